Background: an optimization exercise with open tools, aiming at small area, a short achievable clock period and few clock cycles. Do not read the settings as production practice.
In this exercise RTL edits were held to simulation tests only and were not proved equivalent to the original.
Order is by start time. A run may have started before the one above it ended, and the first run may already hold edits.
Some runs may be left out. An edit can pass the tests and still lose a function that they never use.

==> design.v <==
module aurora_core (
    input  wire        clk,
    input  wire        rst,           
    output reg         mem_valid,
    output reg         mem_we,
    output reg         mem_wsize,     
    output reg  [26:0] mem_addr,
    output reg  [31:0] mem_wdata,
    input  wire        mem_ready,
    input  wire [15:0] mem_rdata,
    output wire        halted,
    output wire [1:0]  fault_kind,
    output wire [31:0] fault_info,
    output wire [31:0] fault_pc,
    output wire [31:0] pc_out,
    output wire [31:0] psw_out,
    output wire [31:0] cycles_out,
    input  wire [4:0]  dbg_idx,
    output wire [31:0] dbg_rdata
);
    localparam [5:0] OP_SUB   = 6'b000010;
    localparam [5:0] OP_JMP   = 6'b000110;
    localparam [5:0] OP_MOV   = 6'b010000;
    localparam [5:0] OP_MOVEA = 6'b101000;
    localparam [5:0] OP_MOVHI = 6'b101111;
    localparam [5:0] OP_STB   = 6'b110100;
    localparam [5:0] OP_OUTW  = 6'b111111;
    localparam [1:0] F_DECODE   = 2'd0;
    localparam [1:0] F_UNMAP_RD = 2'd1;
    localparam [1:0] F_UNMAP_WR = 2'd2;
    localparam [1:0] F_RO_WR    = 2'd3;
    localparam [1:0] P_F = 2'd0;
    localparam [1:0] P_X = 2'd1;
    localparam [1:0] P_W = 2'd2;
    localparam [1:0] P_H = 2'd3;
    localparam [31:0] RESET_VECTOR = 32'hFFFFFFF0;
    function is_rom;
        input [26:0] a;
        is_rom = (a[26:24] == 3'b111);               
    endfunction
    function is_rw;
        input [26:0] a;
        is_rw = (a[26:16] == 11'h500);               
    endfunction
    reg [31:0] regs [1:31];
    reg [31:0] pc;             
    reg        flag_z, flag_s, flag_ov, flag_cy;
    reg [31:0] cycles;
    reg [1:0]  ph;
    reg [15:0] ir;             
    reg [31:0] ea;             
    reg [1:0]  fkind;
    reg [1:0]  foff;           
    wire [5:0] opcode = ir[15:10];
    wire [4:0] reg1   = ir[4:0];
    wire [4:0] reg2   = ir[9:5];
    wire op_sub   = (opcode == OP_SUB);
    wire op_jmp   = (opcode == OP_JMP);
    wire op_mov   = (opcode == OP_MOV);
    wire op_movea = (opcode == OP_MOVEA);
    wire op_movhi = (opcode == OP_MOVHI);
    wire op_stb   = (opcode == OP_STB);
    wire op_outw  = (opcode == OP_OUTW);
    wire op_short = op_sub | op_mov;
    wire op_long  = op_movea | op_movhi | op_stb | op_outw;
    wire op_store = op_stb | op_outw;
    wire op_valid = op_short | op_long | op_jmp;
    wire in_f = (ph == P_F);
    wire in_x = (ph == P_X);
    wire in_w = (ph == P_W);
    wire in_h = (ph == P_H);
    wire [31:0] rs1 = (reg1 == 5'd0) ? 32'd0 : regs[reg1];
    wire [31:0] rs2 = (reg2 == 5'd0) ? 32'd0 : regs[reg2];
    assign dbg_rdata = rs1;
    wire [31:0] imm5_sx  = {{27{ir[4]}}, ir[4:0]};
    wire [31:0] imm16_sx = {{16{mem_rdata[15]}}, mem_rdata};
    wire [32:0] sub_full = {1'b0, rs2} - {1'b0, rs1};
    wire [31:0] sub_res  = sub_full[31:0];
    wire        sub_z    = (rs2 == rs1);
    wire        sub_s    = sub_res[31];
    wire        sub_ov   = (rs2[31] ^ rs1[31]) & (rs2[31] ^ sub_res[31]);
    wire        sub_cy   = sub_full[32];
    wire [31:0] add_res   = rs1 + imm16_sx;      
    wire [31:0] movhi_res = {rs1[31:16] + mem_rdata, rs1[15:0]};
    wire [26:0] st_addr = op_outw ? {ea[26:2], 2'b00} : ea[26:0];
    wire        st_rw   = is_rw(st_addr);
    wire [26:0] fetch_addr = {pc[26:1], 1'b0};
    wire        fetch_ok   = is_rom(fetch_addr) | is_rw(fetch_addr);
    wire [1:0]  dec_off = in_h ? foff : 2'd1;
    wire [31:0] pc_dec  = pc - {29'd0, dec_off, 1'b0};
    always @(*) begin
        mem_valid = 1'b0;
        mem_we    = 1'b0;
        mem_wsize = 1'b0;
        mem_addr  = fetch_addr;
        mem_wdata = rs2;
        case (ph)
            P_F: mem_valid = fetch_ok;
            P_X: mem_valid = fetch_ok & (op_short | op_long);
            P_W: begin
                mem_valid = st_rw;
                mem_we    = 1'b1;
                mem_wsize = op_outw;
                mem_addr  = st_addr;
            end
            default: ;
        endcase
    end
    wire        x_fetch = in_x & fetch_ok & mem_ready;
    wire        wr_en   = in_x & (op_short | ((op_movea | op_movhi) & fetch_ok & mem_ready));
    wire [31:0] wr_data = op_mov   ? imm5_sx :
                          op_sub   ? sub_res :
                          op_movea ? add_res : movhi_res;
    wire [31:0] wr_d    = rst ? 32'd0 : wr_data;
    genvar gi;
    generate
        for (gi = 1; gi < 32; gi = gi + 1) begin : g_reg
            always @(posedge clk)
                if (rst | (wr_en & (reg2 == gi)))
                    regs[gi] <= wr_d;
        end
    endgenerate
    always @(posedge clk) begin
        if (rst) begin
            ph      <= P_F;
            pc      <= RESET_VECTOR;
            flag_z  <= 1'b0;
            flag_s  <= 1'b0;
            flag_ov <= 1'b0;
            flag_cy <= 1'b0;
            cycles  <= 32'd0;
        end else begin
            case (ph)
                P_F: begin
                    if (!fetch_ok) begin
                        fkind <= F_UNMAP_RD;
                        foff  <= 2'd0;
                        ph    <= P_H;
                    end else if (mem_ready) begin
                        ir <= mem_rdata;
                        pc <= pc + 32'd2;
                        ph <= P_X;
                    end
                end
                P_X: begin
                    if (!op_valid) begin
                        fkind <= F_DECODE;
                        foff  <= 2'd0;
                        ea    <= {16'h0000, ir};
                        pc    <= pc_dec;
                        ph    <= P_H;
                    end else if (op_jmp) begin
                        pc     <= rs1;
                        cycles <= cycles + 32'd3;
                        ph     <= P_F;
                    end else if (op_short) begin
                        cycles <= cycles + 32'd1;
                        if (op_sub) begin
                            flag_z  <= sub_z;
                            flag_s  <= sub_s;
                            flag_ov <= sub_ov;
                            flag_cy <= sub_cy;
                        end
                        if (!fetch_ok) begin
                            fkind <= F_UNMAP_RD;
                            foff  <= 2'd0;
                            ph    <= P_H;
                        end else if (mem_ready) begin
                            ir <= mem_rdata;
                            pc <= pc + 32'd2;
                        end else begin
                            ph <= P_F;
                        end
                    end else begin
                        if (!fetch_ok) begin
                            fkind <= F_UNMAP_RD;
                            foff  <= 2'd1;
                            ph    <= P_H;
                        end else if (mem_ready) begin
                            pc <= pc + 32'd2;
                            if (op_store) begin
                                ea <= add_res;
                                ph <= P_W;
                            end else begin
                                cycles <= cycles + 32'd1;
                                ph     <= P_F;
                            end
                        end
                    end
                end
                P_W: begin
                    if (!st_rw) begin
                        fkind <= is_rom(st_addr) ? F_RO_WR : F_UNMAP_WR;
                        foff  <= 2'd2;
                        ph    <= P_H;
                    end else if (mem_ready) begin
                        cycles <= cycles + 32'd1;
                        ph     <= P_F;
                    end
                end
                default: begin
                    ir[4:0] <= dbg_idx;
                end
            endcase
        end
    end
    assign halted     = in_h;
    assign fault_kind = fkind;
    assign fault_info = (fkind == F_UNMAP_RD) ? pc : ea;
    assign fault_pc   = pc_dec;
    assign pc_out     = pc;
    assign cycles_out = cycles;
    assign psw_out = {16'h0000, 1'b1, 11'b0, flag_cy, flag_ov, flag_s, flag_z};
endmodule
==> run.sh <==
#!/bin/bash
# synth_recipe.tcl (not shown) runs the flow's synth.tcl, then flattens the netlist and writes it again
# the make line also repeats each setting of config.mk as NAME=value (left out here)
make -C /OpenROAD-flow-scripts/flow DESIGN_CONFIG=/design/flow/config.mk WORK_HOME=/design/flow/orfs CLKGATE_MAP_FILE= SYNTH_SCRIPT=/design/flow/synth_recipe.tcl finish
==> config.mk <==
export PLATFORM = sky130hd
export DESIGN_NAME = aurora_core
export DESIGN_NICKNAME = aurora_core
export VERILOG_FILES = /design/flow/design.v
export SDC_FILE = /design/flow/constraint.sdc
export NUM_CORES = 4
export LEC_CHECK = 0
export CAP_MARGIN = 20
export CORE_MARGIN = 2
export CORE_UTILIZATION = 40
export PLACE_DENSITY = 0.6
export SLEW_MARGIN = 20
==> constraint.sdc <==
create_clock -name core_clock -period 9.0 [get_ports {clk}]
set_input_delay 1.8000 -clock core_clock [delete_from_list [all_inputs] [get_ports {clk}]]
set_output_delay 1.8000 -clock core_clock [all_outputs]
set_load 0.01 [all_outputs]
==> impl_metrics.tcl, run 1 <==
set metrics [dict create \
    htreeDepth 3 \
    timing.critical_path.mode_cell "buf_4" \
    pin_count 281 \
    drt-total-wl_um 282000 \
    cts_root_buffer "clkbuf_16" \
    yosysSeqAreaShare 0.607 \
    dr.pass1.iters 15 \
    routabilityCongestion 1.05 \
    critical_path_required_ps 9420 \
    synth.ff_latch_count 1114 \
    synth_top_area_share 0.581 \
    track_usage 0.398 \
    vias_per_cell 7.51 \
    syn_avg_cell_area_um2 12.1 \
    post_cts_buffers 0 \
    num_rows 134 \
    die_area_um2 138000 \
    cts_tree "built" \
    ys_top_cells_by_count "edfxtp_1, a22oi_1, nand2_1" \
    drive_gt1_frac 0.125 \
    ant_nets 0 \
    tightest_slew_ps 1250 \
    hold_path_class "reg2reg" \
    grt_pass1_vias 45600 \
    finalSetupTns_ps 0 \
    io_buffers 252 \
    core_area_um2 134000 \
    synth_edf_count 1044 \
    min_period_ps 8200 \
    vias 49200 \
    drt_iter0_drc 12100 \
    dp_hpwl_um 180000 \
    initial_core_util 0.404 \
    synth-main-ff-cell "edfxtp_1" \
    area_growth_syn_to_layout_pct 17.7 \
    netlist_area_um2 54000 \
    synth_top_area_cell "edfxtp_1" \
    fillCellCount 11900 \
    die_h_um 371 \
    cp.arrival_ps 8620 \
    grt_max_degree 57 \
    antenna_found_initial 13 \
    async_flop_share 0 \
    hold_viol 0 \
    syn_inst 4449 \
    startpoint_type "flip-flop" \
    cp-end-kind "flip-flop" \
    cts.clk_slew.worst_paths_ps 70 \
    timing.max_cap.violations 0 \
    die_w_um 371 \
    setup_viol 0 \
    top_usage_layer "met2" \
    fin_worst_skew_ps 65.7 \
    yosysWarnings 34 \
    cts_buffers 113 \
    ys_types 79 \
    status "complete, no violations" \
    synth.area.top_cells "edfxtp_1, a22oi_1, dfxtp_1" \
    gr-total-overflow 0 \
    grt_pass1_wl_um 379000 \
    rsz0062_at_grt "false" \
    critPathKind "reg2reg" \
    slew_headroom 0.170 \
    post_cts_resized 0 \
    gr-usage-met1 0.464 \
    drc 0 \
    clkLatencyLatePin_ps 800 \
    postCtsHoldBufs 0 \
    finalMaxSlewViolations 0 \
    grtUsageMet3 0.169 \
    cts_buffer_depth 3 \
    path_cells "nand3b_1 -> nor2_4 -> buf_4 -> a22oi_1 -> nand4_1 -> nor2_1 -> a21oi_1 -> buf_4 -> ha_1 -> inv_1 -> fa_1 -> a21o_1 -> a31oi_1 -> o211ai_1 -> o2111ai_1 -> a32oi_1 -> a2111oi_0 -> o31ai_1 -> mux2i_1 -> o211a_1" \
    avgRoutedWirePerCell_um 43.1 \
    synth.most_common_cell "edfxtp_1" \
    fin_crit_sh 0.911 \
    cp_slowest_stage_delay_ps 1000 \
    clock.fmax_mhz 122 \
    cp_max_fo 31 \
    grtUsageMet2 0.585 \
    clock-sinks 1114 \
    critPathSlowestCell "edfxtp_1" \
    fin_nets 4804 \
]
[cell type report]
type / instances / area (um^2) / share of cell area
inverter: 74 / 278 / 0.00437
tap: 1768 / 2210 / 0.0348
clock inverter: 83 / 1070 / 0.0169
sequential: 1114 / 32800 / 0.516
antenna: 5 / 12.5 / 0.000197
multi-input combinational: 2935 / 20300 / 0.320
timing repair buffer: 451 / 4020 / 0.0632
clock buffer: 126 / 2880 / 0.0453
[state kept, by name, summed over array words and instances (netlist names)]
signal   flops
flag_cy      1
ea          32
ir          16
regs       992
fkind        2
foff         2
flag_s       1
ph           2
cycles      32
flag_ov      1
flag_z       1
pc          32
[cells by family (layout without fill, tap and decap cells)]
kind of cell	count (synthesis)	in the layout	synth area share
compound gates	1523	1523	0.206
flops	1114	1114	0.607
simple gates	1098	1098	0.0986
buf+inv	426	734	0.0324
xor+xnor	132	132	0.0214
fa+ha+maj	92	92	0.0218
mux	62	62	0.0127
other cells	2	33	0.000139
[stage by stage]
stage | hold slack [ps] | worst slack [ps] | area [um^2] | util | std cells
floorplan | 455 | 2650 | 54100 | - | 4475
CTS | 498 | 1230 | 63500 | 0.475 | 6551
global placement | 482 | 1460 | 59500 | 0.446 | 6341
global route | 512 | 654 | 63500 | 0.475 | 6551
finish | 507 | 803 | 63500 | 0.475 | 6556
detailed placement | 475 | 1300 | 59600 | 0.446 | 6342
[worst max-delay path: cells and delay by family (launching register included)]
kind	cells	cell delay (ps)
flip-flops	1	1000
multiplexers	1	170
buffers and inverters	3	710
adder cells (fa/ha/maj)	2	590
AND/OR/NAND/NOR	4	1520
AO/OA/AOI/OAI	10	3760
[cell usage in the layout, fill, tap and decap left out, types with 118 or more instances in the layout]
cell and n:
a21oi_1 253, a221oi_1 126, a22o_1 118, a22oi_1 595, buf_4 199, clkdlybuf4s50_1 251
edfxtp_1 1044, nand2_1 295, nand3_1 128, nand4_1 119, nor2_1 185
[routing by layer]
layer,routed length (um),share of wire
met5,163,0.00058
met4,27600,0.098
met3,46700,0.17
met2,116000,0.41
met1,91700,0.32
[final timing paths]
path / from / to / slack, ps / depth (start not counted)
min reg2reg: flag_ov / flag_ov / 510 / 2
min: flag_ov / flag_ov / 510 / 2
max: ir[1] / regs[8][30] / 800 / 20
max reg2reg: ir[1] / regs[8][30] / 800 / 20
Testbench counts, summed over its fixed seeds: cycles 56,338.
Power of run 1 is not shown: the default activity estimate is doubtful for this run.
==> run 2, diff against run 1 <==
==> design.v (replaced) <==
module aurora_core (
    input  wire        clk,
    input  wire        rst,           
    output reg         mem_valid,
    output reg         mem_we,
    output reg         mem_wsize,     
    output reg  [26:0] mem_addr,
    output wire [31:0] mem_wdata,
    input  wire        mem_ready,
    input  wire [15:0] mem_rdata,
    output wire        halted,
    output wire [1:0]  fault_kind,
    output wire [31:0] fault_info,
    output wire [31:0] fault_pc,
    output wire [31:0] pc_out,
    output wire [31:0] psw_out,
    output wire [31:0] cycles_out,
    input  wire [4:0]  dbg_idx,
    output wire [31:0] dbg_rdata
);
    localparam [5:0] OP_SUB   = 6'b000010;
    localparam [5:0] OP_JMP   = 6'b000110;
    localparam [5:0] OP_MOV   = 6'b010000;
    localparam [5:0] OP_MOVEA = 6'b101000;
    localparam [5:0] OP_MOVHI = 6'b101111;
    localparam [5:0] OP_STB   = 6'b110100;
    localparam [5:0] OP_OUTW  = 6'b111111;
    localparam [1:0] F_DECODE   = 2'd0;
    localparam [1:0] F_UNMAP_RD = 2'd1;
    localparam [1:0] F_UNMAP_WR = 2'd2;
    localparam [1:0] F_RO_WR    = 2'd3;
    localparam [1:0] P_F = 2'd0;
    localparam [1:0] P_X = 2'd1;
    localparam [1:0] P_W = 2'd2;
    localparam [1:0] P_H = 2'd3;
    localparam [31:0] RESET_VECTOR = 32'hFFFFFFF0;
    function is_rom;
        input [26:0] a;
        is_rom = (a[26:24] == 3'b111);               
    endfunction
    function is_rw;
        input [26:0] a;
        is_rw = (a[26:16] == 11'h500);               
    endfunction
    function [31:1] onehot;
        input [4:0] idx;
        integer k;
        for (k = 1; k < 32; k = k + 1)
            onehot[k] = (idx == k);
    endfunction
    reg [31:0] regs [1:31];
    reg [31:0] pc;             
    reg        flag_z, flag_s, flag_ov, flag_cy;
    reg [31:0] cycles;
    reg [1:0]  ph;
    reg        hlt;
    reg [15:0] ir;
    reg [31:0] opr;            
    reg        opr_ok;         
    reg [31:1] rsel_q;         
    reg [4:0]  ridx_q;         
    reg [31:0] rd_q;           
    reg [1:0]  fkind;
    reg [1:0]  foff;           
    reg        e_we;           
    reg [4:0]  e_dst;
    reg        e_mov;          
    reg        e_sub;          
    reg        e_alu;          
    wire [5:0] opcode = ir[15:10];
    wire [4:0] reg1   = ir[4:0];
    wire [4:0] reg2   = ir[9:5];
    wire op_sub   = (opcode == OP_SUB);
    wire op_jmp   = (opcode == OP_JMP);
    wire op_mov   = (opcode == OP_MOV);
    wire op_movea = (opcode == OP_MOVEA);
    wire op_movhi = (opcode == OP_MOVHI);
    wire op_stb   = (opcode == OP_STB);
    wire op_outw  = (opcode == OP_OUTW);
    wire op_long  = op_movea | op_movhi | op_stb | op_outw;
    wire op_store = op_stb | op_outw;
    wire op_valid = op_sub | op_mov | op_long | op_jmp;
    wire in_f = (ph == P_F);
    wire in_x = (ph == P_X);
    wire in_w = (ph == P_W);
    wire in_h = (ph == P_H);
    wire [31:0] imm5_sx = {{27{ir[4]}}, ir[4:0]};
    wire       f_jmp = (mem_rdata[15:10] == OP_JMP);
    wire [31:0] add_a    = e_alu ? rd_q : {{16{mem_rdata[15]}}, mem_rdata};
    wire [31:0] e_b      = e_sub ? ~opr : opr;
    wire [32:0] e_full   = {1'b0, add_a} + {1'b0, e_b} + {32'd0, e_sub};
    wire [31:0] e_res    = e_mov ? rd_q : e_full[31:0];
    wire        rd_early = in_f | (in_x & op_mov) | in_h;
    wire [4:0]  rd_eidx  = in_h ? dbg_idx : mem_rdata[4:0];
    wire [4:0]  rd_idx   = rd_early ? rd_eidx : ridx_q;
    wire [31:1] rsel     = rd_early ? onehot(rd_eidx) : rsel_q;
    reg  [31:0] rp;
    integer i;
    always @(*) begin
        rp = 32'd0;
        for (i = 1; i < 32; i = i + 1)
            rp = rp | (regs[i] & {32{rsel[i]}});
    end
    wire        fwd_x  = in_x & op_mov & (reg2 == rd_eidx) & (reg2 != 5'd0);
    wire        fwd_e  = e_we & (e_dst == rd_idx);
    wire [31:0] rv     = fwd_x ? imm5_sx : fwd_e ? e_res : rp;
    assign dbg_rdata = rd_q;
    assign mem_wdata = rd_q;
    wire [31:0] ea      = e_full[31:0];
    wire [26:0] st_addr = op_outw ? {opr[26:2], 2'b00} : opr[26:0];
    wire        st_rw   = is_rw(st_addr);
    wire [26:0] fetch_addr = {pc[26:1], 1'b0};
    wire        fetch_ok   = is_rom(fetch_addr) | is_rw(fetch_addr);
    wire [1:0]  dec_off = in_h ? foff : 2'd1;
    wire [31:0] pc_dec  = pc - {29'd0, dec_off, 1'b0};
    wire x_stall = (op_sub | op_store) & !opr_ok;
    wire x_go    = op_valid & !x_stall;
    wire x_fetch = x_go & (op_mov | op_sub | op_long);
    always @(*) begin
        mem_valid = 1'b0;
        mem_we    = 1'b0;
        mem_wsize = 1'b0;
        mem_addr  = fetch_addr;
        case (ph)
            P_F: mem_valid = fetch_ok;
            P_X: mem_valid = fetch_ok & x_fetch;
            P_W: begin
                mem_valid = st_rw;
                mem_we    = 1'b1;
                mem_wsize = op_outw;
                mem_addr  = st_addr;
            end
            default: ;
        endcase
    end
    wire [31:0] wr_d   = rst ? 32'd0 : e_res;
    wire [31:1] wr_sel = onehot(e_dst);
    genvar gi;
    generate
        for (gi = 1; gi < 32; gi = gi + 1) begin : g_reg
            always @(posedge clk)
                if (rst | (e_we & wr_sel[gi]))
                    regs[gi] <= wr_d;
        end
    endgenerate
    reg        rsel_en;
    reg  [4:0] rsel_idx;
    always @(*) begin
        rsel_en  = 1'b0;
        rsel_idx = mem_rdata[9:5];
        case (ph)
            P_F: rsel_en = 1'b1;
            P_X: begin
                if (x_stall | op_long) begin
                    rsel_en  = 1'b1;
                    rsel_idx = reg2;
                end else if (op_mov | op_sub) begin
                    rsel_en  = 1'b1;
                    rsel_idx = op_mov ? mem_rdata[9:5] : mem_rdata[4:0];
                end
            end
            default: ;
        endcase
    end
    always @(posedge clk)
        if (rsel_en) begin
            rsel_q <= onehot(rsel_idx);
            ridx_q <= rsel_idx;
        end
    always @(posedge clk) begin
        if (rst) begin
            e_we    <= 1'b0;
            e_sub   <= 1'b0;
            e_alu   <= 1'b0;
            flag_z  <= 1'b0;
            flag_s  <= 1'b0;
            flag_ov <= 1'b0;
            flag_cy <= 1'b0;
        end else begin
            if (e_sub) begin
                flag_z  <= (e_res == 32'd0);
                flag_s  <= e_res[31];
                flag_ov <= (rd_q[31] ^ opr[31]) & (rd_q[31] ^ e_res[31]);
                flag_cy <= ~e_full[32];
            end
            e_dst <= reg2;
            e_mov <= op_mov;
            if (in_x & x_go & (op_mov | op_sub)) begin
                e_we  <= (reg2 != 5'd0);
                e_sub <= op_sub;
                e_alu <= op_sub;
            end else if (in_x & x_go & (op_movea | op_movhi) & fetch_ok & mem_ready) begin
                e_we  <= (reg2 != 5'd0);
                e_sub <= 1'b0;
                e_alu <= 1'b1;
            end else begin
                e_we  <= 1'b0;
                e_sub <= 1'b0;
                e_alu <= 1'b0;
            end
        end
    end
    always @(posedge clk) begin
        if (rst) begin
            ph      <= P_F;
            hlt     <= 1'b0;
            pc      <= RESET_VECTOR;
            cycles  <= 32'd0;
        end else begin
            case (ph)
                P_F: begin
                    if (!fetch_ok) begin
                        fkind <= F_UNMAP_RD;
                        foff  <= 2'd0;
                        ph    <= P_H;
                    end else if (mem_ready) begin
                        if (f_jmp) begin
                            pc     <= rv;
                            cycles <= cycles + 32'd3;
                        end else begin
                            ir     <= mem_rdata;
                            pc     <= pc + 32'd2;
                            opr    <= rv;
                            opr_ok <= 1'b1;
                            ph     <= P_X;
                        end
                    end
                end
                P_X: begin
                    if (!op_valid) begin
                        fkind <= F_DECODE;
                        foff  <= 2'd0;
                        opr   <= {16'h0000, ir};
                        pc    <= pc_dec;
                        ph    <= P_H;
                    end else if (x_stall) begin
                        opr    <= rv;
                        opr_ok <= 1'b1;
                    end else if (op_jmp) begin
                        pc     <= opr_ok ? opr : rv;
                        cycles <= cycles + 32'd3;
                        ph     <= P_F;
                    end else if (op_mov | op_sub) begin
                        cycles <= cycles + 32'd1;
                        rd_q   <= op_mov ? imm5_sx : rv;
                        if (!fetch_ok) begin
                            fkind <= F_UNMAP_RD;
                            foff  <= 2'd0;
                            ph    <= P_H;
                        end else if (mem_ready) begin
                            ir     <= mem_rdata;
                            pc     <= pc + 32'd2;
                            if (op_mov)
                                opr <= rv;
                            opr_ok <= op_mov;
                        end else begin
                            ph <= P_F;
                        end
                    end else begin
                        if (!fetch_ok) begin
                            fkind <= F_UNMAP_RD;
                            foff  <= 2'd1;
                            ph    <= P_H;
                        end else if (mem_ready) begin
                            pc <= pc + 32'd2;
                            if (op_store) begin
                                opr  <= ea;
                                rd_q <= rv;
                                ph   <= P_W;
                            end else begin
                                rd_q   <= opr_ok ? opr : rv;
                                opr    <= op_movhi ? {mem_rdata, 16'h0000} :
                                                     {{16{mem_rdata[15]}}, mem_rdata};
                                cycles <= cycles + 32'd1;
                                ph     <= P_F;
                            end
                        end else if (!opr_ok) begin
                            opr    <= rv;
                            opr_ok <= 1'b1;
                        end
                    end
                end
                P_W: begin
                    if (!st_rw) begin
                        fkind <= is_rom(st_addr) ? F_RO_WR : F_UNMAP_WR;
                        foff  <= 2'd2;
                        ph    <= P_H;
                    end else if (mem_ready) begin
                        cycles <= cycles + 32'd1;
                        ph     <= P_F;
                    end
                end
                default: begin
                    rd_q <= rv;
                    hlt  <= 1'b1;
                end
            endcase
        end
    end
    assign halted     = hlt;
    assign fault_kind = fkind;
    assign fault_info = (fkind == F_UNMAP_RD) ? pc : opr;
    assign fault_pc   = pc_dec;
    assign pc_out     = pc;
    assign cycles_out = cycles;
    assign psw_out = {16'h0000, 1'b1, 11'b0, flag_cy, flag_ov, flag_s, flag_z};
endmodule
--- a/config.mk
+++ b/config.mk
@@ -7,6 +7,7 @@
 export LEC_CHECK = 0
 export CAP_MARGIN = 20
 export CORE_MARGIN = 2
-export CORE_UTILIZATION = 40
+export CORE_UTILIZATION = 35
 export PLACE_DENSITY = 0.6
+export SETUP_SLACK_MARGIN = 4.0
 export SLEW_MARGIN = 20
==> impl_metrics.tcl, run 2 <==
set metrics [dict create \
    status "complete, no violations" \
    wl_met1_um 84200 \
    dp_hpwl_um 140000 \
    drt_iter0_drc 7168 \
    htreeDepth 3 \
    track_usage 0.272 \
    synth-main-ff-cell "edfxtp_1" \
    syn_avg_cell_area_um2 12.4 \
    final_cell_mix "edfxtp_1, a22oi_1, nand2_1, buf_4, nor2_1" \
    fin_worst_skew_ps 87.8 \
    clkLatencyLatePin_ps 790 \
    drt-total-wl_um 228000 \
    min_period_ps 5060 \
    drive_gt1_frac 0.178 \
    cp_max_fo 5 \
    rsz0062_at_grt "true" \
    largest_register_ffs 992 \
    antenna_found_initial 10 \
    die_area_um2 162000 \
    synth_top_area_cell "edfxtp_1" \
    initial_core_util 0.352 \
    maxUsedRoutingLayer "met5" \
    r2r_setup_slack_ps 4110 \
    clock.fmax_mhz 198 \
    reg2reg_from "ir[15]" \
    netlist_area_um2 55600 \
    cp_slowest_stage_delay_ps 530 \
    clock-sinks 1193 \
    cts_root_buffer "clkbuf_16" \
    setup_viol 0 \
    critPathLaunch "ph[1]" \
    num_rows 146 \
    critPathKind "reg2out" \
    critPathSlowestCell "or4b_4" \
    cts_tree "built" \
    min_from "flag_z" \
    synth_edf_count 1119 \
    syn_inst 4472 \
    grt_pass1_vias 41200 \
    hold_end "flag_z" \
    core_area_um2 158000 \
    pre_cts_slack_ps 1740 \
    tightest_slew_ps 1130 \
    ys_top_cells_by_count "edfxtp_1, a22oi_1, nand2_1" \
    synth_top_area_share 0.604 \
    cts_buffer_depth 3 \
    dr_wl_met2_um 103000 \
    finalSetupTns_ps 0 \
    critPathTopFamily "simple AND/OR/NAND/NOR gates" \
    finalMaxSlewViolations 0 \
    cts_buffers 121 \
    rr_worst_depth 14 \
    fillCellCount 14500 \
    ys_types 99 \
    vias 44200 \
    timing.max_cap.violations 0 \
    async_flop_share 0 \
    placedCellCount 6588 \
    yosysWarnings 2 \
    path_cells "ha_4 -> nand2b_4 -> ha_4 -> fa_2 -> or4b_4 -> nor2_4 -> nand4_1 -> buf_6 -> buf_6 -> nor2_4 -> xor2_1 -> buf_2" \
    path_buf_inv 3 \
    io_buffers 252 \
    vias_per_cell 6.37 \
    cp.arrival_ps 3260 \
    hold_viol 0 \
    largest_register "regs" \
    dr.pass1.iters 6 \
    met3_length_um 28100 \
    gr-total-overflow 0 \
    die_w_um 403 \
    drc 0 \
    synth.most_common_cell "edfxtp_1" \
    whs_ps 458 \
    synth.ff_latch_count 1193 \
    hold_path_class "reg2reg" \
    pin_count 281 \
    avgRoutedWirePerCell_um 32.9 \
    yosysSeqAreaShare 0.631 \
    grt_pass1_wl_um 318000 \
    critical_path_required_ps 7200 \
    cts.clk_slew.worst_paths_ps 60 \
    area_growth_syn_to_layout_pct 20.5 \
    synth.area.top_cells "edfxtp_1, a22oi_1, dfxtp_1" \
    startpoint_type "flip-flop" \
    cp-end-kind "output pin" \
    r2r_end "opr[21]" \
    slew_headroom 0.242 \
    fin_nets 4832 \
    grt_max_degree 57 \
    fin_ws_ps 3940 \
    finalNonFillerCells 6937 \
    routabilityCongestion 0.944 \
    final_common_cell "edfxtp_1" \
    min_path_cells 2 \
    ant_nets 0 \
    fin_crit_sh 0.562 \
    die_h_um 403 \
]
[run 2: cell types whose count changed after synthesis, sizes merged, moves of 41 or more]
cell and change:
a21oi -41, edfxtp +75, ha -46, clkbuf -85
nand2 +52, a22o -83, buf +122, a221oi -69
nand4 -59, a22oi -236, a211oi +77, o21ai +83
[run 2: how the worst max path moves through the flow]
stage,cells after the start,end
finish,12,fault_pc[23]
global route,12,fault_pc[23]
CTS,10,regs[17][19]
detailed placement,16,rd_q[30]
global placement,16,rd_q[30]
floorplan,14,rd_q[23]
[run 2: cell type report]
type	instances	area [um^2]	area share
clock buffers	143	3110	0.0464
multi-input cells	2840	20500	0.306
well taps	2072	2590	0.0387
clock inverters	75	731	0.0109
inverters	79	298	0.00444
repair buffers	530	4680	0.0698
diodes	5	12.5	0.000187
flip-flops and latches	1193	35100	0.524
[run 2: what timing repair did]
action	4_1_cts	5_1_grt
setup endpoints to repair	627	226
gates resized for setup	281	127
pin swaps	42	33
gates cloned	3	1
setup buffers	88	31
hold buffers	0	0
[run 2: per-stage QoR]
stage	util	instance area [um^2]
after floorplan	-	55900
after global placement	0.385	60900
after detailed placement	0.385	60900
after CTS	0.419	66300
after global routing	0.424	67000
final	0.424	67000
[run 2: worst register-to-register path: stages, from the launching register on]
cell and delay [ps]:
edfxtp_1 490, buf_4 220, nand4bb_1 430, o21ai_4 350, buf_4 270, buf_4 380
a21oi_4 160, buf_4 260, a2111oi_0 460, nand3_1 190, nor4_4 510, mux2i_1 290
nand2_1 160, nand2_1 80, a221o_1 360
[run 2: routing by layer]
layer / global-route usage / vias to the layer above
li1: - / 18300
met1: 0.354 / 22000
met2: 0.427 / 3354
met3: 0.0631 / 608
met4: 0.129 / 10
met5: 0 / -
[run 2: kinds of logic after synthesis]
family | synth area share
AOI/OAI and AO/OA | 0.182
xor gates and xnor gates | 0.0186
adders and majority gates | 0.00994
buffers and inverters | 0.0397
DFF | 0.631
muxes | 0.0172
other | 0.000135
and+or+nand+nor | 0.102
Testbench counts for the RTL of run 2, summed over its fixed seeds: cycles 57,737.
Power of run 2 is not shown: the default activity estimate is doubtful for this run.
==> run 3, diff against run 2 <==
--- a/design.v
+++ b/design.v
@@ -57,16 +57,15 @@
     reg [15:0] ir;
     reg [31:0] opr;            
     reg        opr_ok;         
-    reg [31:1] rsel_q;         
     reg [4:0]  ridx_q;         
     reg [31:0] rd_q;           
     reg [1:0]  fkind;
     reg [1:0]  foff;           
+    reg [31:0] fpc;            
     reg        e_we;           
     reg [4:0]  e_dst;
     reg        e_mov;          
     reg        e_sub;          
-    reg        e_alu;          
     wire [5:0] opcode = ir[15:10];
     wire [4:0] reg1   = ir[4:0];
     wire [4:0] reg2   = ir[9:5];
@@ -86,33 +85,34 @@
     wire in_h = (ph == P_H);
     wire [31:0] imm5_sx = {{27{ir[4]}}, ir[4:0]};
     wire       f_jmp = (mem_rdata[15:10] == OP_JMP);
-    wire [31:0] add_a    = e_alu ? rd_q : {{16{mem_rdata[15]}}, mem_rdata};
     wire [31:0] e_b      = e_sub ? ~opr : opr;
-    wire [32:0] e_full   = {1'b0, add_a} + {1'b0, e_b} + {32'd0, e_sub};
+    wire [32:0] e_full   = {1'b0, rd_q} + {1'b0, e_b} + {32'd0, e_sub};
     wire [31:0] e_res    = e_mov ? rd_q : e_full[31:0];
     wire        rd_early = in_f | (in_x & op_mov) | in_h;
     wire [4:0]  rd_eidx  = in_h ? dbg_idx : mem_rdata[4:0];
     wire [4:0]  rd_idx   = rd_early ? rd_eidx : ridx_q;
-    wire [31:1] rsel     = rd_early ? onehot(rd_eidx) : rsel_q;
-    reg  [31:0] rp;
-    integer i;
-    always @(*) begin
-        rp = 32'd0;
-        for (i = 1; i < 32; i = i + 1)
-            rp = rp | (regs[i] & {32{rsel[i]}});
-    end
+    wire [31:0] rp;
+    wire [991:0] regs_flat;
+    genvar gr;
+    generate
+        for (gr = 1; gr < 32; gr = gr + 1) begin : g_flat
+            assign regs_flat[(gr-1)*32 +: 32] = regs[gr];
+        end
+    endgenerate
+    aurora_rf_read u_rd (.r(regs_flat), .sel(onehot(rd_idx)), .rp(rp));
     wire        fwd_x  = in_x & op_mov & (reg2 == rd_eidx) & (reg2 != 5'd0);
     wire        fwd_e  = e_we & (e_dst == rd_idx);
     wire [31:0] rv     = fwd_x ? imm5_sx : fwd_e ? e_res : rp;
     assign dbg_rdata = rd_q;
     assign mem_wdata = rd_q;
-    wire [31:0] ea      = e_full[31:0];
+    wire [31:0] ea      = opr + {{16{mem_rdata[15]}}, mem_rdata};
     wire [26:0] st_addr = op_outw ? {opr[26:2], 2'b00} : opr[26:0];
     wire        st_rw   = is_rw(st_addr);
     wire [26:0] fetch_addr = {pc[26:1], 1'b0};
     wire        fetch_ok   = is_rom(fetch_addr) | is_rw(fetch_addr);
-    wire [1:0]  dec_off = in_h ? foff : 2'd1;
-    wire [31:0] pc_dec  = pc - {29'd0, dec_off, 1'b0};
+    wire [31:0] pc_dec  = pc - {29'd0, foff, 1'b0};
+    always @(posedge clk)
+        fpc <= pc_dec;
     wire x_stall = (op_sub | op_store) & !opr_ok;
     wire x_go    = op_valid & !x_stall;
     wire x_fetch = x_go & (op_mov | op_sub | op_long);
@@ -163,15 +163,12 @@
         endcase
     end
     always @(posedge clk)
-        if (rsel_en) begin
-            rsel_q <= onehot(rsel_idx);
+        if (rsel_en)
             ridx_q <= rsel_idx;
-        end
     always @(posedge clk) begin
         if (rst) begin
             e_we    <= 1'b0;
             e_sub   <= 1'b0;
-            e_alu   <= 1'b0;
             flag_z  <= 1'b0;
             flag_s  <= 1'b0;
             flag_ov <= 1'b0;
@@ -188,15 +185,12 @@
             if (in_x & x_go & (op_mov | op_sub)) begin
                 e_we  <= (reg2 != 5'd0);
                 e_sub <= op_sub;
-                e_alu <= op_sub;
             end else if (in_x & x_go & (op_movea | op_movhi) & fetch_ok & mem_ready) begin
                 e_we  <= (reg2 != 5'd0);
                 e_sub <= 1'b0;
-                e_alu <= 1'b1;
             end else begin
                 e_we  <= 1'b0;
                 e_sub <= 1'b0;
-                e_alu <= 1'b0;
             end
         end
     end
@@ -229,9 +223,8 @@
                 P_X: begin
                     if (!op_valid) begin
                         fkind <= F_DECODE;
-                        foff  <= 2'd0;
+                        foff  <= 2'd1;
                         opr   <= {16'h0000, ir};
-                        pc    <= pc_dec;
                         ph    <= P_H;
                     end else if (x_stall) begin
                         opr    <= rv;
@@ -293,6 +286,10 @@
                 default: begin
                     rd_q <= rv;
                     hlt  <= 1'b1;
+                    if (!hlt && fkind == F_DECODE) begin
+                        pc   <= pc_dec;
+                        foff <= 2'd0;
+                    end
                 end
             endcase
         end
@@ -300,8 +297,20 @@
     assign halted     = hlt;
     assign fault_kind = fkind;
     assign fault_info = (fkind == F_UNMAP_RD) ? pc : opr;
-    assign fault_pc   = pc_dec;
+    assign fault_pc   = fpc;
     assign pc_out     = pc;
     assign cycles_out = cycles;
     assign psw_out = {16'h0000, 1'b1, 11'b0, flag_cy, flag_ov, flag_s, flag_z};
 endmodule
+module aurora_rf_read (
+    input  wire [991:0] r,
+    input  wire [31:1]  sel,
+    output reg  [31:0]  rp
+);
+    integer i;
+    always @(*) begin
+        rp = 32'd0;
+        for (i = 1; i < 32; i = i + 1)
+            rp = rp | (r[(i-1)*32 +: 32] & {32{sel[i]}});
+    end
+endmodule
--- a/config.mk
+++ b/config.mk
@@ -9,5 +9,6 @@
 export CORE_MARGIN = 2
 export CORE_UTILIZATION = 35
 export PLACE_DENSITY = 0.6
-export SETUP_SLACK_MARGIN = 4.0
+export SETUP_SLACK_MARGIN = 5.0
 export SLEW_MARGIN = 20
+export SYNTH_HIERARCHICAL = 1
==> impl_metrics.tcl, run 3 <==
set metrics [dict create \
    cts.clk_slew.worst_paths_ps 70 \
    fillCellCount 13600 \
    synth.area.top_cells "edfxtp_1, a22oi_1, dfxtp_1" \
    synth.most_common_cell "edfxtp_1" \
    fin_nets 4794 \
    cts_tree "built" \
    vias 41500 \
    min_from "pc[0]" \
    dp_hpwl_um 128000 \
    clock-sinks 1193 \
    final_cell_mix "edfxtp_1, a22oi_1, buf_4, nand2_1, nor2_1" \
    die_w_um 397 \
    htreeDepth 4 \
    hold_end "fpc[0]" \
    yosysWarnings 9 \
    grt_pass1_wl_um 288000 \
    startpoint_type "primary input" \
    area_growth_syn_to_layout_pct 28.0 \
    r2r_end "opr[12]" \
    status "complete, no violations" \
    final_common_cell "edfxtp_1" \
    netlist_area_um2 54100 \
    rsz0062_at_grt "true" \
    critPathKind "in2reg" \
    synth_top_area_cell "edfxtp_1" \
    fin_area_um2 69300 \
    reg2reg_from "ir[15]" \
    gr-total-overflow 0 \
    cp_max_fo 13 \
    whs_ps 449 \
    drc 0 \
    die_h_um 397 \
    vias_per_cell 6.06 \
    synth_top_area_share 0.604 \
    slew_headroom 0.269 \
    syn_avg_cell_area_um2 12.9 \
    drt-total-wl_um 206000 \
    timing.max_cap.violations 0 \
    cts_buffer_depth 3 \
    synth.ff_latch_count 1193 \
    clock.fmax_mhz 207 \
    fin_crit_sh 0.537 \
    finalSetupTns_ps 0 \
    drive_gt1_frac 0.256 \
    synth_edf_count 1088 \
    hold_path_class "reg2reg" \
    async_flop_share 0 \
    pin_count 281 \
    cp.arrival_ps 5360 \
    avgRoutedWirePerCell_um 30.1 \
    r2r_setup_slack_ps 4190 \
    hold_viol 0 \
    grt_max_degree 60 \
    initial_core_util 0.352 \
    min_path_cells 0 \
    dr.pass1.iters 6 \
    setup_viol 0 \
    ys_types 104 \
    finalMaxSlewViolations 0 \
    die_area_um2 158000 \
    clkLatencyLatePin_ps 790 \
    seq_area_um2 34800 \
    yosysSeqAreaShare 0.642 \
    num_rows 144 \
    largest_register_ffs 992 \
    ys_top_cells_by_count "edfxtp_1, a22oi_1, nor2_1" \
    place_area_um2 59400 \
    multi_input_area_um2 20800 \
    fin_worst_skew_ps 46.2 \
    drt_iter0_drc 5416 \
    min_period_ps 4840 \
    cts_buffers 130 \
    syn_inst 4202 \
    finalNonFillerCells 6839 \
    cts_root_buffer "clkbuf_16" \
    track_usage 0.251 \
    rr_worst_depth 16 \
    routabilityCongestion 0.945 \
    grt_pass1_vias 38800 \
    tightest_slew_ps 1100 \
    io_buffers 252 \
    cp-end-kind "flip-flop" \
    largest_register "regs" \
    core_area_um2 154000 \
    antenna_found_initial 12 \
    critical_path_required_ps 9520 \
    synth-main-ff-cell "edfxtp_1" \
    ant_nets 0 \
    placedCellCount 6320 \
]
run 3: cell type report:
type / instances / share of cell area
flip-flops and latches: 1193 / 0.502
multi-input cells: 2676 / 0.300
repair buffers: 655 / 0.0997
clock buffers: 171 / 0.0508
well taps: 2044 / 0.0369
clock inverters: 59 / 0.00823
inverters: 37 / 0.00211
diodes: 4 / 0.000144
run 3: cells by family (layout without fill, tap and decap cells):
logic type | Yosys count | count (layout) | share of synthesized area
AO/OA/AOI/OAI | 1285 | 1286 | 0.170
XOR/XNOR | 138 | 138 | 0.0226
adder cells (fa/ha/maj) | 77 | 77 | 0.0182
buffers and inverters | 365 | 922 | 0.0319
flip-flops | 1193 | 1193 | 0.642
multiplexers | 92 | 92 | 0.0184
other | 2 | 32 | 0.000139
AND/OR/NAND/NOR | 1050 | 1055 | 0.0964
run 3: repair_timing:
item | in CTS | in global routing
hold buffers | 0 | 0
endpoints found under the setup margin | 814 | 394
cloned | 20 | 6
setup buffers | 175 | 83
pin swaps | 166 | 142
gates resized for setup | 649 | 278
run 3: worst max-delay path: stages:
cell             delay, ps
clkdlybuf4s15_2        340
mux2_4                 370
mux2_4                 370
nand2_8                120
nor2_4                  80
buf_12                 160
a22oi_2                150
nand4_1                360
or4_4                  630
mux2_4                 310
a21oi_4                150
buf_12                 160
a2111oi_2               60
a211o_1                250
run 3: routing by layer:
layer  vias up  track usage  routed length (um)
met5         -            0                  13
met4         2        0.119               10500
met3       487       0.0524               20000
met2      2572        0.392               94400
met1     20800        0.335               80800
li1      17600            -                   -
run 3: worst max-delay path by stage:
stage            startpoint       end  slack, ps  cells past startpoint
2_1_floorplan  mem_rdata[3]   opr[12]       4430                     12
3_3_place_gp   mem_rdata[1]  rd_q[19]       2210                     13
3_5_place_dp   mem_rdata[1]   opr[27]       2160                     14
4_1_cts              ir[15]   opr[12]       4180                     15
5_1_grt              ir[13]    pc[31]       4160                     17
6_report       mem_rdata[0]   opr[12]       4160                     14
run 3: modules after synthesis, one instance, submodules excluded:
module | copies in the design | area, um^2 | cells inside | flip-flops and latches
aurora_core | 1 | 48800 | 3469 | 1193
aurora_rf_read | 1 | 5330 | 733 | 0
run 3: per-stage QoR:
stage,setup slack (ps),util
finish,4160,0.450
global route,4160,0.450
CTS,4180,0.439
detailed placement,2160,0.386
global placement,2210,0.386
floorplan,4430,-
Testbench counts for the RTL of run 3, summed over its fixed seeds: cycles 57,737.
Power of run 3 is not shown: the default activity estimate is doubtful for this run.
==> run 4, diff against run 3 <==
--- a/design.v
+++ b/design.v
@@ -29,10 +29,10 @@
     localparam [1:0] F_UNMAP_RD = 2'd1;
     localparam [1:0] F_UNMAP_WR = 2'd2;
     localparam [1:0] F_RO_WR    = 2'd3;
-    localparam [1:0] P_F = 2'd0;
-    localparam [1:0] P_X = 2'd1;
-    localparam [1:0] P_W = 2'd2;
-    localparam [1:0] P_H = 2'd3;
+    localparam [3:0] P_F = 4'b0001;
+    localparam [3:0] P_X = 4'b0010;
+    localparam [3:0] P_W = 4'b0100;
+    localparam [3:0] P_H = 4'b1000;
     localparam [31:0] RESET_VECTOR = 32'hFFFFFFF0;
     function is_rom;
         input [26:0] a;
@@ -42,6 +42,11 @@
         input [26:0] a;
         is_rw = (a[26:16] == 11'h500);               
     endfunction
+    function [6:0] decode;
+        input [5:0] op;
+        decode = {op == OP_OUTW, op == OP_STB, op == OP_MOVHI, op == OP_MOVEA,
+                  op == OP_MOV, op == OP_JMP, op == OP_SUB};
+    endfunction
     function [31:1] onehot;
         input [4:0] idx;
         integer k;
@@ -52,9 +57,10 @@
     reg [31:0] pc;             
     reg        flag_z, flag_s, flag_ov, flag_cy;
     reg [31:0] cycles;
-    reg [1:0]  ph;
+    reg [3:0]  ph;
     reg        hlt;
     reg [15:0] ir;
+    reg [6:0]  ird;            
     reg [31:0] opr;            
     reg        opr_ok;         
     reg [4:0]  ridx_q;         
@@ -69,20 +75,20 @@
     wire [5:0] opcode = ir[15:10];
     wire [4:0] reg1   = ir[4:0];
     wire [4:0] reg2   = ir[9:5];
-    wire op_sub   = (opcode == OP_SUB);
-    wire op_jmp   = (opcode == OP_JMP);
-    wire op_mov   = (opcode == OP_MOV);
-    wire op_movea = (opcode == OP_MOVEA);
-    wire op_movhi = (opcode == OP_MOVHI);
-    wire op_stb   = (opcode == OP_STB);
-    wire op_outw  = (opcode == OP_OUTW);
+    wire op_sub   = ird[0];
+    wire op_jmp   = ird[1];
+    wire op_mov   = ird[2];
+    wire op_movea = ird[3];
+    wire op_movhi = ird[4];
+    wire op_stb   = ird[5];
+    wire op_outw  = ird[6];
     wire op_long  = op_movea | op_movhi | op_stb | op_outw;
     wire op_store = op_stb | op_outw;
     wire op_valid = op_sub | op_mov | op_long | op_jmp;
-    wire in_f = (ph == P_F);
-    wire in_x = (ph == P_X);
-    wire in_w = (ph == P_W);
-    wire in_h = (ph == P_H);
+    wire in_f = ph[0];
+    wire in_x = ph[1];
+    wire in_w = ph[2];
+    wire in_h = ph[3];
     wire [31:0] imm5_sx = {{27{ir[4]}}, ir[4:0]};
     wire       f_jmp = (mem_rdata[15:10] == OP_JMP);
     wire [31:0] e_b      = e_sub ? ~opr : opr;
@@ -121,17 +127,16 @@
         mem_we    = 1'b0;
         mem_wsize = 1'b0;
         mem_addr  = fetch_addr;
-        case (ph)
-            P_F: mem_valid = fetch_ok;
-            P_X: mem_valid = fetch_ok & x_fetch;
-            P_W: begin
-                mem_valid = st_rw;
-                mem_we    = 1'b1;
-                mem_wsize = op_outw;
-                mem_addr  = st_addr;
-            end
-            default: ;
-        endcase
+        if (in_f)
+            mem_valid = fetch_ok;
+        if (in_x)
+            mem_valid = fetch_ok & x_fetch;
+        if (in_w) begin
+            mem_valid = st_rw;
+            mem_we    = 1'b1;
+            mem_wsize = op_outw;
+            mem_addr  = st_addr;
+        end
     end
     wire [31:0] wr_d   = rst ? 32'd0 : e_res;
     wire [31:1] wr_sel = onehot(e_dst);
@@ -148,19 +153,17 @@
     always @(*) begin
         rsel_en  = 1'b0;
         rsel_idx = mem_rdata[9:5];
-        case (ph)
-            P_F: rsel_en = 1'b1;
-            P_X: begin
-                if (x_stall | op_long) begin
-                    rsel_en  = 1'b1;
-                    rsel_idx = reg2;
-                end else if (op_mov | op_sub) begin
-                    rsel_en  = 1'b1;
-                    rsel_idx = op_mov ? mem_rdata[9:5] : mem_rdata[4:0];
-                end
+        if (in_f)
+            rsel_en = 1'b1;
+        if (in_x) begin
+            if (x_stall | op_long) begin
+                rsel_en  = 1'b1;
+                rsel_idx = reg2;
+            end else if (op_mov | op_sub) begin
+                rsel_en  = 1'b1;
+                rsel_idx = op_mov ? mem_rdata[9:5] : mem_rdata[4:0];
             end
-            default: ;
-        endcase
+        end
     end
     always @(posedge clk)
         if (rsel_en)
@@ -201,8 +204,8 @@
             pc      <= RESET_VECTOR;
             cycles  <= 32'd0;
         end else begin
-            case (ph)
-                P_F: begin
+            case (1'b1)
+                in_f: begin
                     if (!fetch_ok) begin
                         fkind <= F_UNMAP_RD;
                         foff  <= 2'd0;
@@ -213,6 +216,7 @@
                             cycles <= cycles + 32'd3;
                         end else begin
                             ir     <= mem_rdata;
+                            ird    <= decode(mem_rdata[15:10]);
                             pc     <= pc + 32'd2;
                             opr    <= rv;
                             opr_ok <= 1'b1;
@@ -220,7 +224,7 @@
                         end
                     end
                 end
-                P_X: begin
+                in_x: begin
                     if (!op_valid) begin
                         fkind <= F_DECODE;
                         foff  <= 2'd1;
@@ -242,6 +246,7 @@
                             ph    <= P_H;
                         end else if (mem_ready) begin
                             ir     <= mem_rdata;
+                            ird    <= decode(mem_rdata[15:10]);
                             pc     <= pc + 32'd2;
                             if (op_mov)
                                 opr <= rv;
@@ -273,7 +278,7 @@
                         end
                     end
                 end
-                P_W: begin
+                in_w: begin
                     if (!st_rw) begin
                         fkind <= is_rom(st_addr) ? F_RO_WR : F_UNMAP_WR;
                         foff  <= 2'd2;
==> flow/run.sh (new file) <==
#!/bin/bash
# The standard layout (standard.sh: standard synthesis, then ORFS to
# finish), with the port buffers made from sky130_fd_sc_hd__buf_2 instead of
# the slow delay buffer buffer_ports picks by default. Every input and output
# port still gets its own buffer. Each step's full output goes to a log here.
set -euo pipefail
export BUFFER_PORTS_ARGS="-buffer_cell sky130_fd_sc_hd__buf_2"
bash standard.sh synth > synth.log 2>&1
bash standard.sh > layout.log 2>&1
==> standard.sh (new file) <==
#!/bin/bash
# synth_recipe.tcl (not shown) runs the flow's synth.tcl, then flattens the netlist and writes it again
# the make line also repeats each setting of config.mk as NAME=value (left out here)
make -C /OpenROAD-flow-scripts/flow DESIGN_CONFIG=/design/flow/config.mk WORK_HOME=/design/flow/orfs CLKGATE_MAP_FILE= SYNTH_SCRIPT=/design/flow/synth_recipe.tcl "${@:-finish}"
removed: run.sh
==> impl_metrics.tcl, run 4 <==
set metrics [dict create \
    io_buffers 252 \
    final_util 0.444 \
    core_area_um2 152000 \
    synth_top_area_cell "edfxtp_1" \
    drc 0 \
    tightest_slew_ps 1070 \
    pin_count 281 \
    cp_slowest_stage_delay_ps 660 \
    min_period_ps 4630 \
    netlist_area_um2 53500 \
    cts_root_buffer "clkbuf_16" \
    num_rows 143 \
    synth.ff_latch_count 1202 \
    initial_core_util 0.352 \
    startpoint_type "primary input" \
    min_path_cells 0 \
    grt_max_degree 68 \
    hold_viol 0 \
    clock.fmax_mhz 216 \
    vias_per_cell 6.10 \
    min_from "pc[0]" \
    yosysWarnings 9 \
    dp_hpwl_um 120000 \
    track_usage 0.247 \
    critical_path_required_ps 9540 \
    clock-sinks 1202 \
    yosysSeqAreaShare 0.655 \
    die_h_um 395 \
    htreeDepth 3 \
    timing.critical_path.mode_cell "buf_12" \
    gr-total-overflow 0 \
    largest_register "regs" \
    fin_worst_skew_ps 59.9 \
    async_flop_share 0 \
    finalMaxSlewViolations 0 \
    hold_path_class "reg2reg" \
    largest_register_ffs 992 \
    vias 40700 \
    cp_max_fo 7 \
    critPathSlowestCell "or4_4" \
    ys_top_cells_by_count "edfxtp_1, a22oi_1, nor2_1" \
    path_cells "buf_12 -> mux2_4 -> mux2i_4 -> nand2b_4 -> buf_12 -> nor2_4 -> clkbuf_16 -> buf_4 -> a22oi_2 -> nand4_1 -> or4_4 -> a31oi_4 -> o21ai_4 -> a221o_1" \
    status "complete, no violations" \
    final_cell_mix "edfxtp_1, a22oi_1, buf_2, buf_4, nor2_1" \
    cts_buffer_depth 3 \
    die_w_um 395 \
    fin_crit_sh 0.514 \
    cp-end-kind "flip-flop" \
    cts.clk_slew.worst_paths_ps 70 \
    synth.most_common_cell "edfxtp_1" \
    ys_types 99 \
    reg2reg_from "ird[2]" \
    r2r_end "opr[26]" \
    rsz0062_at_grt "true" \
    cp.arrival_ps 5160 \
    slew_headroom 0.287 \
    grt_pass1_vias 37900 \
    area_growth_syn_to_layout_pct 26.2 \
    drt_iter0_drc 5731 \
    whs_ps 389 \
    finalSetupTns_ps 0 \
    setup_viol 0 \
    syn_avg_cell_area_um2 13.2 \
    syn_inst 4046 \
    timing.max_cap.violations 0 \
    r2r_setup_slack_ps 4460 \
    ant_nets 0 \
    fin_nets 4634 \
    drive_gt1_frac 0.303 \
    routabilityCongestion 1.00 \
    avgRoutedWirePerCell_um 30.5 \
    postCtsHoldBufs 0 \
    cts_tree "built" \
    synth_edf_count 1095 \
    synth_top_area_share 0.615 \
    grt_pass1_wl_um 281000 \
    final_common_cell "edfxtp_1" \
    dr.pass1.iters 6 \
    fillCellCount 13400 \
    clkLatencyLatePin_ps 780 \
    hold_end "fpc[0]" \
    rr_worst_depth 18 \
    cts_buffers 121 \
    die_area_um2 156000 \
    drt-total-wl_um 203000 \
    antenna_found_initial 5 \
    critPathKind "in2reg" \
    synth-main-ff-cell "edfxtp_1" \
    synth.area.top_cells "edfxtp_1, a22oi_1, dfxtp_1" \
]
==> run 4: critical path: cells and delay by family <==
kind / cells / cell delay, ps
and+or+nand+nor: 4 / 1370
muxes: 2 / 530
buffers and inverters: 4 / 580
AOI/OAI and AO/OA: 4 / 850
==> run 4: what timing repair did <==
action / CTS / global route
resized for setup: 509 / 170
setup buffers: 159 / 97
pin swaps: 219 / 180
gates cloned: 31 / 11
endpoints found under the setup margin: 873 / 561
==> run 4: cell type report <==
class | instances | area, um^2 | area share
repair buffers | 664 | 6050 | 0.0897
diodes | 4 | 10.0 | 0.000148
flip-flops and latches | 1202 | 35000 | 0.519
clock buffers | 163 | 3210 | 0.0475
multi-input cells | 2504 | 19900 | 0.295
clock inverters | 57 | 515 | 0.00764
inverters | 45 | 170 | 0.00252
well taps | 2030 | 2540 | 0.0376
==> run 4: per-stage QoR <==
| stage | cell area (um^2) | setup WS (ps) | instances |
|---|---|---|---|
| 2_1_floorplan | 54000 | 4180 | 4072 |
| 3_3_place_gp | 57400 | 3110 | 6144 |
| 3_5_place_dp | 57500 | 3090 | 6147 |
| 4_1_cts | 65600 | 4480 | 6557 |
| 5_1_grt | 67500 | 4320 | 6665 |
| 6_report | 67500 | 4370 | 6669 |
==> run 4: layer usage <==
metal / GRT usage / part of all wire / vias up
li1: - / - / 17000
met2: 0.389 / 0.46 / 2675
met3: 0.0488 / 0.11 / 554
met1: 0.323 / 0.38 / 20400
met5: 0 / 0 / -
met4: 0.127 / 0.058 / 0
==> run 4: worst max path at each step <==
stage	start	end	slack [ps]	depth (start not counted)
detailed placement	mem_rdata[3]	opr[23]	3090	13
CTS	pc[20]	mem_valid	4480	6
floorplan	mem_rdata[2]	opr[3]	4180	16
global route	mem_rdata[0]	opr[3]	4320	17
finish	mem_rdata[2]	rd_q[28]	4370	14
global placement	mem_rdata[3]	opr[24]	3110	13
==> run 4: cell families (layout without fill, tap and decap cells) <==
logic type,after synthesis,in the layout,synth area share
other,2,32,0.000140
buffers and inverters,377,929,0.0331
AOI/OAI and AO/OA,1184,1186,0.162
muxes,79,79,0.0165
and+or+nand+nor,974,983,0.0905
xor gates and xnor gates,156,156,0.0257
adders and majority gates,72,72,0.0173
DFF,1202,1202,0.655
==> run 4: modules after synthesis (local to each module, per instance) <==
module	flops+latches	cells	times used	cell area, um^2
aurora_rf_read	0	733	1	5330
aurora_core	1202	3313	1	48100
Testbench counts for the RTL of run 4, summed over its fixed seeds: cycles 57,737.
Power of run 4 is not shown: the default activity estimate is doubtful for this run.
==> run 5, diff against run 4 <==
==> run.sh (new file) <==
#!/bin/bash
# synth_recipe.tcl (not shown) runs the flow's synth.tcl, then flattens the netlist and writes it again
# the make line also repeats each setting of config.mk as NAME=value (left out here)
make -C /OpenROAD-flow-scripts/flow DESIGN_CONFIG=/design/flow/config.mk WORK_HOME=/design/flow/orfs CLKGATE_MAP_FILE= SYNTH_SCRIPT=/design/flow/synth_recipe.tcl finish
--- a/config.mk
+++ b/config.mk
@@ -8,7 +8,8 @@
 export CAP_MARGIN = 20
 export CORE_MARGIN = 2
 export CORE_UTILIZATION = 35
+export CTS_BUF_LIST = sky130_fd_sc_hd__clkbuf_8
 export PLACE_DENSITY = 0.6
-export SETUP_SLACK_MARGIN = 5.0
+export SETUP_SLACK_MARGIN = 4.5
 export SLEW_MARGIN = 20
 export SYNTH_HIERARCHICAL = 1
removed: flow/run.sh
removed: standard.sh
==> impl_metrics.tcl, run 5 <==
set metrics [dict create \
    status "complete, no violations" \
    tightest_slew_ps 1060 \
    synth-main-ff-cell "edfxtp_1" \
    avgRoutedWirePerCell_um 29.0 \
    startpoint_type "primary input" \
    largest_register_ffs 992 \
    postCtsHoldBufs 0 \
    grt_pass1_vias 37300 \
    die_w_um 395 \
    hold_viol 0 \
    largest_register "regs" \
    cp.arrival_ps 5240 \
    vias 40000 \
    netlist_area_um2 53500 \
    critPathKind "in2reg" \
    syn_avg_cell_area_um2 13.2 \
    area_growth_syn_to_layout_pct 21.7 \
    gr-total-overflow 0 \
    drc 0 \
    drt_iter0_drc 5528 \
    num_rows 143 \
    critical_path_required_ps 9650 \
    ant_nets 0 \
    io_buffers 252 \
    slew_headroom 0.293 \
    setup_viol 0 \
    timing.max_cap.violations 0 \
    cts_buffers 193 \
    pin_count 281 \
    async_flop_share 0 \
    drive_gt1_frac 0.195 \
    seq_area_um2 35000 \
    hold_path_class "reg2reg" \
    ys_top_cells_by_count "edfxtp_1, a22oi_1, nor2_1" \
    finalMaxSlewViolations 0 \
    core_area_um2 152000 \
    synth_edf_count 1095 \
    finalSetupTns_ps 0 \
    track_usage 0.236 \
    antenna_found_initial 7 \
    fin_crit_sh 0.510 \
    synth.most_common_cell "edfxtp_1" \
    synth_top_area_share 0.615 \
    yosysWarnings 9 \
    routabilityCongestion 1.01 \
    fillCellCount 13700 \
    synth.area.top_cells "edfxtp_1, a22oi_1, dfxtp_1" \
    clkLatencyLatePin_ps 950 \
    htreeDepth 4 \
    cts.clk_slew.worst_paths_ps 70 \
    grt_max_degree 65 \
    dp_hpwl_um 121000 \
    fin_worst_skew_ps 65.6 \
    clock-sinks 1202 \
    cts_tree "built" \
    final_common_cell "edfxtp_1" \
    grt_pass1_wl_um 270000 \
    cp_max_fo 8 \
    initial_core_util 0.352 \
    final_cell_mix "edfxtp_1, a22oi_1, clkdlybuf4s50_1, nor2_1, nand2_1" \
    fin_nets 4548 \
    cts_buffer_depth 3 \
    min_period_ps 4590 \
    clock.fmax_mhz 218 \
    dr.pass1.iters 9 \
    vias_per_cell 6.01 \
    cts_root_buffer "clkbuf_8" \
    cp-end-kind "flip-flop" \
    ys_types 99 \
    multi_input_area_um2 18300 \
    yosysSeqAreaShare 0.655 \
    die_h_um 395 \
    synth.ff_latch_count 1202 \
    drt-total-wl_um 193000 \
    synth_top_area_cell "edfxtp_1" \
    rsz0062_at_grt "true" \
    die_area_um2 156000 \
    syn_inst 4046 \
]
run 5: final cells by class:
class                      count  share of cell area
clock inverter               155              0.0139
multi-input combinational   2497               0.282
clock buffer                 199              0.0421
sequential                  1202               0.539
inverter                      45             0.00279
antenna                       13            0.000500
timing repair buffer         513              0.0810
tap                         2030              0.0390
run 5: metrics by stage:
| stage | instances | util | setup WS, ps | instance area (um^2) | hold slack (ps) |
|---|---|---|---|---|---|
| 2_1_floorplan | 4072 | - | 4180 | 53800 | 359 |
| 5_1_grt | 6647 | 0.428 | 4330 | 65000 | 450 |
| 6_report | 6654 | 0.428 | 4410 | 65100 | 440 |
| 3_5_place_dp | 6143 | 0.386 | 2440 | 58600 | 429 |
| 3_3_place_gp | 6142 | 0.385 | 2380 | 58600 | 424 |
| 4_1_cts | 6588 | 0.421 | 4210 | 63900 | 440 |
run 5: logic make-up (layout without fill, tap and decap cells):
family / Yosys count / count (layout) / synth area share
flip-flops: 1202 / 1202 / 0.655
buffers and inverters: 377 / 912 / 0.0331
AO/OA/AOI/OAI: 1184 / 1184 / 0.162
other: 2 / 41 / 0.000140
adder cells (fa/ha/maj): 72 / 72 / 0.0173
multiplexers: 79 / 80 / 0.0165
AND/OR/NAND/NOR: 974 / 977 / 0.0905
XOR/XNOR: 156 / 156 / 0.0257
run 5: worst paths after layout:
kind / depth (start not counted) / from / slack [ps] / endpoint
setup / recovery: 15 / mem_rdata[3] / 4410 / rd_q[10]
hold / removal: 0 / pc[0] / 440 / fpc[0]
setup reg to reg: 10 / e_sub / 4440 / regs[25][28]
hold reg to reg: 0 / pc[0] / 440 / fpc[0]
run 5: repair_timing:
item	in CTS	in global routing
setup buffers	81	47
pin swaps	41	71
endpoints found under the setup margin	443	322
resized for setup	211	150
gates cloned	10	6
run 5: layer usage:
| metal | global-route usage | up-vias | share of wire |
|---|---|---|---|
| met5 | 0 | - | 0 |
| met4 | 0.114 | 0 | 0.052 |
| met3 | 0.0513 | 510 | 0.10 |
| met2 | 0.371 | 2676 | 0.46 |
| met1 | 0.309 | 19900 | 0.38 |
| li1 | - | 16900 | - |
run 5: Yosys stat by module (local to each module, per instance):
| module | area [um^2] | copies in the design | cells inside |
|---|---|---|---|
| aurora_rf_read | 5330 | 1 | 733 |
| aurora_core | 48100 | 1 | 3313 |
run 5: critical path: stages:
cell and delay, ps:
buf_12 110, mux2_4 290, mux2i_4 280, or2_4 210, buf_12 110, buf_12 100
nor2_4 60, buf_12 140, buf_4 130, a22oi_2 130, nand4_1 410, or4_4 570
o211ai_1 250, nand2_2 240, a221o_1 390
Power of run 5 is not shown: the default activity estimate is doubtful for this run.
==> run 6, diff against run 5 <==
--- a/config.mk
+++ b/config.mk
@@ -13,3 +13,4 @@
 export SETUP_SLACK_MARGIN = 4.5
 export SLEW_MARGIN = 20
 export SYNTH_HIERARCHICAL = 1
+export TNS_END_PERCENT = 10
==> impl_metrics.tcl, run 6 <==
set metrics [dict create \
    status "complete, no violations" \
    cts_buffers 196 \
    fin_crit_sh 0.521 \
    cp_max_fo 19 \
    startpoint_type "primary input" \
    grt_max_degree 45 \
    synth.most_common_cell "edfxtp_1" \
    final_common_cell "edfxtp_1" \
    cp.arrival_ps 5390 \
    syn_inst 4046 \
    drt_iter0_drc 5751 \
    vias 40400 \
    cp-end-kind "flip-flop" \
    largest_register_ffs 992 \
    ant_nets 0 \
    dp_hpwl_um 124000 \
    cts.clk_slew.worst_paths_ps 80 \
    finalNonFillerCells 6647 \
    clkLatencyLatePin_ps 960 \
    routabilityCongestion 1.04 \
    met3_length_um 22500 \
    fin_nets 4551 \
    final_cell_mix "edfxtp_1, a22oi_1, clkdlybuf4s50_1, buf_4, nor2_1" \
    synth-main-ff-cell "edfxtp_1" \
    antenna_found_initial 11 \
    pin_count 281 \
    syn_avg_cell_area_um2 13.2 \
    drive_gt1_frac 0.186 \
    place_area_um2 58600 \
    fin_ws_ps 4310 \
    die_w_um 395 \
    initial_core_util 0.352 \
    async_flop_share 0 \
    finalMaxSlewViolations 0 \
    drt-total-wl_um 193000 \
    io_buffers 252 \
    cp_slowest_stage_delay_ps 620 \
    timing.max_cap.violations 0 \
    largest_register "regs" \
    placedCellCount 6150 \
    ys_top_cells_by_count "edfxtp_1, a22oi_1, nor2_1" \
    track_usage 0.238 \
    postCtsHoldBufs 0 \
    wl_met1_um 75800 \
    ys_types 99 \
    cts_buffer_depth 3 \
    yosysWarnings 9 \
    drc 0 \
    area_growth_syn_to_layout_pct 20.2 \
    pre_cts_slack_ps 1920 \
    grt_pass1_vias 37700 \
    tightest_slew_ps 1190 \
    die_h_um 395 \
    synth_top_area_share 0.615 \
    gr-total-overflow 0 \
    hold_viol 0 \
    dr.pass1.iters 10 \
    critPathSlowestCell "or4_4" \
    critPathKind "in2reg" \
    grt_pass1_wl_um 273000 \
    yosysSeqAreaShare 0.655 \
    fin_area_um2 64300 \
    num_rows 143 \
    dr_wl_met2_um 85000 \
    slew_headroom 0.203 \
    setup_viol 0 \
    die_area_um2 156000 \
    maxUsedRoutingLayer "met5" \
    synth.area.top_cells "edfxtp_1, a22oi_1, dfxtp_1" \
    rsz0062_at_grt "true" \
    path_cells "buf_6 -> mux2_4 -> mux2i_4 -> nand2b_4 -> buf_6 -> buf_4 -> nor2_4 -> buf_4 -> a22oi_1 -> nand4_1 -> or4_4 -> a21oi_2 -> a21o_1 -> a31oi_2 -> mux2i_1 -> o41ai_1" \
    synth_top_area_cell "edfxtp_1" \
    clock-sinks 1202 \
    min_period_ps 4690 \
    synth.ff_latch_count 1202 \
    htreeDepth 4 \
    core_area_um2 152000 \
    cts_root_buffer "clkbuf_8" \
    netlist_area_um2 53500 \
    finalSetupTns_ps 0 \
    fin_worst_skew_ps 77.9 \
    critical_path_required_ps 9700 \
    hold_path_class "reg2reg" \
    synth_edf_count 1095 \
    vias_per_cell 6.07 \
    avgRoutedWirePerCell_um 29.0 \
    clock.fmax_mhz 213 \
    cts_tree "built" \
]
## run 6: Yosys stat by module, one instance, submodules excluded
module | flops+latches | times used
aurora_core | 1202 | 1
aurora_rf_read | 0 | 1
## run 6: through the flow
stage	utilization	hold slack, ps
3_5_place_dp	0.386	448
5_1_grt	0.423	470
2_1_floorplan	-	359
4_1_cts	0.419	462
3_3_place_gp	0.386	445
6_report	0.423	469
## run 6: worst paths after layout
check	start	to	slack (ps)	depth (start not counted)
min	pc[0]	fpc[0]	470	0
max reg2reg	ph[3]	rd_q[31]	4370	15
max	mem_rdata[2]	rd_q[31]	4310	16
min reg2reg	pc[0]	fpc[0]	470	0
## run 6: metal layers
layer / vias to the layer above / track usage
met4: 4 / 0.112
met3: 525 / 0.0630
met2: 2824 / 0.356
met1: 20100 / 0.321
li1: 16900 / -
met5: - / 0
## run 6: layout make-up
type | count | area, um^2
diodes | 4 | 10.0
clock buffers | 206 | 2840
clock inverters | 150 | 836
fillers | 13900 | 87700
inverters | 45 | 181
multi-input cells | 2503 | 18100
flip-flops and latches | 1202 | 35000
well taps | 2030 | 2540
repair buffers | 507 | 4720
## run 6: critical path, delay by kind of cell
| kind | cells | cell delay [ps] |
|---|---|---|
| AOI/OAI and AO/OA | 5 | 800 |
| buffers and inverters | 4 | 620 |
| muxes | 3 | 890 |
| and+or+nand+nor | 4 | 1230 |
## run 6: cells by family (layout without fill, tap and decap cells)
group / count (synthesis) / count (layout) / synth area share
flops: 1202 / 1202 / 0.655
mux: 79 / 80 / 0.0165
simple gates: 974 / 983 / 0.0905
compound gates: 1184 / 1184 / 0.162
other cells: 2 / 32 / 0.000140
xor+xnor: 156 / 156 / 0.0257
fa+ha+maj: 72 / 72 / 0.0173
buf+inv: 377 / 908 / 0.0331
## run 6: timing repair
item,4_1_cts,5_1_grt
endpoints found under the setup margin,376,391
gates resized for setup,194,60
setup buffers,81,45
pin swaps,57,11
gates cloned,9,1
Power of run 6 is not shown: the default activity estimate is doubtful for this run.
==> run 7, diff against run 6 <==
--- a/design.v
+++ b/design.v
@@ -94,9 +94,12 @@
     wire [31:0] e_b      = e_sub ? ~opr : opr;
     wire [32:0] e_full   = {1'b0, rd_q} + {1'b0, e_b} + {32'd0, e_sub};
     wire [31:0] e_res    = e_mov ? rd_q : e_full[31:0];
-    wire        rd_early = in_f | (in_x & op_mov) | in_h;
+    wire        rd_fetch = in_f | (in_x & op_mov);
+    wire        rd_early = rd_fetch | in_h;
     wire [4:0]  rd_eidx  = in_h ? dbg_idx : mem_rdata[4:0];
-    wire [4:0]  rd_idx   = rd_early ? rd_eidx : ridx_q;
+    wire [4:0]  rd_idx   = ({5{rd_fetch}} & mem_rdata[4:0]) |
+                           ({5{in_h}} & dbg_idx) |
+                           ({5{!rd_early}} & ridx_q);
     wire [31:0] rp;
     wire [991:0] regs_flat;
     genvar gr;
@@ -108,7 +111,6 @@
     aurora_rf_read u_rd (.r(regs_flat), .sel(onehot(rd_idx)), .rp(rp));
     wire        fwd_x  = in_x & op_mov & (reg2 == rd_eidx) & (reg2 != 5'd0);
     wire        fwd_e  = e_we & (e_dst == rd_idx);
-    wire [31:0] rv     = fwd_x ? imm5_sx : fwd_e ? e_res : rp;
     assign dbg_rdata = rd_q;
     assign mem_wdata = rd_q;
     wire [31:0] ea      = opr + {{16{mem_rdata[15]}}, mem_rdata};
@@ -197,11 +199,39 @@
             end
         end
     end
+    wire        fwd      = fwd_x | fwd_e;
+    wire [31:0] rv_alt   = fwd_x ? imm5_sx : e_res;
+    wire        f_take   = fetch_ok & mem_ready;
+    wire        b_dec    = in_x & !op_valid;
+    wire        b_stall  = in_x & x_stall;
+    wire        b_jmp    = in_x & op_jmp;
+    wire        b_ms     = in_x & (op_mov | (op_sub & !x_stall));
+    wire        b_long   = in_x & op_long & !x_stall;
+    wire [31:0] immx     = op_movhi ? {mem_rdata, 16'h0000} :
+                                      {{16{mem_rdata[15]}}, mem_rdata};
+    wire        opr_rv   = !rst & ((in_f & f_take & !f_jmp) | b_stall |
+                                   (b_ms & op_mov & f_take) |
+                                   (b_long & fetch_ok & !mem_ready & !opr_ok));
+    wire [31:0] opr_oth  = (!rst & b_dec) ? {16'h0000, ir} :
+                           (!rst & b_long & f_take) ? (op_store ? ea : immx) : opr;
+    wire        rdq_rv   = !rst & ((b_ms & op_sub) |
+                                   (b_long & f_take & (op_store | !opr_ok)) | in_h);
+    wire [31:0] rdq_oth  = (!rst & b_ms & op_mov) ? imm5_sx :
+                           (!rst & b_long & f_take & !op_store) ? opr : rd_q;
+    wire        pc_rv    = !rst & ((in_f & f_take & f_jmp) | (b_jmp & !opr_ok));
+    wire [31:0] pc_oth   = rst ? RESET_VECTOR :
+                           ((in_f & f_take & !f_jmp) | ((b_ms | b_long) & f_take)) ? pc + 32'd2 :
+                           (b_jmp & opr_ok) ? opr :
+                           (in_h & !hlt & (fkind == F_DECODE)) ? pc_dec : pc;
+    always @(posedge clk) begin
+        opr  <= (opr_rv & !fwd) ? rp : opr_rv ? rv_alt : opr_oth;
+        rd_q <= (rdq_rv & !fwd) ? rp : rdq_rv ? rv_alt : rdq_oth;
+        pc   <= (pc_rv & !fwd) ? rp : pc_rv ? rv_alt : pc_oth;
+    end
     always @(posedge clk) begin
         if (rst) begin
             ph      <= P_F;
             hlt     <= 1'b0;
-            pc      <= RESET_VECTOR;
             cycles  <= 32'd0;
         end else begin
             case (1'b1)
@@ -212,13 +242,10 @@
                         ph    <= P_H;
                     end else if (mem_ready) begin
                         if (f_jmp) begin
-                            pc     <= rv;
                             cycles <= cycles + 32'd3;
                         end else begin
                             ir     <= mem_rdata;
                             ird    <= decode(mem_rdata[15:10]);
-                            pc     <= pc + 32'd2;
-                            opr    <= rv;
                             opr_ok <= 1'b1;
                             ph     <= P_X;
                         end
@@ -228,18 +255,14 @@
                     if (!op_valid) begin
                         fkind <= F_DECODE;
                         foff  <= 2'd1;
-                        opr   <= {16'h0000, ir};
                         ph    <= P_H;
                     end else if (x_stall) begin
-                        opr    <= rv;
                         opr_ok <= 1'b1;
                     end else if (op_jmp) begin
-                        pc     <= opr_ok ? opr : rv;
                         cycles <= cycles + 32'd3;
                         ph     <= P_F;
                     end else if (op_mov | op_sub) begin
                         cycles <= cycles + 32'd1;
-                        rd_q   <= op_mov ? imm5_sx : rv;
                         if (!fetch_ok) begin
                             fkind <= F_UNMAP_RD;
                             foff  <= 2'd0;
@@ -247,9 +270,6 @@
                         end else if (mem_ready) begin
                             ir     <= mem_rdata;
                             ird    <= decode(mem_rdata[15:10]);
-                            pc     <= pc + 32'd2;
-                            if (op_mov)
-                                opr <= rv;
                             opr_ok <= op_mov;
                         end else begin
                             ph <= P_F;
@@ -260,20 +280,13 @@
                             foff  <= 2'd1;
                             ph    <= P_H;
                         end else if (mem_ready) begin
-                            pc <= pc + 32'd2;
                             if (op_store) begin
-                                opr  <= ea;
-                                rd_q <= rv;
                                 ph   <= P_W;
                             end else begin
-                                rd_q   <= opr_ok ? opr : rv;
-                                opr    <= op_movhi ? {mem_rdata, 16'h0000} :
-                                                     {{16{mem_rdata[15]}}, mem_rdata};
                                 cycles <= cycles + 32'd1;
                                 ph     <= P_F;
                             end
                         end else if (!opr_ok) begin
-                            opr    <= rv;
                             opr_ok <= 1'b1;
                         end
                     end
@@ -289,10 +302,8 @@
                     end
                 end
                 default: begin
-                    rd_q <= rv;
                     hlt  <= 1'b1;
                     if (!hlt && fkind == F_DECODE) begin
-                        pc   <= pc_dec;
                         foff <= 2'd0;
                     end
                 end
--- a/config.mk
+++ b/config.mk
@@ -13,4 +13,3 @@
 export SETUP_SLACK_MARGIN = 4.5
 export SLEW_MARGIN = 20
 export SYNTH_HIERARCHICAL = 1
-export TNS_END_PERCENT = 10
==> impl_metrics.tcl, run 7 <==
set metrics [dict create \
    htreeDepth 4 \
    reg2reg_from "ird[2]" \
    timing.max_cap.violations 0 \
    synth_top_area_cell "edfxtp_1" \
    synth.area.top_cells "edfxtp_1, a22oi_1, dfxtp_1" \
    clkLatencyLatePin_ps 960 \
    hold_viol 0 \
    cts_root_buffer "clkbuf_8" \
    finalMaxSlewViolations 0 \
    synth-simple-area-share 0.0874 \
    cts_tree "built" \
    die_h_um 394 \
    synthMuxAreaShare 0.0204 \
    drive_gt1_frac 0.178 \
    clock.fmax_mhz 220 \
    synth_edf_count 1127 \
    gr-total-overflow 0 \
    num_rows 143 \
    critPathLaunch "pc[21]" \
    largest_register_ffs 992 \
    clock-sinks 1202 \
    status "complete, no violations" \
    grt_max_degree 65 \
    rsz0062_at_grt "true" \
    synth_compound_area_frac 0.153 \
    final_cell_mix "edfxtp_1, a22oi_1, clkdlybuf4s50_1, nand2_1, clkbuf_8" \
    cp_max_fo 2 \
    critPathSlowestCell "edfxtp_1" \
    path_buf_inv 2 \
    final_common_cell "edfxtp_1" \
    ys_types 95 \
    syn_avg_cell_area_um2 13.5 \
    drt-total-wl_um 189000 \
    largest_register "regs" \
    critPathTopFamily "simple AND/OR/NAND/NOR gates" \
    cp-end-kind "output pin" \
    rr_worst_depth 16 \
    dp_hpwl_um 120000 \
    timing.critical_path.mode_cell "buf_6" \
    synth_xor_area_frac 0.0254 \
    dr.pass1.iters 9 \
    synth_comb_area_leader "compound AO/OA/AOI/OAI gates" \
    vias_per_cell 5.90 \
    routabilityCongestion 0.959 \
    antenna_found_initial 12 \
    initial_core_util 0.351 \
    postCtsHoldBufs 0 \
    cts.clk_slew.worst_paths_ps 70 \
    yosysSeqAreaShare 0.664 \
    cts_buffer_depth 3 \
    core_area_um2 151000 \
    cp_slowest_stage_delay_ps 450 \
    synth.ff_latch_count 1202 \
    synth-main-ff-cell "edfxtp_1" \
    drt_iter0_drc 4933 \
    pin_count 281 \
    drc 0 \
    grt_pass1_vias 36100 \
    die_area_um2 155000 \
    slew_headroom 0.253 \
    io_buffers 252 \
    hold_path_class "reg2reg" \
    min_period_ps 4540 \
    path_cells "or3_4 -> o41ai_4 -> buf_6 -> and2_4 -> a31o_4 -> buf_6" \
    async_flop_share 0 \
    tightest_slew_ps 1120 \
    fin_worst_skew_ps 70.4 \
    track_usage 0.231 \
    critical_path_required_ps 7200 \
    ant_nets 0 \
    startpoint_type "flip-flop" \
    ys_top_cells_by_count "edfxtp_1, a22oi_1, nor2_1" \
    area_growth_syn_to_layout_pct 19.8 \
    setup_viol 0 \
    synth_top_area_share 0.636 \
    syn_inst 3952 \
    cp.depth 6 \
    die_w_um 394 \
    grt_pass1_wl_um 262000 \
    finalSetupTns_ps 0 \
    netlist_area_um2 53200 \
    fin_nets 4426 \
    yosys.area_share.adder 0.0175 \
    cp.arrival_ps 2740 \
    min_path_cells 2 \
    synth.most_common_cell "edfxtp_1" \
    cts_buffers 194 \
    avgRoutedWirePerCell_um 29.0 \
    critPathKind "reg2out" \
    fin_crit_sh 0.505 \
    min_from "flag_cy" \
    vias 38400 \
    yosysWarnings 9 \
]
[run 7: cell types whose count changed after synthesis, moves of 20 or more]
cell / before / now
o21ai_1: 10 / 49
edfxtp_1: 1095 / 1127
dfxtp_1: 107 / 75
a221o_1: 23 / 3
o211ai_1: 21 / 43
o21ai_0: 164 / 113
a21o_1: 30 / 50
o21a_1: 32 / 8
mux2i_1: 17 / 42
[run 7: cells by family (layout without fill, tap and decap cells)]
logic type / Yosys count / count (layout)
buffers and inverters: 355 / 849
muxes: 101 / 101
adders and majority gates: 73 / 73
AOI/OAI and AO/OA: 1133 / 1133
xor gates and xnor gates: 154 / 154
other: 2 / 32
and+or+nand+nor: 932 / 934
DFF: 1202 / 1202
[run 7: timing repair]
action | CTS | global route
cloned | 2 | 7
pin swaps | 19 | 25
resized for setup | 148 | 89
endpoints found under the setup margin | 466 | 261
setup buffers | 44 | 33
[run 7: worst reg2reg max path, stage by stage (launching register included)]
cell	delay, ps
edfxtp_1	470
buf_4	220
a211oi_4	550
a221oi_4	140
buf_12	180
buf_4	150
nand2_4	150
nor2_2	70
buf_6	190
a22o_1	310
a221oi_2	200
nand3_1	210
or4_1	630
a21oi_1	270
o21ai_2	170
nor2_1	140
a21oi_1	60
[run 7: per-module statistics from Yosys, one instance, submodules excluded]
module / cells / times used / area, um^2
aurora_rf_read: 733 / 1 / 5330
aurora_core: 3219 / 1 / 47900
[run 7: path summary, 6_finish.rpt]
path               endpoint  slack [ps]
setup / recovery  mem_valid        4460
hold / removal      flag_cy         480
setup reg to reg     opr[5]        4580
hold reg to reg     flag_cy         480
[run 7: area by class of cell]
cell class / instances / area [um^2]
tap: 2030 / 2540
clock buffer: 198 / 2730
sequential: 1202 / 35300
antenna: 4 / 10.0
timing repair buffer: 466 / 4520
multi-input combinational: 2423 / 17400
inverter: 43 / 163
fill: 13900 / 87700
clock inverter: 142 / 966
[run 7: stage by stage]
stage                     setup slack (ps)  cell area [um^2]  hold slack (ps)   util  instances
after floorplan                       4510             53400              366      -       3978
after global placement                2530             58300              460  0.385       6074
after detailed placement              2420             58400              476  0.386       6077
after CTS                             4400             62900              485  0.415       6463
after global routing                  4410             63700              522  0.421       6506
final                                 4460             63700              483  0.421       6508
[run 7: layer usage]
| layer | wire length (um) | global-route usage | vias to the layer above | share of wire |
|---|---|---|---|---|
| li1 | - | - | 16400 | - |
| met1 | 77200 | 0.316 | 19400 | 0.41 |
| met2 | 84400 | 0.354 | 2249 | 0.45 |
| met3 | 20000 | 0.0565 | 377 | 0.11 |
| met4 | 6960 | 0.0871 | 4 | 0.037 |
| met5 | 27 | 0 | - | 0.00014 |
Testbench counts for the RTL of run 7, summed over its fixed seeds: cycles 57,737.
Power of run 7 is not shown: the default activity estimate is doubtful for this run.
==> run 8, diff against run 7 <==
--- a/design.v
+++ b/design.v
@@ -42,9 +42,12 @@
         input [26:0] a;
         is_rw = (a[26:16] == 11'h500);               
     endfunction
-    function [6:0] decode;
+    function [8:0] decode;
         input [5:0] op;
-        decode = {op == OP_OUTW, op == OP_STB, op == OP_MOVHI, op == OP_MOVEA,
+        decode = {op == OP_SUB || op == OP_STB || op == OP_OUTW,
+                  op == OP_SUB || op == OP_MOV || op == OP_MOVEA || op == OP_MOVHI ||
+                  op == OP_STB || op == OP_OUTW,
+                  op == OP_OUTW, op == OP_STB, op == OP_MOVHI, op == OP_MOVEA,
                   op == OP_MOV, op == OP_JMP, op == OP_SUB};
     endfunction
     function [31:1] onehot;
@@ -60,7 +63,7 @@
     reg [3:0]  ph;
     reg        hlt;
     reg [15:0] ir;
-    reg [6:0]  ird;            
+    reg [8:0]  ird;            
     reg [31:0] opr;            
     reg        opr_ok;         
     reg [4:0]  ridx_q;         
@@ -121,9 +124,9 @@
     wire [31:0] pc_dec  = pc - {29'd0, foff, 1'b0};
     always @(posedge clk)
         fpc <= pc_dec;
-    wire x_stall = (op_sub | op_store) & !opr_ok;
+    wire x_stall = ird[8] & !opr_ok;
     wire x_go    = op_valid & !x_stall;
-    wire x_fetch = x_go & (op_mov | op_sub | op_long);
+    wire x_fetch = ird[7] & !x_stall;
     always @(*) begin
         mem_valid = 1'b0;
         mem_we    = 1'b0;
==> impl_metrics.tcl, run 8 <==
set metrics [dict create \
    status "complete, no violations" \
    synth.most_common_cell "edfxtp_1" \
    cp_slowest_stage_delay_ps 510 \
    netlist_area_um2 53600 \
    dr.pass1.iters 9 \
    critPathKind "in2reg" \
    synth.area.top_cells "edfxtp_1, a22oi_1, dfxtp_1" \
    synth_top_area_share 0.633 \
    fin_nets 4470 \
    yosysWarnings 9 \
    final_cell_mix "edfxtp_1, a22oi_1, clkdlybuf4s50_1, nor2_1, nand2_1" \
    ant_nets 0 \
    die_w_um 395 \
    critical_path_required_ps 9650 \
    io_buffers 252 \
    vias_per_cell 5.87 \
    reg2reg_from "opr[0]" \
    min_from "cycles[9]" \
    drive_gt1_frac 0.172 \
    finalSetupTns_ps 0 \
    path_cells "clkdlybuf4s50_1 -> buf_4 -> ha_1 -> a21o_1 -> a21o_1 -> a21oi_1 -> o22ai_1 -> a211oi_2 -> and2_1 -> o21bai_1 -> a2111oi_2 -> a2111oi_2 -> o22a_1" \
    clock.fmax_mhz 223 \
    pin_count 281 \
    cp_max_fo 14 \
    min_period_ps 4490 \
    startpoint_type "primary input" \
    gr-total-overflow 0 \
    syn_avg_cell_area_um2 13.3 \
    clkLatencyLatePin_ps 940 \
    cp-end-kind "flip-flop" \
    fin_crit_sh 0.499 \
    path_buf_inv 2 \
    cts_buffers 190 \
    antenna_found_initial 12 \
    hold_path_class "reg2reg" \
    slew_headroom 0.202 \
    grt_pass1_wl_um 261000 \
    timing.max_cap.violations 0 \
    synth_top_area_cell "edfxtp_1" \
    syn_inst 4016 \
    critPathTopFamily "compound AO/OA/AOI/OAI gates" \
    synth_edf_count 1129 \
    final_common_cell "edfxtp_1" \
    synth.ff_latch_count 1204 \
    ys_types 96 \
    largest_register "regs" \
    synth-main-ff-cell "edfxtp_1" \
    critPathSlowestCell "a2111oi_2" \
    async_flop_share 0 \
    cts.clk_slew.worst_paths_ps 60 \
    ys_top_cells_by_count "edfxtp_1, a22oi_1, nor2_1" \
    grt_max_degree 65 \
    cts_tree "built" \
    num_rows 143 \
    track_usage 0.228 \
    drt-total-wl_um 185000 \
    final_util 0.421 \
    die_h_um 395 \
    hold_viol 0 \
    drt_iter0_drc 4574 \
    whs_ps 498 \
    clock-sinks 1204 \
    htreeDepth 4 \
    dp_hpwl_um 119000 \
    vias 38600 \
    grt_pass1_vias 36100 \
    cts_root_buffer "clkbuf_8" \
    finalMaxSlewViolations 0 \
    area_growth_syn_to_layout_pct 19.4 \
    critPathLaunch "mem_rdata[11]" \
    largest_register_ffs 992 \
    avgRoutedWirePerCell_um 28.1 \
    rsz0062_at_grt "true" \
    tightest_slew_ps 1180 \
    setup_viol 0 \
    routabilityCongestion 0.981 \
    die_area_um2 156000 \
    drc 0 \
    core_area_um2 152000 \
    cts_buffer_depth 3 \
    fin_worst_skew_ps 49.3 \
    initial_core_util 0.353 \
    yosysSeqAreaShare 0.661 \
    postCtsHoldBufs 0 \
    cp.arrival_ps 5140 \
]
[run 8: cell type report]
| class | instances | area (um^2) |
|---|---|---|
| diodes | 11 | 27.5 |
| clock buffers | 197 | 2710 |
| clock inverters | 145 | 873 |
| fillers | 13900 | 87900 |
| inverters | 39 | 153 |
| multi-input cells | 2489 | 17900 |
| flip-flops and latches | 1204 | 35400 |
| well taps | 2030 | 2540 |
| repair buffers | 450 | 4420 |
[run 8: per-stage QoR]
step	cell area [um^2]	cells	setup WS, ps
floorplan	53800	4042	4330
global placement	58700	6120	2530
detailed placement	58800	6121	2550
CTS	63500	6527	4400
global route	64000	6558	4440
finish	64000	6565	4510
[run 8: what timing repair did]
| action | 4_1_cts | 5_1_grt |
|---|---|---|
| cloned | 5 | 4 |
| gates resized for setup | 156 | 57 |
| endpoints found under the setup margin | 462 | 229 |
| setup buffers | 59 | 23 |
| pin swaps | 32 | 29 |
[run 8: tightest hold or removal path, delay by kind of cell, from the launching register on]
kind | cells | cell delay (ps)
AOI/OAI and AO/OA | 2 | 130
DFF | 1 | 320
[run 8: logic make-up (layout without fill, tap and decap cells)]
kind of cell | Yosys count | in the layout | share of synthesized area
AO/OA/AOI/OAI | 1140 | 1141 | 0.155
XOR/XNOR | 159 | 159 | 0.0260
adder cells (fa/ha/maj) | 73 | 73 | 0.0174
buffers and inverters | 354 | 831 | 0.0309
flip-flops | 1204 | 1204 | 0.661
multiplexers | 93 | 93 | 0.0189
other | 2 | 39 | 0.000140
AND/OR/NAND/NOR | 991 | 995 | 0.0912
[run 8: path summary, 6_finish.rpt]
| check | slack, ps | depth (start not counted) | end |
|---|---|---|---|
| setup / recovery | 4510 | 13 | opr[26] |
| hold / removal | 500 | 2 | cycles[9] |
| setup reg to reg | 4540 | 14 | pc[28] |
| hold reg to reg | 500 | 2 | cycles[9] |
[run 8: Yosys stat by module (local to each module, per instance)]
module          cells  cell area [um^2]  flip-flops and latches  times used
aurora_core      3283             48300                    1204           1
aurora_rf_read    733              5330                       0           1
[run 8: routing by layer]
metal	GRT usage	part of all wire
met1	0.310	0.41
met2	0.352	0.45
met3	0.0451	0.094
met4	0.102	0.046
met5	0	0
Testbench counts for the RTL of run 8, summed over its fixed seeds: cycles 57,737.
Power of run 8 is not shown: the default activity estimate is doubtful for this run.
==> run 9, diff against run 8 <==
--- a/design.v
+++ b/design.v
@@ -42,12 +42,9 @@
         input [26:0] a;
         is_rw = (a[26:16] == 11'h500);               
     endfunction
-    function [8:0] decode;
+    function [6:0] decode;
         input [5:0] op;
-        decode = {op == OP_SUB || op == OP_STB || op == OP_OUTW,
-                  op == OP_SUB || op == OP_MOV || op == OP_MOVEA || op == OP_MOVHI ||
-                  op == OP_STB || op == OP_OUTW,
-                  op == OP_OUTW, op == OP_STB, op == OP_MOVHI, op == OP_MOVEA,
+        decode = {op == OP_OUTW, op == OP_STB, op == OP_MOVHI, op == OP_MOVEA,
                   op == OP_MOV, op == OP_JMP, op == OP_SUB};
     endfunction
     function [31:1] onehot;
@@ -63,7 +60,7 @@
     reg [3:0]  ph;
     reg        hlt;
     reg [15:0] ir;
-    reg [8:0]  ird;            
+    reg [6:0]  ird;            
     reg [31:0] opr;            
     reg        opr_ok;         
     reg [4:0]  ridx_q;         
@@ -124,9 +121,9 @@
     wire [31:0] pc_dec  = pc - {29'd0, foff, 1'b0};
     always @(posedge clk)
         fpc <= pc_dec;
-    wire x_stall = ird[8] & !opr_ok;
+    wire x_stall = (op_sub | op_store) & !opr_ok;
     wire x_go    = op_valid & !x_stall;
-    wire x_fetch = ird[7] & !x_stall;
+    wire x_fetch = x_go & (op_mov | op_sub | op_long);
     always @(*) begin
         mem_valid = 1'b0;
         mem_we    = 1'b0;
==> flow/run.sh (new file) <==
#!/bin/bash
# The standard layout (standard.sh: standard synthesis, then ORFS to
# finish), with the port buffers made from sky130_fd_sc_hd__buf_1 instead of
# the slow delay buffer buffer_ports picks by default. Every input and output
# port still gets its own buffer. Each step's full output goes to a log here.
set -euo pipefail
export BUFFER_PORTS_ARGS="-buffer_cell sky130_fd_sc_hd__buf_1"
bash standard.sh synth > synth.log 2>&1
bash standard.sh > layout.log 2>&1
==> standard.sh (new file) <==
#!/bin/bash
# synth_recipe.tcl (not shown) runs the flow's synth.tcl, then flattens the netlist and writes it again
# the make line also repeats each setting of config.mk as NAME=value (left out here)
make -C /OpenROAD-flow-scripts/flow DESIGN_CONFIG=/design/flow/config.mk WORK_HOME=/design/flow/orfs CLKGATE_MAP_FILE= SYNTH_SCRIPT=/design/flow/synth_recipe.tcl "${@:-finish}"
--- a/config.mk
+++ b/config.mk
@@ -9,6 +9,8 @@
 export CORE_MARGIN = 2
 export CORE_UTILIZATION = 35
 export CTS_BUF_LIST = sky130_fd_sc_hd__clkbuf_8
+export CTS_CLUSTER_DIAMETER = 60
+export CTS_CLUSTER_SIZE = 14
 export PLACE_DENSITY = 0.6
 export SETUP_SLACK_MARGIN = 4.5
 export SLEW_MARGIN = 20
removed: run.sh
==> impl_metrics.tcl, run 9 <==
set metrics [dict create \
    routabilityCongestion 0.958 \
    fillCellCount 14200 \
    critPathKind "reg2out" \
    tightest_slew_ps 1130 \
    timing.max_cap.violations 0 \
    seq_area_um2 35300 \
    synth_edf_count 1127 \
    syn_inst 3952 \
    critical_path_required_ps 7200 \
    num_rows 143 \
    dp_hpwl_um 118000 \
    rsz0062_at_grt "true" \
    synth_top_area_cell "edfxtp_1" \
    setup_viol 0 \
    final_cell_mix "edfxtp_1, a22oi_1, buf_1, nand2_1, a21oi_1" \
    cts_root_buffer "clkbuf_8" \
    synth.area.top_cells "edfxtp_1, a22oi_1, dfxtp_1" \
    slew_headroom 0.244 \
    synth_top_area_share 0.636 \
    finalMaxSlewViolations 0 \
    drt-total-wl_um 186000 \
    synth-main-ff-cell "edfxtp_1" \
    rr_worst_depth 15 \
    avgRoutedWirePerCell_um 29.4 \
    startpoint_type "flip-flop" \
    hold_path_class "reg2reg" \
    status "complete, no violations" \
    r2r_setup_slack_ps 4560 \
    cp.arrival_ps 2710 \
    r2r_end "pc[15]" \
    die_area_um2 155000 \
    core_area_um2 151000 \
    ys_types 95 \
    cts_tree "built" \
    grt_max_degree 65 \
    clkLatencyLatePin_ps 890 \
    pin_count 281 \
    postCtsHoldBufs 0 \
    drt_iter0_drc 5464 \
    grt_pass1_vias 34900 \
    cts.clk_slew.worst_paths_ps 100 \
    syn_avg_cell_area_um2 13.5 \
    finalSetupTns_ps 0 \
    area_growth_syn_to_layout_pct 13.5 \
    cp-end-kind "output pin" \
    ant_nets 0 \
    gr-total-overflow 0 \
    synth.most_common_cell "edfxtp_1" \
    drc 0 \
    fin_crit_sh 0.501 \
    die_w_um 394 \
    clock.fmax_mhz 222 \
    final_common_cell "edfxtp_1" \
    ys_top_cells_by_count "edfxtp_1, a22oi_1, nor2_1" \
    hold_end "flag_ov" \
    largest_register_ffs 992 \
    drive_gt1_frac 0.155 \
    track_usage 0.228 \
    clock-sinks 1202 \
    vias 37800 \
    vias_per_cell 5.98 \
    yosysWarnings 9 \
    dr.pass1.iters 9 \
    die_h_um 394 \
    cp_max_fo 2 \
    hold_viol 0 \
    largest_register "regs" \
    async_flop_share 0 \
    htreeDepth 3 \
    antenna_found_initial 6 \
    io_buffers 252 \
    netlist_area_um2 53200 \
    cts_buffers 109 \
    yosysSeqAreaShare 0.664 \
    min_path_cells 2 \
    min_period_ps 4510 \
    multi_input_area_um2 17500 \
    min_from "flag_ov" \
    reg2reg_from "ird[2]" \
    initial_core_util 0.351 \
    synth.ff_latch_count 1202 \
    cts_buffer_depth 3 \
    grt_pass1_wl_um 259000 \
    fin_worst_skew_ps 63.3 \
    fin_nets 4329 \
]
run 9: cell count changes after synthesis, sizes merged, moves of 9 or more:
| cell | before | now |
|---|---|---|
| nand3 | 123 | 132 |
| a211oi | 57 | 33 |
| o211ai | 25 | 43 |
| mux2i | 28 | 42 |
| a31oi | 31 | 20 |
| nor2 | 278 | 241 |
| nand2 | 229 | 220 |
| o21ai | 146 | 162 |
| xnor2 | 83 | 51 |
| xor2 | 76 | 103 |
| nand4 | 85 | 95 |
run 9: final cells by class:
type | count | share of cell area
clock buffer | 111 | 0.0253
multi-input combinational | 2429 | 0.290
clock inverter | 52 | 0.00759
tap | 2030 | 0.0421
inverter | 43 | 0.00269
antenna | 3 | 0.000124
sequential | 1202 | 0.586
timing repair buffer | 448 | 0.0465
run 9: cells by family after synthesis:
family	Yosys count	share of synthesized area
flip-flops	1202	0.664
AO/OA/AOI/OAI	1133	0.153
AND/OR/NAND/NOR	932	0.0874
buffers and inverters	355	0.0317
XOR/XNOR	154	0.0254
multiplexers	101	0.0204
adder cells (fa/ha/maj)	73	0.0175
other	2	0.000141
run 9: modules after synthesis (local to each module, per instance):
| module | copies in the design | cells | flops+latches |
|---|---|---|---|
| aurora_rf_read | 1 | 733 | 0 |
| aurora_core | 1 | 3219 | 1202 |
run 9: worst max path at each step:
stage / slack [ps] / from / endpoint
2_1_floorplan: 4510 / dbg_idx[4] / opr[28]
3_3_place_gp: 2670 / mem_rdata[2] / pc[14]
3_5_place_dp: 2660 / mem_rdata[2] / pc[19]
4_1_cts: 4460 / mem_rdata[1] / opr[14]
5_1_grt: 4440 / opr[20] / mem_valid
6_report: 4490 / pc[20] / mem_valid
run 9: timing repair:
| action | in CTS | in global routing |
|---|---|---|
| gates cloned | 5 | 7 |
| setup endpoints to repair | 470 | 368 |
| pin swaps | 17 | 38 |
| setup buffers | 32 | 41 |
| resized for setup | 73 | 96 |
run 9: worst max-delay path, stage by stage, from the launching register on:
cell	delay (ps)
edfxtp_1	490
or3_4	440
o41ai_4	300
buf_6	180
and2_4	170
a31o_4	140
buf_6	100
run 9: per-layer routing:
layer / up-vias / global-route usage / routed length, um
li1: 16100 / - / -
met1: 19300 / 0.323 / 76500
met2: 2162 / 0.353 / 84500
met3: 295 / 0.0386 / 18700
met4: 6 / 0.0846 / 6210
met5: - / 0 / 36
run 9: stage by stage:
step / worst slack (ps) / hold slack, ps / cells / instance area [um^2] / util
after floorplan: 4510 / 366 / 3978 / 53400 / -
after global placement: 2670 / 461 / 6065 / 56700 / 0.375
after detailed placement: 2660 / 462 / 6066 / 56800 / 0.375
after CTS: 4460 / 476 / 6266 / 59400 / 0.392
after global routing: 4440 / 486 / 6317 / 60400 / 0.399
final: 4490 / 471 / 6318 / 60400 / 0.399
Testbench counts for the RTL of run 9, summed over its fixed seeds: cycles 57,737.
Power of run 9 is not shown: the default activity estimate is doubtful for this run.
==> run 10, diff against run 9 <==
--- a/config.mk
+++ b/config.mk
@@ -8,9 +8,9 @@
 export CAP_MARGIN = 20
 export CORE_MARGIN = 2
 export CORE_UTILIZATION = 35
-export CTS_BUF_LIST = sky130_fd_sc_hd__clkbuf_8
-export CTS_CLUSTER_DIAMETER = 60
-export CTS_CLUSTER_SIZE = 14
+export CTS_BUF_LIST = sky130_fd_sc_hd__clkbuf_16
+export CTS_CLUSTER_DIAMETER = 80
+export CTS_CLUSTER_SIZE = 20
 export PLACE_DENSITY = 0.6
 export SETUP_SLACK_MARGIN = 4.5
 export SLEW_MARGIN = 20
==> impl_metrics.tcl, run 10 <==
set metrics [dict create \
    finalSetupTns_ps 0 \
    grt_pass1_vias 34700 \
    core_area_um2 151000 \
    cts_buffer_depth 3 \
    cts_root_buffer "clkbuf_16" \
    ys_types 95 \
    syn_inst 3952 \
    ant_nets 0 \
    fin_nets 4334 \
    synth.area.top_cells "edfxtp_1, a22oi_1, dfxtp_1" \
    cts_buffers 74 \
    routabilityCongestion 0.958 \
    startpoint_type "primary input" \
    synth_top_area_share 0.636 \
    initial_core_util 0.351 \
    status "complete, no violations" \
    num_rows 143 \
    yosysWarnings 9 \
    final_common_cell "edfxtp_1" \
    hold_path_class "reg2reg" \
    async_flop_share 0 \
    avgRoutedWirePerCell_um 29.8 \
    clock.fmax_mhz 220 \
    critPathKind "in2reg" \
    clkLatencyLatePin_ps 700 \
    yosysSeqAreaShare 0.664 \
    min_period_ps 4540 \
    synth_edf_count 1127 \
    drive_gt1_frac 0.164 \
    cp-end-kind "flip-flop" \
    die_area_um2 155000 \
    drc 0 \
    cp.arrival_ps 4980 \
    netlist_area_um2 53200 \
    dr.pass1.iters 7 \
    pin_count 281 \
    synth-main-ff-cell "edfxtp_1" \
    htreeDepth 3 \
    die_w_um 394 \
    drt_iter0_drc 5519 \
    clock-sinks 1202 \
    synth.ff_latch_count 1202 \
    postCtsHoldBufs 0 \
    fin_worst_skew_ps 41.7 \
    grt_max_degree 65 \
    largest_register "regs" \
    drt-total-wl_um 188000 \
    hold_viol 0 \
    ys_top_cells_by_count "edfxtp_1, a22oi_1, nor2_1" \
    vias_per_cell 6.00 \
    whs_ps 473 \
    track_usage 0.228 \
    vias 37800 \
    syn_avg_cell_area_um2 13.5 \
    cp_max_fo 7 \
    io_buffers 252 \
    dp_hpwl_um 118000 \
    antenna_found_initial 4 \
    critical_path_required_ps 9440 \
    finalMaxSlewViolations 0 \
    timing.max_cap.violations 0 \
    rr_worst_depth 14 \
    n_antenna_cell 0 \
    tightest_slew_ps 1210 \
    gr-total-overflow 0 \
    slew_headroom 0.195 \
    grt_pass1_wl_um 259000 \
    cts.clk_slew.worst_paths_ps 90 \
    area_growth_syn_to_layout_pct 15.4 \
    fillCellCount 14000 \
    min_path_cells 2 \
    fin_crit_sh 0.505 \
    synth_top_area_cell "edfxtp_1" \
    final_cell_mix "edfxtp_1, a22oi_1, buf_1, nand2_1" \
    die_h_um 394 \
    rsz0062_at_grt "true" \
    largest_register_ffs 992 \
    setup_viol 0 \
    synth.most_common_cell "edfxtp_1" \
    cts_tree "built" \
]
## run 10: cell counts after synthesis
Identical to the previous run, type by type.
## run 10: per-module statistics from Yosys (local to each module, per instance)
module	copies in the design	area, um^2	flops+latches
aurora_rf_read	1	5330	0
aurora_core	1	47900	1202
## run 10: per-stage QoR
step	setup slack, ps	instance area, um^2	std cells	util
4_1_cts	4440	59900	6224	0.395
3_3_place_gp	2670	56700	6065	0.375
5_1_grt	4360	61400	6300	0.406
3_5_place_dp	2660	56800	6066	0.375
2_1_floorplan	4510	53400	3978	-
6_report	4460	61400	6300	0.406
## run 10: worst paths after layout
| check | startpoint | to | slack, ps |
|---|---|---|---|
| setup / recovery | dbg_idx[4] | pc[15] | 4460 |
| hold / removal | flag_ov | flag_ov | 470 |
| setup reg to reg | e_sub | flag_z | 4470 |
| hold reg to reg | flag_ov | flag_ov | 470 |
## run 10: timing repair
action | in CTS | in global routing
setup buffers | 45 | 61
pin swaps | 26 | 78
gates cloned | 5 | 14
gates resized for setup | 107 | 152
setup endpoints to repair | 439 | 386
endpoints found under the hold margin | 0 | 0
## run 10: layout make-up
cell class                      count  area, um^2  area share
Clock buffer                       74        1850      0.0302
Clock inverter                     34         310     0.00505
Inverter                           43         163     0.00265
Multi-Input combinational cell   2430       17700       0.289
Sequential cell                  1202       35300       0.576
Tap cell                         2030        2540      0.0414
Timing Repair Buffer              487        3440      0.0560
## run 10: layer usage
layer  share of wire  vias to the layer above  GRT usage
met5         0.00018                        -          0
met4           0.032                        6     0.0767
met3           0.099                      281     0.0401
met2            0.46                     2109      0.356
met1            0.41                    19300      0.320
li1                -                    16100          -
## run 10: kinds of logic after synthesis
kind of cell	share of synthesized area
muxes	0.0204
AOI/OAI and AO/OA	0.153
buffers and inverters	0.0317
adders and majority gates	0.0175
xor gates and xnor gates	0.0254
other	0.000141
DFF	0.664
and+or+nand+nor	0.0874
## run 10: critical path, stage by stage
cell      delay, ps
buf_1            80
and2_1          180
a221oi_4        230
buf_12          180
nand2b_4        220
buf_4           220
nor2_2          150
a22oi_2         190
nand4_1         290
or4_4           610
a31oi_1         170
o31a_1          310
a21oi_1          90
or2_1           250
Power of run 10 is not shown: the default activity estimate is doubtful for this run.
==> run 11, diff against run 10 <==
--- a/config.mk
+++ b/config.mk
@@ -8,10 +8,10 @@
 export CAP_MARGIN = 20
 export CORE_MARGIN = 2
 export CORE_UTILIZATION = 35
-export CTS_BUF_LIST = sky130_fd_sc_hd__clkbuf_16
-export CTS_CLUSTER_DIAMETER = 80
-export CTS_CLUSTER_SIZE = 20
+export CTS_BUF_LIST = sky130_fd_sc_hd__clkbuf_8
+export CTS_CLUSTER_DIAMETER = 60
+export CTS_CLUSTER_SIZE = 14
 export PLACE_DENSITY = 0.6
-export SETUP_SLACK_MARGIN = 4.5
+export SETUP_SLACK_MARGIN = 4.0
 export SLEW_MARGIN = 20
 export SYNTH_HIERARCHICAL = 1
==> impl_metrics.tcl, run 11 <==
set metrics [dict create \
    fin_nets 4266 \
    grt_max_degree 65 \
    die_h_um 394 \
    yosysWarnings 9 \
    cts_tree "built" \
    syn_inst 3952 \
    clock.fmax_mhz 201 \
    cp_slowest_stage_delay_ps 670 \
    dr.pass1.iters 8 \
    finalMaxSlewViolations 0 \
    drc 0 \
    gr-total-overflow 0 \
    slew_headroom 0.242 \
    rr_worst_depth 13 \
    avgRoutedWirePerCell_um 28.6 \
    netlist_area_um2 53200 \
    synth_edf_count 1127 \
    largest_register "regs" \
    cts_buffer_depth 3 \
    cp_max_fo 32 \
    clkLatencyLatePin_ps 900 \
    synth_top_area_cell "edfxtp_1" \
    critPathLaunch "mem_rdata[0]" \
    finalSetupTns_ps 0 \
    syn_avg_cell_area_um2 13.5 \
    initial_core_util 0.351 \
    die_w_um 394 \
    async_flop_share 0 \
    tightest_slew_ps 1140 \
    reg2reg_from "ird[2]" \
    drt-total-wl_um 179000 \
    routabilityCongestion 0.939 \
    status "complete, no violations" \
    synth.most_common_cell "edfxtp_1" \
    r2r_end "pc[6]" \
    synth-main-ff-cell "edfxtp_1" \
    rsz0062_at_grt "true" \
    grt_pass1_wl_um 255000 \
    path_cells "buf_1 -> a221oi_4 -> nor2_1 -> nand2_1 -> nor2_2 -> buf_4 -> a22o_1 -> a221oi_2 -> nand3_2 -> or4_1 -> a21oi_1 -> o21ai_1 -> nor2_1 -> o21ai_1" \
    synth.ff_latch_count 1202 \
    final_common_cell "edfxtp_1" \
    cp-endpoint "pc[6]" \
    hold_viol 0 \
    antenna_found_initial 8 \
    critPathKind "in2reg" \
    final_cell_mix "edfxtp_1, a22oi_1, buf_1, nand2_1, a21oi_1" \
    critPathSlowestCell "or4_1" \
    min_period_ps 4970 \
    r2r_setup_slack_ps 4180 \
    cp-end-kind "flip-flop" \
    cts_root_buffer "clkbuf_8" \
    fin_ws_ps 4030 \
    cp.arrival_ps 5560 \
    drt_iter0_drc 4913 \
    hold_path_class "reg2reg" \
    ant_nets 0 \
    htreeDepth 3 \
    synth.area.top_cells "edfxtp_1, a22oi_1, dfxtp_1" \
    fin_crit_sh 0.552 \
    vias_per_cell 5.91 \
    dp_hpwl_um 117000 \
    ys_top_cells_by_count "edfxtp_1, a22oi_1, nor2_1" \
    cts_buffers 108 \
    num_rows 143 \
    die_area_um2 155000 \
    setup_viol 0 \
    largest_register_ffs 992 \
    pre_cts_slack_ps 2790 \
    cts.clk_slew.worst_paths_ps 90 \
    synth_top_area_share 0.636 \
    area_growth_syn_to_layout_pct 11.1 \
    startpoint_type "primary input" \
    io_buffers 252 \
    fin_worst_skew_ps 53.7 \
    vias 37000 \
    core_area_um2 151000 \
    clock-sinks 1202 \
    timing.max_cap.violations 0 \
    track_usage 0.224 \
    postCtsHoldBufs 0 \
    critical_path_required_ps 9590 \
    grt_pass1_vias 34700 \
    ys_types 95 \
    yosysSeqAreaShare 0.664 \
    pin_count 281 \
    drive_gt1_frac 0.130 \
]
## run 11: cell counts after synthesis
Identical to the previous run, type by type.
## run 11: logic make-up after synthesis
kind of cell,Yosys count,share of synthesized area
adders and majority gates,73,0.0175
and+or+nand+nor,932,0.0874
AOI/OAI and AO/OA,1133,0.153
muxes,101,0.0204
other,2,0.000141
xor gates and xnor gates,154,0.0254
buffers and inverters,355,0.0317
DFF,1202,0.664
## run 11: how the worst min path moves through the flow
| stage | cells past startpoint | from | endpoint |
|---|---|---|---|
| after floorplan | 0 | pc[0] | fpc[0] |
| after global placement | 2 | flag_ov | flag_ov |
| after detailed placement | 2 | flag_cy | flag_cy |
| after CTS | 2 | flag_cy | flag_cy |
| after global routing | 2 | flag_ov | flag_ov |
| final | 2 | flag_cy | flag_cy |
## run 11: timing repair
action / CTS / global route
hold endpoints to repair: 0 / 0
pin swaps: 1 / 6
setup buffers: 3 / 15
setup endpoints to repair: 230 / 154
resized for setup: 16 / 24
## run 11: final cells by class
cell class / count / area [um^2]
clock buffer: 110 / 1510
clock inverter: 52 / 500
fill: 14300 / 92300
sequential: 1202 / 35300
antenna: 3 / 7.51
timing repair buffer: 394 / 2050
tap: 2030 / 2540
multi-input combinational: 2421 / 17000
inverter: 43 / 163
## run 11: stage by stage
step / hold WS (ps) / area [um^2] / instances / util
4_1_cts: 473 / 58800 / 6236 / 0.389
5_1_grt: 482 / 59100 / 6253 / 0.390
3_5_place_dp: 459 / 56700 / 6071 / 0.375
3_3_place_gp: 458 / 56700 / 6071 / 0.375
2_1_floorplan: 366 / 53300 / 3978 / -
6_report: 471 / 59100 / 6255 / 0.391
## run 11: routing by layer
layer,wire length (um),GRT usage,vias up,part of all wire
met3,17800,0.0413,302,0.099
li1,-,-,15900,-
met2,80300,0.341,2031,0.45
met4,7170,0.0930,4,0.040
met1,73900,0.314,18700,0.41
met5,27,0,-,0.00015
## run 11: critical path, delay by kind of cell
kind / cells / cell delay, ps
AOI/OAI and AO/OA: 6 / 1710
and+or+nand+nor: 6 / 1490
buffers and inverters: 2 / 520
## run 11: Yosys stat by module (local to each module, per instance)
| module | flip-flops and latches | area [um^2] | copies in the design |
|---|---|---|---|
| aurora_rf_read | 0 | 5330 | 1 |
| aurora_core | 1202 | 47900 | 1 |
Power of run 11 is not shown: the default activity estimate is doubtful for this run.
==> run 12, diff against run 11 <==
--- a/config.mk
+++ b/config.mk
@@ -12,6 +12,6 @@
 export CTS_CLUSTER_DIAMETER = 60
 export CTS_CLUSTER_SIZE = 14
 export PLACE_DENSITY = 0.6
-export SETUP_SLACK_MARGIN = 4.0
+export SETUP_SLACK_MARGIN = 5.0
 export SLEW_MARGIN = 20
 export SYNTH_HIERARCHICAL = 1
==> impl_metrics.tcl, run 12 <==
set metrics [dict create \
    avgRoutedWirePerCell_um 29.5 \
    dp_hpwl_um 114000 \
    final_util 0.421 \
    min_from "pc[0]" \
    hold_viol 0 \
    cts_tree "built" \
    critical_path_required_ps 7200 \
    die_area_um2 155000 \
    cp-end-kind "output pin" \
    hold_end "fpc[0]" \
    grt_max_degree 65 \
    drt_iter0_drc 4878 \
    critPathLaunch "opr[22]" \
    ys_top_cells_by_count "edfxtp_1, a22oi_1, nor2_1" \
    path_cells "nor4_2 -> nand4_1 -> or4_4 -> nor2_4 -> a31o_4 -> buf_6" \
    setup_viol 0 \
    finalSetupTns_ps 0 \
    grt_pass1_vias 36400 \
    drt-total-wl_um 190000 \
    drive_gt1_frac 0.230 \
    io_buffers 252 \
    reg2reg_from "ph[1]" \
    pin_count 281 \
    cts_root_buffer "clkbuf_8" \
    fin_worst_skew_ps 50.6 \
    fin_area_um2 63700 \
    clock.fmax_mhz 226 \
    synth.area.top_cells "edfxtp_1, a22oi_1, dfxtp_1" \
    yosysWarnings 9 \
    slew_headroom 0.285 \
    syn_avg_cell_area_um2 13.5 \
    track_usage 0.235 \
    cp_slowest_stage_delay_ps 530 \
    cp.arrival_ps 2630 \
    hold_path_class "reg2reg" \
    synth_edf_count 1127 \
    place_area_um2 56900 \
    die_w_um 394 \
    vias 38400 \
    largest_register "regs" \
    num_rows 143 \
    rr_worst_depth 18 \
    min_path_cells 0 \
    cts_buffers 108 \
    htreeDepth 3 \
    synth-main-ff-cell "edfxtp_1" \
    cts_buffer_depth 3 \
    ys_types 95 \
    final_common_cell "edfxtp_1" \
    timing.max_cap.violations 0 \
    tightest_slew_ps 1070 \
    core_area_um2 151000 \
    rsz0062_at_grt "true" \
    clock-sinks 1202 \
    die_h_um 394 \
    cp_max_fo 2 \
    r2r_setup_slack_ps 4770 \
    async_flop_share 0 \
    fin_crit_sh 0.492 \
    netlist_area_um2 53200 \
    drc 0 \
    antenna_found_initial 3 \
    whs_ps 454 \
    final_cell_mix "edfxtp_1, a22oi_1, buf_1, buf_4, nand2_1" \
    largest_register_ffs 992 \
    synth_top_area_cell "edfxtp_1" \
    critPathKind "reg2out" \
    startpoint_type "flip-flop" \
    synth.ff_latch_count 1202 \
    min_period_ps 4430 \
    initial_core_util 0.351 \
    cts.clk_slew.worst_paths_ps 90 \
    synth.most_common_cell "edfxtp_1" \
    area_growth_syn_to_layout_pct 19.8 \
    vias_per_cell 5.96 \
    yosysSeqAreaShare 0.664 \
    dr.pass1.iters 8 \
    ant_nets 0 \
    syn_inst 3952 \
    fillCellCount 13800 \
    synth_top_area_share 0.636 \
    status "complete, no violations" \
    fin_nets 4470 \
    finalMaxSlewViolations 0 \
    grt_pass1_wl_um 268000 \
    clkLatencyLatePin_ps 860 \
    r2r_end "pc[25]" \
    routabilityCongestion 1.02 \
    gr-total-overflow 0 \
    postCtsHoldBufs 0 \
    critPathSlowestCell "or4_4" \
]
[run 12: cells by family (layout without fill, tap and decap cells)]
| kind of cell | count (synthesis) | count (layout) | synth area share |
|---|---|---|---|
| AO/OA/AOI/OAI | 1133 | 1133 | 0.153 |
| XOR/XNOR | 154 | 154 | 0.0254 |
| AND/OR/NAND/NOR | 932 | 945 | 0.0874 |
| adder cells (fa/ha/maj) | 73 | 73 | 0.0175 |
| buffers and inverters | 355 | 780 | 0.0317 |
| flip-flops | 1202 | 1202 | 0.664 |
| multiplexers | 101 | 101 | 0.0204 |
| other | 2 | 29 | 0.000141 |
[run 12: how the worst max path moves through the flow]
stage / to / depth (start not counted)
2_1_floorplan: opr[28] / 12
3_3_place_gp: opr[6] / 13
3_5_place_dp: opr[6] / 13
4_1_cts: mem_valid / 6
5_1_grt: mem_valid / 6
6_report: mem_valid / 6
[run 12: through the flow]
step                      setup WS, ps  std cells
after CTS                         4440       6390
after detailed placement          3300       6071
after global placement            3320       6067
after global routing              4490       6447
final                             4570       6447
after floorplan                   4430       3978
[run 12: critical path, delay by kind of cell, from the launching register on]
kind | cells | cell delay (ps)
buffers and inverters | 1 | 100
and+or+nand+nor | 4 | 1070
DFF | 1 | 500
AOI/OAI and AO/OA | 1 | 100
[run 12: per-module statistics from Yosys (local to each module, per instance)]
module          times used  flops+latches
aurora_core              1           1202
aurora_rf_read           1              0
[run 12: final cells by class]
type	instances	area, um^2	share of cell area
timing repair buffer	585	5040	0.0791
tap	2030	2540	0.0399
clock buffer	111	1530	0.0240
sequential	1202	35300	0.555
antenna	1	2.50	0.0000393
multi-input combinational	2434	18700	0.294
inverter	43	166	0.00261
clock inverter	41	354	0.00556
[run 12: timing repair]
action                     CTS  global route
resized for setup          426           192
pin swaps                  193           180
gates cloned                37             3
setup endpoints to repair  665           399
setup buffers              130            53
[run 12: metal layers]
layer | GRT usage | vias up | wire length, um
met5 | 0 | - | 14
met2 | 0.389 | 2180 | 90700
met1 | 0.296 | 19400 | 72100
met4 | 0.128 | 2 | 11300
met3 | 0.0372 | 445 | 15900
li1 | - | 16400 | -
Power of run 12 is not shown: the default activity estimate is doubtful for this run.

[what the ideal ports hide]
How much do the figures lean on ideal ports? The routed layouts below were timed once more, with nothing changed but the port constraints.
Step 1 (the two cells are an assumption about what drives the block):
set clk [get_ports {clk}]
set_driving_cell -lib_cell sky130_fd_sc_hd__clkbuf_16 $clk
set_driving_cell -lib_cell sky130_fd_sc_hd__buf_2 [delete_from_list [all_inputs] $clk]
Step 2 adds t to the input delays and takes it off the output delays; t is the mean of the earliest and latest rising clock arrival at the registers after step 1. Input paths then give back, and output paths get back, about the clock's delay inside the block.
a / b / c = ideal / step 1 / step 2; a / b = the first two.
run | t (ns) | slack for setup (ns) | hold slack, ns | pins driven straight from the clock port
run 1 | 0.843 | 0.803 / 0.803 / 0.803 | 0.507 / 0.507 / 0.507 | 1
run 2 | 0.819 | 3.943 / 3.868 / 3.264 | 0.458 / 0.458 / 0.458 | 1
run 3 | 0.839 | 4.163 / 4.165 / 3.326 | 0.449 / 0.449 / 0.449 | 1
run 4 | 0.834 | 4.375 / 4.393 / 3.559 | 0.389 / 0.389 / 0.389 | 1
run 5 | 0.996 | 4.408 / 4.373 / 3.436 | 0.440 / 0.440 / 0.440 | 1
run 6 | 0.991 | 4.309 / 4.350 / 3.359 | 0.469 / 0.469 / 0.469 | 1
run 7 | 1.010 | 4.456 / 4.371 / 3.555 | 0.483 / 0.483 / 0.483 | 1
run 8 | 0.992 | 4.509 / 4.521 / 3.563 | 0.498 / 0.498 / 0.498 | 1
run 9 | 0.936 | 4.491 / 4.410 / 3.610 | 0.471 / 0.471 / 0.471 | 1
run 10 | 0.766 | 4.457 / 4.466 / 3.736 | 0.473 / 0.473 / 0.473 | 1
run 11 | 0.934 | 4.034 / 4.030 / 3.158 | 0.471 / 0.471 / 0.471 | 1
run 12 | 0.905 | 4.575 / 4.502 / 3.725 | 0.454 / 0.454 / 0.454 | 1
After both steps every run listed still meets setup and hold. The setup slack of run 5, which loses most, moves by -0.035 ns with the drivers and by -0.972 ns with both steps.
